Source: an optimization exercise on an open RTL-to-GDS flow (aim: small area, a short achievable clock period and few clock cycles per item). Production flows keep margins and buffers that such runs may drop.
At most, simulation tests tie the RTL to the original design; equivalence was not proved.
The runs stand in the order in which they began. Some may have run side by side, so a run need not build on the results above it, and the first need not be the original design.
Some runs may be left out. An edit can pass the tests and still lose a function that they never use.
For runs 1, 3 and 4, only the layout was checked, not whether the RTL still works.

==> flow/design.v <==
module hrd_spim_engine (
    input  wire        clk,
    input  wire        rst,
    input  wire        cmd_valid,
    output wire        cmd_ready,
    input  wire [1:0]  cmd_op,
    input  wire [63:0] cmd_word,
    input  wire [7:0]  cmd_chip,
    input  wire [15:0] cmd_cols,
    input  wire        cmd_drop,
    output wire        rsp_valid,
    input  wire        rsp_ready,
    output wire [45:0] rsp_time,
    output wire [15:0] rsp_col,
    output wire [9:0]  rsp_x,
    output wire        rsp_bin,
    output wire        rsp_oor,
    output wire        rsp_badchip,
    output wire        rsp_wrap,
    output wire        rsp_zero
);
    localparam [1:0] OP_START = 2'd0;
    localparam [1:0] OP_LINE  = 2'd1;
    localparam [1:0] OP_EVENT = 2'd2;
    localparam [46:0] R_TU = 47'd53687091200000;
    localparam [2:0] S_IDLE = 3'd0;
    localparam [2:0] S_DIV  = 3'd1;
    localparam [2:0] S_FIX  = 3'd2;
    localparam [2:0] S_RESP = 3'd3;
    localparam [2:0] S_EXEC = 3'd4;
    reg [2:0] state;
    reg [1:0]  c_op;
    reg [63:0] c_word;
    reg [7:0]  c_chip;
    reg [15:0] c_cols;
    reg        c_drop;
    reg [45:0] edge_ph;    
    reg [45:0] ref_ph;     
    reg [45:0] iv;         
    reg        wrapped;    
    reg [45:0] r_time;
    reg [15:0] r_col;
    reg [9:0]  r_x;
    reg        r_bin;
    reg        r_oor;
    reg        r_badchip;
    reg        r_wrap;
    reg        r_zero;
    reg [63:0] div_quo;    
    reg [46:0] div_rem;
    reg [6:0]  div_cnt;
    reg        div_neg;
    reg [15:0] ev_cols;
    reg        ev_drop;
    wire [34:0] tdc_coarse = c_word[43:9];
    wire [3:0]  tdc_fine   = c_word[8:5];
    wire [46:0] tdc_sum    = 47'd6250 * {14'd0, tdc_coarse[32:0]} + 47'd520 * {43'd0, tdc_fine};
    wire [46:0] tdc_phase  = (tdc_sum >= R_TU) ? tdc_sum - R_TU : tdc_sum;
    wire signed [47:0] line_diff = $signed({2'b00, tdc_phase[45:0]}) - $signed({2'b00, edge_ph});
    wire               line_wrap = line_diff < 0;
    wire        [47:0] line_iv   = line_wrap ? line_diff + {1'b0, R_TU} : line_diff;
    wire [7:0]  pix_dcol  = {c_word[59:53], 1'b0};
    wire [7:0]  pix_x0    = pix_dcol + {7'd0, c_word[46]};
    wire [13:0] pix_toa   = c_word[43:30];
    wire [3:0]  pix_ftoa  = c_word[19:16];
    wire [15:0] pix_spidr = c_word[15:0];
    wire [33:0] pix_ticks = {pix_spidr, pix_toa, ~pix_ftoa};
    wire [45:0] pix_t     = {12'd0, pix_ticks} * 46'd3125;
    wire        pix_bad   = c_chip > 8'd3;
    reg [9:0] pix_x;
    always @(*) begin
        case (c_chip[1:0])
            2'd0:    pix_x = 10'd255  - {2'b00, pix_x0};
            2'd1:    pix_x = 10'd1020 - {2'b00, pix_x0};
            2'd2:    pix_x = 10'd765  - {2'b00, pix_x0};
            default: pix_x = 10'd510  - {2'b00, pix_x0};
        endcase
    end
    wire [46:0]        ev_ts   = (wrapped && pix_t < ref_ph) ? {1'b0, pix_t} + R_TU : {1'b0, pix_t};
    wire signed [47:0] ev_d    = $signed({1'b0, ev_ts}) - $signed({2'b00, ref_ph});
    wire signed [64:0] ev_prod = ev_d * $signed({1'b0, c_cols});
    wire               ev_neg  = ev_prod < 0;
    wire [63:0]        ev_mag  = ev_neg ? -ev_prod[63:0] : ev_prod[63:0];
    wire [46:0] div_sh   = {div_rem[45:0], div_quo[63]};
    wire        div_ge   = div_sh >= {1'b0, iv};
    wire [46:0] div_next = div_ge ? div_sh - {1'b0, iv} : div_sh;
    wire signed [65:0] col_q    = $signed({2'b00, div_quo});
    wire signed [65:0] col_fl   = div_neg ? -col_q - ((div_rem != 0) ? 66'sd1 : 66'sd0) : col_q;
    wire               col_low  = col_fl < 0;
    wire               col_high = col_fl >= $signed({50'd0, ev_cols});
    assign cmd_ready = (state == S_IDLE);
    assign rsp_valid = (state == S_RESP);
    always @(posedge clk) begin
        if (rst) begin
            state     <= S_IDLE;
            c_op      <= 2'd0;
            c_word    <= 64'd0;
            c_chip    <= 8'd0;
            c_cols    <= 16'd0;
            c_drop    <= 1'b0;
            edge_ph   <= 46'd0;
            ref_ph    <= 46'd0;
            iv        <= 46'd0;
            wrapped   <= 1'b0;
            r_time    <= 46'd0;
            r_col     <= 16'd0;
            r_x       <= 10'd0;
            r_bin     <= 1'b0;
            r_oor     <= 1'b0;
            r_badchip <= 1'b0;
            r_wrap    <= 1'b0;
            r_zero    <= 1'b0;
            div_quo   <= 64'd0;
            div_rem   <= 47'd0;
            div_cnt   <= 7'd0;
            div_neg   <= 1'b0;
            ev_cols   <= 16'd0;
            ev_drop   <= 1'b0;
        end else begin
            case (state)
                S_IDLE: begin
                    if (cmd_valid) begin
                        c_op   <= cmd_op;
                        c_word <= cmd_word;
                        c_chip <= cmd_chip;
                        c_cols <= cmd_cols;
                        c_drop <= cmd_drop;
                        state  <= S_EXEC;
                    end
                end
                S_EXEC: begin
                    begin
                        r_time    <= 46'd0;
                        r_col     <= 16'd0;
                        r_x       <= 10'd0;
                        r_bin     <= 1'b0;
                        r_oor     <= 1'b0;
                        r_badchip <= 1'b0;
                        r_wrap    <= 1'b0;
                        r_zero    <= 1'b0;
                        case (c_op)
                            OP_START: begin
                                edge_ph <= tdc_phase[45:0];
                                r_time  <= tdc_phase[45:0];
                                state   <= S_RESP;
                            end
                            OP_LINE: begin
                                ref_ph  <= edge_ph;
                                edge_ph <= tdc_phase[45:0];
                                iv      <= line_iv[45:0];
                                wrapped <= line_wrap;
                                r_time  <= tdc_phase[45:0];
                                r_wrap  <= line_wrap;
                                r_zero  <= (line_iv == 48'd0);
                                state   <= S_RESP;
                            end
                            OP_EVENT: begin
                                if (pix_bad) begin
                                    r_badchip <= 1'b1;
                                    state     <= S_RESP;
                                end else begin
                                    r_x    <= pix_x;
                                    r_time <= pix_t;
                                    if (iv == 46'd0) begin
                                        r_oor <= 1'b1;
                                        state <= S_RESP;
                                    end else begin
                                        div_quo <= ev_mag;
                                        div_rem <= 47'd0;
                                        div_cnt <= 7'd64;
                                        div_neg <= ev_neg;
                                        ev_cols <= c_cols;
                                        ev_drop <= c_drop;
                                        state   <= S_DIV;
                                    end
                                end
                            end
                            default: state <= S_RESP;
                        endcase
                    end
                end
                S_DIV: begin
                    div_rem <= div_next;
                    div_quo <= {div_quo[62:0], div_ge};
                    div_cnt <= div_cnt - 7'd1;
                    if (div_cnt == 7'd1)
                        state <= S_FIX;
                end
                S_FIX: begin
                    if (col_low || col_high) begin
                        r_oor <= 1'b1;
                        r_bin <= !ev_drop;
                        r_col <= col_low ? 16'd0 : ev_cols - 16'd1;
                    end else begin
                        r_bin <= 1'b1;
                        r_col <= col_fl[15:0];
                    end
                    state <= S_RESP;
                end
                S_RESP: begin
                    if (rsp_ready)
                        state <= S_IDLE;
                end
            endcase
        end
    end
    assign rsp_time    = r_time;
    assign rsp_col     = r_col;
    assign rsp_x       = r_x;
    assign rsp_bin     = r_bin;
    assign rsp_oor     = r_oor;
    assign rsp_badchip = r_badchip;
    assign rsp_wrap    = r_wrap;
    assign rsp_zero    = r_zero;
endmodule
==> flow/run.sh <==
#!/bin/bash
# synth_recipe.tcl (not shown) runs the flow's synth.tcl, then flattens the netlist and writes it again
# the make line also repeats each setting of config.mk as NAME=value (left out here)
make -C /OpenROAD-flow-scripts/flow DESIGN_CONFIG=/design/flow/config.mk WORK_HOME=/design/flow/orfs CLKGATE_MAP_FILE= SYNTH_SCRIPT=/design/flow/synth_recipe.tcl finish
==> flow/config.mk <==
export PLATFORM = sky130hd
export DESIGN_NAME = hrd_spim_engine
export DESIGN_NICKNAME = hrd_spim_engine
export VERILOG_FILES = /design/flow/design.v
export SDC_FILE = /design/flow/constraint.sdc
export NUM_CORES = 4
export LEC_CHECK = 0
export CAP_MARGIN = 20
export CORE_MARGIN = 2
export CORE_UTILIZATION = 40
export SLEW_MARGIN = 20
==> flow/constraint.sdc <==
create_clock -name core_clock -period 22.0 [get_ports {clk}]
set_input_delay 4.4000 -clock core_clock [delete_from_list [all_inputs] [get_ports {clk}]]
set_output_delay 4.4000 -clock core_clock [all_outputs]
set_load 0.01 [all_outputs]
==> results of run 1 <==
## flip-flops by register name, summed over array words and instances (netlist names), 16 cells and up
| name | cells |
|---|---|
| c_cols | 16 |
| c_word | 52 |
| div_quo | 64 |
| div_rem | 47 |
| edge_ph | 45 |
| ev_cols | 16 |
| iv | 45 |
| r_col | 16 |
| r_time | 46 |
| ref_ph | 45 |
## tightest hold or removal path: cells and delay by family (launching register included)
kind / cells / cell delay (ps)
flip-flops: 1 / 310
AND/OR/NAND/NOR: 1 / 50
AO/OA/AOI/OAI: 1 / 50
## synthesized netlist by cell type, types with 105 or more instances
master       n  area [um2]
inv_1     1567        5880
nand2_1   1173        4400
fa_1       932       18700
ha_1       697        8720
a21oi_1    672        3360
dfxtp_1    431        8630
nor2_1     428        1610
clkbuf_1   366        1370
and2_1     351        2200
o21ai_0    293        1470
xnor2_1    251        2200
a21o_1     227        1700
nand3_1    152         761
nor3_1     151         756
xor2_1     135        1180
a211oi_1   105         788
## layer usage
layer,GRT usage,up-vias,wire length (um)
met3,0.0315,474,13800
met4,0.139,0,15700
li1,-,30500,-
met5,0,-,0
met2,0.446,2015,117000
met1,0.333,32300,104000
## cell families (layout without fill, tap and decap cells)
kind of cell    Yosys count  count (layout)  share of synthesized area
flops                   431             431                      0.117
xor+xnor                387             387                     0.0460
other cells               0               2                          0
fa+ha+maj              1629            1629                      0.370
buf+inv                1971            1950                      0.101
compound gates         1997            1997                      0.178
simple gates           2795            2795                      0.182
mux                      49              49                    0.00670
## worst max path at each step
stage	start	to	slack, ps	depth (start not counted)
global placement	c_word[16]	div_quo[48]	2910	61
CTS	c_word[16]	div_quo[48]	2620	66
floorplan	c_word[16]	div_quo[9]	6460	64
detailed placement	c_word[16]	div_quo[48]	2700	66
global route	c_word[18]	div_quo[48]	1410	62
finish	c_word[16]	div_quo[48]	2260	61
## metrics by stage
step	hold WS (ps)	std cells	setup slack (ps)	instance area, um2
2_1_floorplan	432	9259	6460	73900
3_3_place_gp	445	11600	2910	78100
3_5_place_dp	447	11600	2700	78100
4_1_cts	452	11700	2620	80100
5_1_grt	473	11700	1410	80200
6_report	452	11700	2260	80200
## layout make-up
class / count / area share
well taps: 2464 / 0.0385
multi-input cells: 6857 / 0.723
inverters: 1569 / 0.0735
repair buffers: 278 / 0.0315
flip-flops and latches: 431 / 0.108
diodes: 2 / 0.0000624
clock buffers: 75 / 0.0199
clock inverters: 28 / 0.00596
==> results_dict.tcl, run 1 <==
set metrics [dict create \
    layout-drive-gt1-share 0.0380 \
    path_buf_inv 10 \
    clock.fmax_mhz 50.6 \
    start_util 0.403 \
    grt_overflow 0 \
    crit_required_ps 22560 \
    clk_pin_slew_ps 60 \
    start_kind "flop" \
    multi_input_area_mm2 0.0579 \
    finClkSkew_ps 55.4 \
    ant_nets 0 \
    cts.sinks 431 \
    gp_congestion 0.985 \
    min_period_ps 19740 \
    rows 157 \
    numCtsBuffers 56 \
    die_area_mm2 0.188 \
    area_delta_synth_final_pct 8.48 \
    maxSlewViolCount 0 \
    synth-seq-cells 431 \
    cts_root_buffer "clkbuf_16" \
    min_from "c_cols[5]" \
    worst_pin_slew_ps 1160 \
    critPathTopFamily "adder cells" \
    synth_area_mm2 0.0739 \
    first_pass_iters 6 \
    io_pins 174 \
    synth_flop_cell "dfxtp_1" \
    synth-async-reset-ratio 0 \
    seq_area_mm2 0.00864 \
    clkLatencyLatePin_ps 740 \
    hold_viol_final 0 \
    hold_buffers 0 \
    cts_setup_buffers 0 \
    cts.repair.resized 0 \
    grt_pass1_vias 66200 \
    max_stage_delay_ps 860 \
    r2r-end "div_quo[48]" \
    final_common_cell "inv_1" \
    finalNetCount 10900 \
    drtIter0Drc 4478 \
    grt_max_degree 177 \
    antenna_found_initial 3 \
    worstSetupPathType "flop to flop" \
    rsz0062_at_grt "no" \
    slew_headroom 0.223 \
    critPathMaxFanout 19 \
    fin_util 0.437 \
    wl_per_cell_um 21.4 \
    core_mm2 0.183 \
    endpoint_kind "flop" \
    regToRegStartpoint "c_word[16]" \
    reg2reg_depth 61 \
    track_usage 0.265 \
    syn_nets 11000 \
    hold-path-endpoint "c_cols[5]" \
    arrival_ps 20310 \
    vias_per_cell 5.57 \
    grt_pass1_wl_um 388000 \
    yosysSeqAreaShare 0.117 \
    critPathSlowestCell "xnor2_1" \
    status "complete, no violations" \
    num_vias 65200 \
    fin_tns_setup_ps 0 \
    route.detailed.drc 0 \
    cts_tree "done" \
    fp.dieW_um 434 \
    synth_cell_types 116 \
    clockBufferDepth 3 \
    io_buffers 161 \
    layout_common_cells "inv_1 (1567), nand2_1 (1170), fa_1 (932)" \
    dpl.hpwl_um 202000 \
    fp.dieH_um 434 \
    ys_warn_count 1 \
    synth_edf_count 0 \
    ff2ff_setup_slack_ps 2260 \
    syn_inst 9259 \
    nFillCells 18400 \
    finalSetupViolCount 0 \
    htree_levels 2 \
    fin_crit_sh 0.897 \
    min_path_cells 2 \
    hold_class "flop to flop" \
    syn_avg_cell_area_um2 7.98 \
    wirelength_um 250000 \
    cap_violations 0 \
]
Power of run 1 is left out: the tool's default activity adds up to more than one toggle a clock period on the data nets, which glitch-free logic cannot reach.
==> run 2, diff against run 1 <==
==> flow/design.v (replaced) <==
module hrd_spim_engine (
    input  wire        clk,
    input  wire        rst,
    input  wire        cmd_valid,
    output wire        cmd_ready,
    input  wire [1:0]  cmd_op,
    input  wire [63:0] cmd_word,
    input  wire [7:0]  cmd_chip,
    input  wire [15:0] cmd_cols,
    input  wire        cmd_drop,
    output wire        rsp_valid,
    input  wire        rsp_ready,
    output wire [45:0] rsp_time,
    output wire [15:0] rsp_col,
    output wire [9:0]  rsp_x,
    output wire        rsp_bin,
    output wire        rsp_oor,
    output wire        rsp_badchip,
    output wire        rsp_wrap,
    output wire        rsp_zero
);
    localparam [46:0] R_TU = 47'd53687091200000;
    localparam ND = 8;           
    localparam NS = 3 + ND;      
    reg adv_q, fen_q;
    wire adv = adv_q;
    wire fen = fen_q;
    assign cmd_ready = fen_q;
    reg        v0;
    reg [1:0]  op0;
    reg [51:0] w0;       
    reg        bad0;
    reg [1:0]  ch0;
    reg [15:0] cols0;
    reg        drop0;
    always @(posedge clk) begin
        if (rst) v0 <= 1'b0;
        else if (fen) v0 <= cmd_valid;
        if (fen) begin
            op0   <= cmd_op;
            w0    <= {cmd_word[59:53], cmd_word[46], cmd_word[43:0]};
            bad0  <= |cmd_chip[7:2];
            ch0   <= cmd_chip[1:0];
            cols0 <= cmd_cols;
            drop0 <= cmd_drop;
        end
    end
    wire [63:0] W;
    assign W = {4'd0, w0[51:45], 6'd0, w0[44], 2'd0, w0[43:0]};
    wire        is_ev0 = (op0 == 2'd2);
    wire [33:0] ticks  = {W[15:0], W[43:30], ~W[19:16]};
    wire [33:0] u      = is_ev0 ? ticks : {W[41:9], 1'b0};
    wire [46:0] m      = {13'd0, u} * 47'd3125;
    wire [46:0] s      = m + (is_ev0 ? 47'd0 : 47'd520 * {43'd0, W[8:5]});
    wire [46:0] p      = (s >= R_TU) ? s - R_TU : s;
    wire [7:0]  x0     = {W[59:53], W[46]};
    reg  [9:0]  xv;
    always @(*) begin
        case (ch0)
            2'd0:    xv = 10'd255  - {2'b00, x0};
            2'd1:    xv = 10'd1020 - {2'b00, x0};
            2'd2:    xv = 10'd765  - {2'b00, x0};
            default: xv = 10'd510  - {2'b00, x0};
        endcase
    end
    reg        v1;
    reg [1:0]  op1;
    reg [45:0] val1;
    reg [9:0]  x1;
    reg        bad1;
    reg [15:0] cols1;
    reg        drop1;
    always @(posedge clk) begin
        if (rst) v1 <= 1'b0;
        else if (fen) v1 <= v0;
        if (fen) begin
            op1 <= op0; val1 <= p[45:0]; x1 <= xv; bad1 <= bad0; cols1 <= cols0; drop1 <= drop0;
        end
    end
    reg [45:0] E, REF;
    reg        WRAP;
    reg        cur;
    reg [45:0] IVB [0:1];
    reg        IVZ [0:1];
    wire        ln1 = (op1 == 2'd1);
    wire        st1 = (op1 == 2'd0);
    wire        ev1 = (op1 == 2'd2);
    wire [45:0] iv_cur = IVB[cur];
    wire        ivz_cur = IVZ[cur];
    wire [45:0] bsel  = ln1 ? E : REF;
    wire [47:0] diff  = {2'b00, val1} - {2'b00, bsel};
    wire        negd  = diff[47];
    wire [47:0] adj   = diff + {1'b0, R_TU};
    wire [47:0] res   = (negd & (ln1 | WRAP)) ? adj : diff;
    wire        zero1 = (val1 == E);
    wire        low1  = negd & ~WRAP;
    wire        high1 = ~low1 & (res[45:0] >= iv_cur);
    wire        div1  = ev1 & ~bad1 & ~ivz_cur;
    wire [45:0] dsel  = low1 ? 46'd0 : (high1 ? iv_cur : res[45:0]);
    wire        bin1  = ev1 & ~bad1 & ~ivz_cur & (~(low1 | high1) | ~drop1);
    wire        oor1  = ev1 & ~bad1 & (ivz_cur | low1 | high1);
    always @(posedge clk) begin
        if (rst) begin
            E <= 46'd0; REF <= 46'd0; WRAP <= 1'b0; cur <= 1'b0;
            IVZ[0] <= 1'b1; IVZ[1] <= 1'b1;
        end else if (fen & v1) begin
            if (st1) E <= val1;
            if (ln1) begin
                E <= val1; REF <= E; WRAP <= negd; cur <= ~cur;
                IVB[~cur] <= res[45:0];
                IVZ[~cur] <= zero1;
            end
        end
    end
    reg        v    [2:NS];
    reg [45:0] tm   [2:NS];
    reg [9:0]  xx   [2:NS];
    reg        fb   [2:NS];    
    reg        fo   [2:NS];    
    reg        fc   [2:NS];    
    reg        fw   [2:NS];    
    reg        fz   [2:NS];    
    reg        fh   [2:NS];    
    reg        fl   [2:NS];    
    reg        dv   [2:NS];    
    reg        tg   [2:NS];
    reg [45:0] rm   [2:NS];    
    reg [15:0] pq   [2:NS];    
    wire [61:0] prod = rm[2] * pq[2];
    reg [45:0] rn [3:NS];
    reg [15:0] qn [3:NS];
    integer k, j;
    reg [46:0] t;
    reg [45:0] dvs;
    always @(*) begin
        for (k = 4; k <= NS; k = k + 1) begin
            rn[k] = rm[k-1];
            qn[k] = pq[k-1];
            dvs = IVB[tg[k-1]];
            for (j = 0; j < 2; j = j + 1) begin
                t = {rn[k], qn[k][15]};
                if (t >= {1'b0, dvs}) begin
                    rn[k] = t[45:0] - dvs;
                    qn[k] = {qn[k][14:0], 1'b1};
                end else begin
                    rn[k] = t[45:0];
                    qn[k] = {qn[k][14:0], 1'b0};
                end
            end
        end
    end
    always @(posedge clk) begin
        for (k = 2; k <= NS; k = k + 1)
            if (rst) v[k] <= 1'b0;
        if (!rst && adv) begin
            v[2] <= v1 & fen;
            for (k = 3; k <= NS; k = k + 1) v[k] <= v[k-1];
        end
        if (adv) begin
            tm[2] <= val1; xx[2] <= x1; fb[2] <= bin1; fo[2] <= oor1; fc[2] <= ev1 & bad1;
            fw[2] <= negd; fz[2] <= zero1; fh[2] <= high1; fl[2] <= low1; dv[2] <= div1; tg[2] <= cur;
            rm[2] <= dsel; pq[2] <= cols1;
            for (k = 3; k <= NS; k = k + 1) begin
                tm[k] <= tm[k-1]; xx[k] <= xx[k-1]; fb[k] <= fb[k-1]; fo[k] <= fo[k-1]; fc[k] <= fc[k-1];
                fw[k] <= fw[k-1]; fz[k] <= fz[k-1]; fh[k] <= fh[k-1]; fl[k] <= fl[k-1]; dv[k] <= dv[k-1]; tg[k] <= tg[k-1];
            end
            rm[3] <= prod[61:16]; pq[3] <= prod[15:0];
            for (k = 4; k <= NS; k = k + 1) begin
                rm[k] <= rn[k]; pq[k] <= qn[k];
            end
        end
    end
    wire [15:0] colf = fl[NS] ? 16'd0 : (fh[NS] ? pq[NS] - 16'd1 : pq[NS]);
    wire [76:0] F = {tm[NS], colf, xx[NS], fb[NS], fo[NS], fc[NS], fw[NS], fz[NS]};
    reg  [76:0] H, S;
    reg         hv, sv;
    wire        pop  = hv & rsp_ready;
    wire        push = adv & v[NS];
    always @(posedge clk) begin
        if (rst) begin
            hv <= 1'b0; sv <= 1'b0;
        end else begin
            if (!hv) begin
                hv <= push;
            end else if (pop) begin
                if (sv) begin sv <= 1'b0; end
                else hv <= push;
            end else begin
                if (push) sv <= 1'b1;
            end
        end
        if (!hv || (pop && !sv)) H <= F;
        else if (pop && sv) H <= S;
        if (hv && !pop && push) S <= F;
    end
    assign rsp_valid = hv;
    assign {rsp_time, rsp_col, rsp_x, rsp_bin, rsp_oor, rsp_badchip, rsp_wrap, rsp_zero} = H;
    wire [1:0] occ      = {1'b0, hv} + {1'b0, sv};
    wire [1:0] occ_next = occ + {1'b0, push} - {1'b0, pop};
    wire       adv_next = (occ_next <= 2'd1);
    wire       r1v_n  = fen ? v0 : v1;
    wire       r1ln_n = fen ? (op0 == 2'd1) : ln1;
    wire       cur_n  = cur ^ (fen & v1 & ln1);
    reg  [1:0] busy;
    always @(*) begin
        busy = 2'b00;
        if (v1 & ev1) busy[cur] = 1'b1;
        for (k = 2; k <= NS - 1; k = k + 1)
            if (v[k] & dv[k]) busy[tg[k]] = 1'b1;
    end
    wire lstall_n = r1v_n & r1ln_n & busy[~cur_n];
    always @(posedge clk) begin
        if (rst) begin
            adv_q <= 1'b1; fen_q <= 1'b1;
        end else begin
            adv_q <= adv_next;
            fen_q <= adv_next & ~lstall_n;
        end
    end
endmodule
==> results_dict.tcl, run 2 <==
set metrics [dict create \
    endpoint_kind "flop" \
    clockBufferDepth 4 \
    critPathMostFrequentCell "inv_1" \
    cts.repair.resized 0 \
    antenna_found_initial 18 \
    synth-async-reset-ratio 0 \
    track_usage 0.219 \
    syn_nets 15200 \
    crit_required_ps 22580 \
    synth_edf_count 1628 \
    numCtsBuffers 197 \
    worstSetupPathType "flop to flop" \
    fp.dieH_um 593 \
    critPathMaxFanout 41 \
    ys_warn_count 17 \
    layout-drive-gt1-share 0.0831 \
    hold_buffers 0 \
    io_pins 174 \
    fin_tns_setup_ps 0 \
    min_period_ps 10950 \
    synth_top_area_share 0.352 \
    cap_violations 0 \
    maxSlewViolCount 0 \
    synth_top_cell_by_area "edfxtp_1" \
    finClkSkew_ps 117 \
    die_area_mm2 0.352 \
    cts_root_buffer "clkbuf_16" \
    grt_pass1_wl_um 589000 \
    gp_congestion 0.980 \
    fp.dieW_um 593 \
    synthTopCellsByArea "edfxtp_1 (35%), fa_1 (11%), ha_1 (10%)" \
    netlist_top_cells_count "edfxtp_1 (1628), nand2_1 (1250), ha_1 (1157), inv_1 (1056), a21oi_1 (892)" \
    finalNetCount 15200 \
    htree_levels 4 \
    clk_pin_slew_ps 60 \
    final_common_cell "edfxtp_1" \
    drtIter0Drc 8078 \
    start_util 0.402 \
    arrival_ps 11530 \
    core_mm2 0.346 \
    clkLatencyLatePin_ps 910 \
    cts_tree "done" \
    synth_area_mm2 0.139 \
    largest_register_ffs 460 \
    hold_viol_final 0 \
    finalSetupViolCount 0 \
    slew_headroom 0.225 \
    syn_avg_cell_area_um2 10.5 \
    route.detailed.drc 0 \
    yosysSeqAreaShare 0.368 \
    hold_class "flop to flop" \
    rows 216 \
    cts_setup_buffers 0 \
    num_vias 98900 \
    wl_per_cell_um 21.6 \
    critPathSlowestCell "o31ai_1" \
    area_delta_synth_final_pct 9.42 \
    rsz0062_at_grt "no" \
    start_kind "flop" \
    vias_per_cell 5.51 \
    synth_most_common_cell "edfxtp_1" \
    synth_cell_types 101 \
    top_register "tm" \
    path_buf_inv 6 \
    grt_max_degree 187 \
    layout_common_cells "edfxtp_1 (1628), nand2_1 (1250), ha_1 (1157)" \
    first_pass_iters 6 \
    io_buffers 161 \
    fin_crit_sh 0.498 \
    max_stage_delay_ps 820 \
    wirelength_um 388000 \
    top_regs "tm (460), rm (414), pq (160)" \
    status "complete, no violations" \
    syn_inst 13200 \
    clock.fmax_mhz 91.3 \
    ant_nets 0 \
    grt_overflow 0 \
    synth_flop_cell "edfxtp_1" \
    dpl.hpwl_um 300000 \
    critPathTopFamily "adder cells" \
    cts.sinks 1739 \
    grt_pass1_vias 96900 \
    worst_pin_slew_ps 1150 \
    synth-seq-cells 1739 \
]
[run 2: changes by cell type in the layout (fill, tap and decap cells not counted), sizes merged, moves of 291 or more]
| cell | before | now |
|---|---|---|
| mux2i | 45 | 487 |
| edfxtp | 0 | 1628 |
| ha | 697 | 1157 |
| dfxtp | 431 | 111 |
| inv | 1570 | 1063 |
| mux2 | 4 | 525 |
| o21ai | 304 | 595 |
| a21o | 227 | 548 |
[run 2: per-stage QoR]
step	setup slack (ps)	std cells	instance area [um2]	hold WS, ps	util
floorplan	2430	13200	139000	400	-
global placement	11400	17600	146000	400	0.421
detailed placement	11400	17600	146000	405	0.421
CTS	11350	17900	152000	321	0.439
global route	10550	17900	152000	328	0.439
finish	11050	17900	152000	339	0.439
[run 2: layout make-up]
cell class,count,area [um2]
Fill cell,32800,194000
Multi-Input combinational cell,9882,81800
Sequential cell,1739,51100
Tap cell,4578,5730
Clock buffer,241,5170
Inverter,1058,3970
Timing Repair Buffer,334,2950
Clock inverter,111,1220
Antenna cell,5,12.5
[run 2: metal layers]
| metal | global-route usage | share of wire | wire length (um) |
|---|---|---|---|
| met5 | 0 | 0 | 0 |
| met4 | 0.104 | 0.054 | 21000 |
| met3 | 0.0232 | 0.054 | 20800 |
| met2 | 0.336 | 0.43 | 168000 |
| met1 | 0.309 | 0.46 | 179000 |
[run 2: final timing paths]
path	startpoint	endpoint	slack (ps)	cells after the start
setup / recovery	op0[1]	val1[43]	11050	35
hold / removal	tm[5][19]	tm[6][19]	340	0
setup reg to reg	op0[1]	val1[43]	11050	35
hold reg to reg	tm[5][19]	tm[6][19]	340	0
[run 2: worst register-to-register path, delay by kind of cell (launching register included)]
kind	cells	cell delay [ps]
AO/OA/AOI/OAI	7	2190
AND/OR/NAND/NOR	12	3050
XOR/XNOR	2	600
buffers and inverters	6	750
adder cells (fa/ha/maj)	7	3060
flip-flops	1	460
multiplexers	1	530
[run 2: kinds of logic after synthesis]
logic type,after synthesis,synth area share
adder cells (fa/ha/maj),1922,0.214
AO/OA/AOI/OAI,2943,0.135
buffers and inverters,1616,0.0442
AND/OR/NAND/NOR,3197,0.109
XOR/XNOR,808,0.0509
multiplexers,1012,0.0786
flip-flops,1739,0.368
Testbench counts for the RTL of run 2, summed over its fixed seeds: cycles 9,704, events 9,381.
Power of run 2 is left out for the same reason.
==> run 3, diff against run 2 <==
==> flow/design.v (replaced) <==
module hrd_spim_engine (
    input  wire        clk,
    input  wire        rst,
    input  wire        cmd_valid,
    output wire        cmd_ready,
    input  wire [1:0]  cmd_op,
    input  wire [63:0] cmd_word,
    input  wire [7:0]  cmd_chip,
    input  wire [15:0] cmd_cols,
    input  wire        cmd_drop,
    output wire        rsp_valid,
    input  wire        rsp_ready,
    output wire [45:0] rsp_time,
    output wire [15:0] rsp_col,
    output wire [9:0]  rsp_x,
    output wire        rsp_bin,
    output wire        rsp_oor,
    output wire        rsp_badchip,
    output wire        rsp_wrap,
    output wire        rsp_zero
);
    localparam [46:0] R_TU = 47'd53687091200000;
    localparam integer S4 = 1;                  
    localparam integer NL = 8;                  
    localparam integer SL = 9 - S4 - 2 * (NL - 4);   
    function [133:0] srt_step;
        input [48:0] rs, rc;
        input [17:0] lqs, lqc;
        input [45:0] nd;
        reg [48:0] a, b, sel, mm, s, c;
        reg [6:0]  e;
        reg        ge2, ge1, ge0, gem1;
        reg        neg, two, one;
        reg [1:0]  qp, qn;
        reg [2:0]  k;
        reg signed [6:0] m2, mm1, m1, m0;
        begin
            a = {rs[46:0], lqs[17:16]};
            b = {rc[46:0], lqc[17:16]};
            e = a[48:42] + b[48:42];
            k = nd[44:42];
            m1 = k[2] ? 7'sd6 : 7'sd4;
            m0 = k[2] ? -7'sd7 : -7'sd5;
            case (k)
                3'd0: begin m2 = 7'sd12; mm1 = -7'sd13; end
                3'd1: begin m2 = 7'sd14; mm1 = -7'sd15; end
                3'd2: begin m2 = 7'sd15; mm1 = -7'sd16; end
                3'd3: begin m2 = 7'sd16; mm1 = -7'sd18; end
                3'd4: begin m2 = 7'sd18; mm1 = -7'sd20; end
                3'd5: begin m2 = 7'sd20; mm1 = -7'sd20; end
                3'd6: begin m2 = 7'sd20; mm1 = -7'sd22; end
                default: begin m2 = 7'sd24; mm1 = -7'sd24; end
            endcase
            ge2  = $signed(e) >= m2;
            ge1  = $signed(e) >= m1;
            ge0  = $signed(e) >= m0;
            gem1 = $signed(e) >= mm1;
            neg = ~ge0;
            two = ge2 | ~gem1;
            one = (ge1 & ~ge2) | (gem1 & ~ge0);
            sel = two ? {2'b00, nd, 1'b0} : (one ? {3'b000, nd} : 49'd0);
            mm  = sel ^ {49{~neg}};
            s   = a ^ b ^ mm;
            c   = {(a[47:0] & b[47:0]) | (a[47:0] & mm[47:0]) | (b[47:0] & mm[47:0]), ~neg};
            qp  = neg ? 2'd0 : {two, one};
            qn  = neg ? {two, one} : 2'd0;
            srt_step = {s, c, lqs[15:0], qp, lqc[15:0], qn};
        end
    endfunction
    function [123:0] csa62;
        input [61:0] x, y, z;
        begin
            csa62 = {x ^ y ^ z, ((x & y) | (x & z) | (y & z)) << 1};
        end
    endfunction
    reg adv_q, fen_q;
    wire adv = adv_q;
    wire fen = fen_q;
    assign cmd_ready = fen_q;
    integer k, j;
    reg        v0;
    reg [1:0]  op0;
    reg [51:0] w0;       
    reg        bad0;
    reg [1:0]  ch0;
    reg [15:0] cols0;
    reg        drop0;
    always @(posedge clk) begin
        if (rst) v0 <= 1'b0;
        else if (fen) v0 <= cmd_valid;
        if (fen) begin
            op0   <= cmd_op;
            w0    <= {cmd_word[59:53], cmd_word[46], cmd_word[43:0]};
            bad0  <= |cmd_chip[7:2];
            ch0   <= cmd_chip[1:0];
            cols0 <= cmd_cols;
            drop0 <= cmd_drop;
        end
    end
    wire [63:0] W = {4'd0, w0[51:45], 6'd0, w0[44], 2'd0, w0[43:0]};
    wire        is_ev0 = (op0 == 2'd2);
    wire [33:0] ticks  = {W[15:0], W[43:30], ~W[19:16]};
    wire [33:0] u      = is_ev0 ? ticks : {W[41:9], 1'b0};
    wire [3:0]  fine   = is_ev0 ? 4'd0 : W[8:5];
    wire [46:0] t0 = {13'd0, u};
    wire [46:0] t1 = {11'd0, u, 2'd0};
    wire [46:0] t2 = {9'd0, u, 4'd0};
    wire [46:0] t3 = {8'd0, u, 5'd0};
    wire [46:0] t4 = {3'd0, u, 10'd0};
    wire [46:0] t5 = {2'd0, u[33:0], 11'd0};
    wire [46:0] t6 = {34'd0, fine, 9'd0};
    wire [46:0] t7 = {40'd0, fine, 3'd0};
    wire [46:0] a1s = t0 ^ t1 ^ t2, a1c = ((t0 & t1) | (t0 & t2) | (t1 & t2)) << 1;
    wire [46:0] b1s = t3 ^ t4 ^ t5, b1c = ((t3 & t4) | (t3 & t5) | (t4 & t5)) << 1;
    wire [46:0] a2s = a1s ^ a1c ^ b1s, a2c = ((a1s & a1c) | (a1s & b1s) | (a1c & b1s)) << 1;
    wire [46:0] b2s = b1c ^ t6 ^ t7,   b2c = ((b1c & t6) | (b1c & t7) | (t6 & t7)) << 1;
    wire [46:0] a3s = a2s ^ a2c ^ b2s, a3c = ((a2s & a2c) | (a2s & b2s) | (a2c & b2s)) << 1;
    wire [46:0] a4s = a3s ^ a3c ^ b2c, a4c = ((a3s & a3c) | (a3s & b2c) | (a3c & b2c)) << 1;
    wire [46:0] s   = a4s + a4c;
    wire        sge = (s[46:34] >= 13'd3125);
    wire [45:0] p   = {sge ? s[45:34] - 12'd3125 : s[45:34], s[33:0]};
    wire [7:0]  x0  = {W[59:53], W[46]};
    reg  [9:0]  xv;
    always @(*) begin
        case (ch0)
            2'd0:    xv = 10'd255  - {2'b00, x0};
            2'd1:    xv = 10'd1020 - {2'b00, x0};
            2'd2:    xv = 10'd765  - {2'b00, x0};
            default: xv = 10'd510  - {2'b00, x0};
        endcase
    end
    reg        v1;
    reg [1:0]  op1;
    reg [45:0] val1;
    reg [9:0]  x1;
    reg        bad1;
    reg [15:0] cols1;
    reg        drop1;
    always @(posedge clk) begin
        if (rst) v1 <= 1'b0;
        else if (fen) v1 <= v0;
        if (fen) begin
            op1 <= op0; val1 <= p; x1 <= xv; bad1 <= bad0; cols1 <= cols0; drop1 <= drop0;
        end
    end
    reg [45:0] E, REF, IV;
    reg        WRAP, IVZ;
    reg [5:0]  SH;           
    reg        cur;          
    reg [45:0] NB0, NB1;
    wire        ln1   = (op1 == 2'd1);
    wire        st1   = (op1 == 2'd0);
    wire        ev1   = (op1 == 2'd2);
    wire [45:0] bsel  = ln1 ? E : REF;
    wire [46:0] diff  = {1'b0, val1} - {1'b0, bsel};
    wire        negd  = diff[46];
    wire        addr  = negd & (ln1 | WRAP);
    wire [45:0] res   = {diff[45:34] + (addr ? 12'd3125 : 12'd0), diff[33:0]};
    wire        zero1 = (val1 == E);
    wire        low1  = negd & ~WRAP;
    always @(posedge clk) begin
        if (rst) begin
            E <= 46'd0; REF <= 46'd0; WRAP <= 1'b0; IVZ <= 1'b1;
        end else if (fen & v1) begin
            if (st1) E <= val1;
            if (ln1) begin
                E <= val1; REF <= E; WRAP <= negd; IVZ <= zero1;
            end
        end
        if (fen & v1 & ln1) IV <= res;
    end
    reg        v2, ln2, ev2, bad2, low2, drop2, wr2, zr2;
    reg [45:0] tm2, dd2;
    reg [9:0]  x2;
    reg [15:0] cols2;
    always @(posedge clk) begin
        if (rst) v2 <= 1'b0;
        else if (fen) v2 <= v1;
        if (fen) begin
            ln2 <= ln1; ev2 <= ev1; bad2 <= bad1; low2 <= low1; drop2 <= drop1;
            wr2 <= negd; zr2 <= zero1;
            tm2 <= val1; dd2 <= res; x2 <= x1; cols2 <= cols1;
        end
    end
    reg [5:0] lz;
    always @(*) begin
        lz = 6'd46;
        for (k = 0; k < 46; k = k + 1)
            if (dd2[k]) lz = 6'd45 - k[5:0];
    end
    wire [45:0] ncur   = cur ? NB1 : NB0;
    wire [5:0]  shamt  = ln2 ? lz : SH;
    wire [45:0] shd    = dd2 << shamt;
    wire        high2  = ~low2 & (dd2 >= IV);
    wire [45:0] dn     = low2 ? 46'd0 : (high2 ? ncur : shd);
    wire        div2   = ev2 & ~bad2 & ~IVZ;
    wire        bin2   = div2 & (~(low2 | high2) | ~drop2);
    wire        oor2   = ev2 & ~bad2 & (IVZ | low2 | high2);
    always @(posedge clk) begin
        if (rst) begin
            cur <= 1'b0;
        end else if (fen & v2 & ln2) begin
            cur <= ~cur;
        end
        if (fen & v2 & ln2) begin
            SH <= lz;
            if (cur) NB0 <= shd; else NB1 <= shd;
        end
    end
    reg        v    [3:NL];
    reg [45:0] tm   [3:NL];
    reg [9:0]  xx   [3:NL];
    reg        fb   [3:NL];
    reg        fo   [3:NL];
    reg        fc   [3:NL];
    reg        fw   [3:NL];
    reg        fz   [3:NL];
    reg        fh   [3:NL];
    reg        dv   [3:NL];
    reg        tg   [3:NL];
    reg [48:0] rs   [3:NL];    
    reg [48:0] rc   [3:NL];
    reg [17:0] lqs  [3:NL];    
    reg [17:0] lqc  [3:NL];
    reg [61:0] pp [0:15];
    reg [61:0] ys, yc;
    reg [123:0] tmp;
    reg [61:0] l1 [0:10];
    reg [61:0] l2 [0:7];
    reg [61:0] l3 [0:5];
    reg [61:0] l4 [0:3];
    reg [61:0] l5 [0:2];
    always @(*) begin
        for (k = 0; k < 16; k = k + 1)
            pp[k] = lqs[3][k] ? ({16'd0, rs[3][45:0]} << k) : 62'd0;
        for (k = 0; k < 5; k = k + 1) begin
            tmp = csa62(pp[3*k], pp[3*k+1], pp[3*k+2]);
            l1[2*k] = tmp[123:62]; l1[2*k+1] = tmp[61:0];
        end
        l1[10] = pp[15];
        for (k = 0; k < 3; k = k + 1) begin
            tmp = csa62(l1[3*k], l1[3*k+1], l1[3*k+2]);
            l2[2*k] = tmp[123:62]; l2[2*k+1] = tmp[61:0];
        end
        l2[6] = l1[9]; l2[7] = l1[10];
        for (k = 0; k < 2; k = k + 1) begin
            tmp = csa62(l2[3*k], l2[3*k+1], l2[3*k+2]);
            l3[2*k] = tmp[123:62]; l3[2*k+1] = tmp[61:0];
        end
        l3[4] = l2[6]; l3[5] = l2[7];
        for (k = 0; k < 2; k = k + 1) begin
            tmp = csa62(l3[3*k], l3[3*k+1], l3[3*k+2]);
            l4[2*k] = tmp[123:62]; l4[2*k+1] = tmp[61:0];
        end
        tmp = csa62(l4[0], l4[1], l4[2]);
        l5[0] = tmp[123:62]; l5[1] = tmp[61:0]; l5[2] = l4[3];
        tmp = csa62(l5[0], l5[1], l5[2]);
        ys = tmp[123:62]; yc = tmp[61:0];
    end
    reg [48:0] nrs [4:NL+1];
    reg [48:0] nrc [4:NL+1];
    reg [17:0] nls [4:NL+1];
    reg [17:0] nlc [4:NL+1];
    reg [133:0] st;
    reg [45:0]  nsel;
    always @(*) begin
        nrs[4] = {5'd0, ys[61:18]};
        nrc[4] = {5'd0, yc[61:18]};
        nls[4] = ys[17:0];
        nlc[4] = yc[17:0];
        nsel = tg[3] ? NB1 : NB0;
        for (j = 0; j < S4; j = j + 1) begin
            st = srt_step(nrs[4], nrc[4], nls[4], nlc[4], nsel);
            {nrs[4], nrc[4], nls[4], nlc[4]} = {st[133:85], st[84:36], st[35:18], st[17:0]};
        end
        for (k = 5; k <= NL + 1; k = k + 1) begin
            nrs[k] = rs[k-1]; nrc[k] = rc[k-1]; nls[k] = lqs[k-1]; nlc[k] = lqc[k-1];
            nsel = tg[k-1] ? NB1 : NB0;
            for (j = 0; j < ((k == NL + 1) ? SL : 2); j = j + 1) begin
                st = srt_step(nrs[k], nrc[k], nls[k], nlc[k], nsel);
                {nrs[k], nrc[k], nls[k], nlc[k]} = {st[133:85], st[84:36], st[35:18], st[17:0]};
            end
        end
    end
    always @(posedge clk) begin
        for (k = 3; k <= NL; k = k + 1)
            if (rst) v[k] <= 1'b0;
        if (!rst && adv) begin
            v[3] <= v2 & fen;
            for (k = 4; k <= NL; k = k + 1) v[k] <= v[k-1];
        end
        if (adv) begin
            tm[3] <= tm2; xx[3] <= x2; fb[3] <= bin2; fo[3] <= oor2; fc[3] <= ev2 & bad2;
            fw[3] <= wr2; fz[3] <= zr2; fh[3] <= high2; dv[3] <= div2; tg[3] <= cur;
            rs[3] <= {3'd0, dn}; rc[3] <= 49'd0; lqs[3] <= {2'd0, cols2}; lqc[3] <= 18'd0;
            for (k = 4; k <= NL; k = k + 1) begin
                tm[k] <= tm[k-1]; xx[k] <= xx[k-1]; fb[k] <= fb[k-1]; fo[k] <= fo[k-1]; fc[k] <= fc[k-1];
                fw[k] <= fw[k-1]; fz[k] <= fz[k-1]; fh[k] <= fh[k-1]; dv[k] <= dv[k-1]; tg[k] <= tg[k-1];
                rs[k] <= nrs[k]; rc[k] <= nrc[k]; lqs[k] <= nls[k]; lqc[k] <= nlc[k];
            end
        end
    end
    wire [48:0] rsum = nrs[NL+1] + nrc[NL+1];
    wire        rneg = rsum[48];
    wire [15:0] colf = nls[NL+1][15:0] - nlc[NL+1][15:0] - {15'd0, rneg | fh[NL]};
    wire [76:0] F = {tm[NL], colf, xx[NL], fb[NL], fo[NL], fc[NL], fw[NL], fz[NL]};
    reg  [76:0] H, S;
    reg         hv, sv;
    wire        pop  = hv & rsp_ready;
    wire        push = adv & v[NL];
    always @(posedge clk) begin
        if (rst) begin
            hv <= 1'b0; sv <= 1'b0;
        end else begin
            if (!hv) begin
                hv <= push;
            end else if (pop) begin
                if (sv) sv <= 1'b0;
                else hv <= push;
            end else begin
                if (push) sv <= 1'b1;
            end
        end
        if (!hv || (pop && !sv)) H <= F;
        else if (pop && sv) H <= S;
        if (hv && !pop && push) S <= F;
    end
    assign rsp_valid = hv;
    assign {rsp_time, rsp_col, rsp_x, rsp_bin, rsp_oor, rsp_badchip, rsp_wrap, rsp_zero} = H;
    wire [1:0] occ      = {1'b0, hv} + {1'b0, sv};
    wire [1:0] occ_next = occ + {1'b0, push} - {1'b0, pop};
    wire       adv_next = (occ_next <= 2'd1);
    wire       r2v_n  = fen ? v1 : v2;
    wire       r2ln_n = fen ? ln1 : ln2;
    wire       cur_n  = cur ^ (fen & v2 & ln2);
    reg  [1:0] busy;
    always @(*) begin
        busy = 2'b00;
        if (v2 & ev2) busy[cur] = 1'b1;
        for (k = 3; k <= NL; k = k + 1)
            if (v[k] & dv[k]) busy[tg[k]] = 1'b1;
    end
    wire lstall_n = r2v_n & r2ln_n & busy[~cur_n];
    always @(posedge clk) begin
        if (rst) begin
            adv_q <= 1'b1; fen_q <= 1'b1;
        end else begin
            adv_q <= adv_next;
            fen_q <= adv_next & ~lstall_n;
        end
    end
endmodule
==> results_dict.tcl, run 3 <==
set metrics [dict create \
    vias_per_cell 5.46 \
    dpl.hpwl_um 224000 \
    synth-seq-cells 1735 \
    num_vias 73600 \
    cts_tree "done" \
    crit_required_ps 22620 \
    arrival_ps 10740 \
    synth_top_area_share 0.423 \
    multi_input_area_mm2 0.0593 \
    regToRegStartpoint "tg[5]" \
    finalSetupViolCount 0 \
    critPathMaxFanout 47 \
    reg2reg_depth 33 \
    synth-async-reset-ratio 0 \
    nFillCells 25900 \
    critPathSlowestCell "mux2i_1" \
    wl_per_cell_um 22.7 \
    netlist_top_cells_count "edfxtp_1 (1632), fa_1 (1167), inv_1 (1026), nand2_1 (741), and2_1 (589)" \
    die_area_mm2 0.294 \
    syn_nets 11300 \
    dp_slack_ps 11900 \
    synth_edf_count 1632 \
    final_common_cell "edfxtp_1" \
    whs_ps 356 \
    grt_overflow 0 \
    fp.dieH_um 542 \
    antenna_found_initial 18 \
    grt.busiest_layer "met2" \
    clock.fmax_mhz 98.8 \
    status "complete, no violations" \
    seq_area_mm2 0.0511 \
    largest_register_ffs 283 \
    hold_viol_final 0 \
    core_mm2 0.288 \
    synth_flop_cell "edfxtp_1" \
    track_usage 0.207 \
    path_buf_inv 9 \
    synth_cell_types 90 \
    cap_violations 0 \
    clockBufferDepth 4 \
    syn_inst 9501 \
    slew_headroom 0.183 \
    synth_most_common_cell "edfxtp_1" \
    hold-path-endpoint "tm[5][27]" \
    ys_warn_count 26 \
    worst_pin_slew_ps 1220 \
    grt_pass1_wl_um 468000 \
    io_buffers 161 \
    ant_nets 0 \
    min_period_ps 10120 \
    finClkSkew_ps 90.9 \
    top_register "rs" \
    numCtsBuffers 192 \
    syn_avg_cell_area_um2 12.2 \
    route.detailed.drc 0 \
    hold_buffers 0 \
    dpl_cell_area_mm2 0.122 \
    layout_common_cells "edfxtp_1 (1632), fa_1 (1167), inv_1 (1024)" \
    grt_util_met2 0.325 \
    worstSetupPathType "flop to flop" \
    finalNetCount 11300 \
    maxSlewViolCount 0 \
    drtIter0Drc 6533 \
    io_pins 174 \
    first_pass_iters 6 \
    synth_top_cell_by_area "edfxtp_1" \
    wirelength_um 306000 \
    ff2ff_setup_slack_ps 11880 \
    layout-drive-gt1-share 0.0584 \
    max_stage_delay_ps 760 \
    critPathLaunch "tg[5]" \
    synthTopCellsByArea "edfxtp_1 (42%), fa_1 (20%), ha_1 (5.4%)" \
    cts_root_buffer "clkbuf_16" \
    htree_levels 4 \
    cts.repair.resized 0 \
    clkLatencyLatePin_ps 890 \
    gp_congestion 0.891 \
    grt_pass1_vias 76100 \
    clk_pin_slew_ps 60 \
    area_delta_synth_final_pct 10.7 \
    start_kind "flop" \
    met1_usage 0.288 \
    endpoint_kind "flop" \
    yosysSeqAreaShare 0.441 \
    met3_usage 0.0341 \
    cts.sinks 1735 \
    critPathTopFamily "buffers and inverters" \
    fp.dieW_um 542 \
    fin_crit_sh 0.460 \
    r2r-end "rs[6][2]" \
    min_from "tm[4][27]" \
    grt_max_degree 201 \
    design_area_mm2 0.128 \
    start_util 0.402 \
    min_path_cells 0 \
    rows 197 \
    fin_tns_setup_ps 0 \
    synth_area_mm2 0.116 \
    top_regs "rs (283), tm (276), rc (236)" \
    rsz0062_at_grt "no" \
    cts_setup_buffers 0 \
    fin_ws_ps 11880 \
    hold_class "flop to flop" \
]
[run 3: per-layer routing]
metal	wire length [um]	part of all wire
met3	22000	0.072
met1	134000	0.44
met2	139000	0.45
met4	12300	0.040
met5	23	0.000075
[run 3: kinds of logic (layout without fill, tap and decap cells)]
logic type	count (synthesis)	in the layout	synth area share
AND/OR/NAND/NOR	2043	2043	0.0852
multiplexers	500	500	0.0451
AO/OA/AOI/OAI	1597	1597	0.0884
other	0	4	0
adder cells (fa/ha/maj)	1671	1671	0.256
XOR/XNOR	466	466	0.0354
flip-flops	1735	1735	0.441
buffers and inverters	1489	1677	0.0490
[run 3: worst max path at each step]
stage | to | slack, ps | cells past startpoint
floorplan | S[0] | 4220 | 2
global placement | rs[5][2] | 12110 | 33
detailed placement | rs[5][2] | 11900 | 33
CTS | rs[5][2] | 11850 | 33
global route | rs[6][2] | 11310 | 33
finish | rs[6][2] | 11880 | 33
[run 3: final cells by class]
cell class              count  area share
clock buffers             219      0.0384
diodes                      4   0.0000781
multi-input cells        6277       0.463
well taps                3781      0.0369
clock inverters           137      0.0126
repair buffers            289      0.0205
inverters                1032      0.0302
flip-flops and latches   1735       0.398
[run 3: through the flow]
stage | instances | util
after floorplan | 9501 | -
after global placement | 13100 | 0.422
after detailed placement | 13100 | 0.422
after CTS | 13500 | 0.445
after global routing | 13500 | 0.445
final | 13500 | 0.445
[run 3: worst register-to-register path: cells and delay by family (launching register included)]
family	cells	cell delay, ps
mux	1	840
simple gates	5	1070
xor+xnor	4	900
compound gates	9	1730
flops	1	390
buf+inv	9	2840
fa+ha+maj	5	2130
Power of run 3 is left out for the same reason.
==> run 4, diff against run 3 <==
--- a/flow/design.v
+++ b/flow/design.v
@@ -24,46 +24,57 @@
     localparam integer NL = 8;                  
     localparam integer SL = 9 - S4 - 2 * (NL - 4);   
-    function [133:0] srt_step;
-        input [48:0] rs, rc;
+    function [135:0] srt_step;
+        input [49:0] rs, rc;
         input [17:0] lqs, lqc;
         input [45:0] nd;
-        reg [48:0] a, b, sel, mm, s, c;
-        reg [6:0]  e;
-        reg        ge2, ge1, ge0, gem1;
+        input [2:0]  kd;
+        reg [49:0] a, b, sel, mm, sm, cy;
+        reg [7:0]  m2, m1, m0, mm1, t2, t1, t0, tm1;
         reg        neg, two, one;
         reg [1:0]  qp, qn;
-        reg [2:0]  k;
-        reg signed [6:0] m2, mm1, m1, m0;
         begin
-            a = {rs[46:0], lqs[17:16]};
-            b = {rc[46:0], lqc[17:16]};
-            e = a[48:42] + b[48:42];
-            k = nd[44:42];
-            m1 = k[2] ? 7'sd6 : 7'sd4;
-            m0 = k[2] ? -7'sd7 : -7'sd5;
-            case (k)
-                3'd0: begin m2 = 7'sd12; mm1 = -7'sd13; end
-                3'd1: begin m2 = 7'sd14; mm1 = -7'sd15; end
-                3'd2: begin m2 = 7'sd15; mm1 = -7'sd16; end
-                3'd3: begin m2 = 7'sd16; mm1 = -7'sd18; end
-                3'd4: begin m2 = 7'sd18; mm1 = -7'sd20; end
-                3'd5: begin m2 = 7'sd20; mm1 = -7'sd20; end
-                3'd6: begin m2 = 7'sd20; mm1 = -7'sd22; end
-                default: begin m2 = 7'sd24; mm1 = -7'sd24; end
+            a = {rs[47:0], lqs[17:16]};
+            b = {rc[47:0], lqc[17:16]};
+            m1 = kd[2] ? 8'd6 : 8'd4;
+            m0 = kd[2] ? -8'd7 : -8'd5;
+            case (kd)
+                3'd0: begin m2 = 8'd12; mm1 = -8'd13; end
+                3'd1: begin m2 = 8'd14; mm1 = -8'd15; end
+                3'd2: begin m2 = 8'd15; mm1 = -8'd16; end
+                3'd3: begin m2 = 8'd16; mm1 = -8'd18; end
+                3'd4: begin m2 = 8'd18; mm1 = -8'd20; end
+                3'd5: begin m2 = 8'd20; mm1 = -8'd20; end
+                3'd6: begin m2 = 8'd20; mm1 = -8'd22; end
+                default: begin m2 = 8'd24; mm1 = -8'd24; end
             endcase
-            ge2  = $signed(e) >= m2;
-            ge1  = $signed(e) >= m1;
-            ge0  = $signed(e) >= m0;
-            gem1 = $signed(e) >= mm1;
-            neg = ~ge0;
-            two = ge2 | ~gem1;
-            one = (ge1 & ~ge2) | (gem1 & ~ge0);
-            sel = two ? {2'b00, nd, 1'b0} : (one ? {3'b000, nd} : 49'd0);
-            mm  = sel ^ {49{~neg}};
-            s   = a ^ b ^ mm;
-            c   = {(a[47:0] & b[47:0]) | (a[47:0] & mm[47:0]) | (b[47:0] & mm[47:0]), ~neg};
+            t2  = a[49:42] + b[49:42] - m2;
+            t1  = a[49:42] + b[49:42] - m1;
+            t0  = a[49:42] + b[49:42] - m0;
+            tm1 = a[49:42] + b[49:42] - mm1;
+            neg = t0[7];
+            two = ~t2[7] | tm1[7];
+            one = (~t1[7] & t2[7]) | (~tm1[7] & t0[7]);
+            sel = two ? {3'b000, nd, 1'b0} : (one ? {4'b0000, nd} : 50'd0);
+            mm  = sel ^ {50{~neg}};
+            sm  = a ^ b ^ mm;
+            cy  = {(a[48:0] & b[48:0]) | (a[48:0] & mm[48:0]) | (b[48:0] & mm[48:0]), ~neg};
             qp  = neg ? 2'd0 : {two, one};
             qn  = neg ? {two, one} : 2'd0;
-            srt_step = {s, c, lqs[15:0], qp, lqc[15:0], qn};
+            srt_step = {sm, cy, lqs[15:0], qp, lqc[15:0], qn};
+        end
+    endfunction
+    function carry49;
+        input [48:0] x, y;
+        reg [48:0] g, p;
+        integer d, i;
+        begin
+            g = x & y;
+            p = x ^ y;
+            for (d = 1; d < 49; d = d * 2)
+                for (i = 48; i >= d; i = i - 1) begin
+                    g[i] = g[i] | (p[i] & g[i-d]);
+                    p[i] = p[i] & p[i-d];
+                end
+            carry49 = g[48];
         end
     endfunction
@@ -117,7 +128,10 @@
     wire [46:0] a3s = a2s ^ a2c ^ b2s, a3c = ((a2s & a2c) | (a2s & b2s) | (a2c & b2s)) << 1;
     wire [46:0] a4s = a3s ^ a3c ^ b2c, a4c = ((a3s & a3c) | (a3s & b2c) | (a3c & b2c)) << 1;
-    wire [46:0] s   = a4s + a4c;
-    wire        sge = (s[46:34] >= 13'd3125);
-    wire [45:0] p   = {sge ? s[45:34] - 12'd3125 : s[45:34], s[33:0]};
+    wire [34:0] slo = {1'b0, a4s[33:0]} + {1'b0, a4c[33:0]};
+    wire [12:0] sh0 = a4s[46:34] + a4c[46:34];
+    wire [12:0] sh1 = a4s[46:34] + a4c[46:34] + 13'd1;
+    wire [11:0] ph0 = (sh0 >= 13'd3125) ? sh0[11:0] - 12'd3125 : sh0[11:0];
+    wire [11:0] ph1 = (sh1 >= 13'd3125) ? sh1[11:0] - 12'd3125 : sh1[11:0];
+    wire [45:0] p   = {slo[34] ? ph1 : ph0, slo[33:0]};
     wire [7:0]  x0  = {W[59:53], W[46]};
     reg  [9:0]  xv;
@@ -219,6 +233,7 @@
     reg        dv   [3:NL];
     reg        tg   [3:NL];
-    reg [48:0] rs   [3:NL];    
-    reg [48:0] rc   [3:NL];
+    reg [2:0]  kk   [3:NL];
+    reg [49:0] rs   [3:NL];    
+    reg [49:0] rc   [3:NL];
     reg [17:0] lqs  [3:NL];    
     reg [17:0] lqc  [3:NL];
@@ -258,19 +273,19 @@
         ys = tmp[123:62]; yc = tmp[61:0];
     end
-    reg [48:0] nrs [4:NL+1];
-    reg [48:0] nrc [4:NL+1];
+    reg [49:0] nrs [4:NL+1];
+    reg [49:0] nrc [4:NL+1];
     reg [17:0] nls [4:NL+1];
     reg [17:0] nlc [4:NL+1];
-    reg [133:0] st;
+    reg [135:0] st;
     reg [45:0]  nsel;
     always @(*) begin
-        nrs[4] = {5'd0, ys[61:18]};
-        nrc[4] = {5'd0, yc[61:18]};
+        nrs[4] = {6'd0, ys[61:18]};
+        nrc[4] = {6'd0, yc[61:18]};
         nls[4] = ys[17:0];
         nlc[4] = yc[17:0];
         nsel = tg[3] ? NB1 : NB0;
         for (j = 0; j < S4; j = j + 1) begin
-            st = srt_step(nrs[4], nrc[4], nls[4], nlc[4], nsel);
-            {nrs[4], nrc[4], nls[4], nlc[4]} = {st[133:85], st[84:36], st[35:18], st[17:0]};
+            st = srt_step(nrs[4], nrc[4], nls[4], nlc[4], nsel, kk[3]);
+            {nrs[4], nrc[4], nls[4], nlc[4]} = {st[135:86], st[85:36], st[35:18], st[17:0]};
         end
         for (k = 5; k <= NL + 1; k = k + 1) begin
@@ -278,6 +293,6 @@
             nsel = tg[k-1] ? NB1 : NB0;
             for (j = 0; j < ((k == NL + 1) ? SL : 2); j = j + 1) begin
-                st = srt_step(nrs[k], nrc[k], nls[k], nlc[k], nsel);
-                {nrs[k], nrc[k], nls[k], nlc[k]} = {st[133:85], st[84:36], st[35:18], st[17:0]};
+                st = srt_step(nrs[k], nrc[k], nls[k], nlc[k], nsel, kk[k-1]);
+                {nrs[k], nrc[k], nls[k], nlc[k]} = {st[135:86], st[85:36], st[35:18], st[17:0]};
             end
         end
@@ -292,16 +307,17 @@
         if (adv) begin
             tm[3] <= tm2; xx[3] <= x2; fb[3] <= bin2; fo[3] <= oor2; fc[3] <= ev2 & bad2;
-            fw[3] <= wr2; fz[3] <= zr2; fh[3] <= high2; dv[3] <= div2; tg[3] <= cur;
-            rs[3] <= {3'd0, dn}; rc[3] <= 49'd0; lqs[3] <= {2'd0, cols2}; lqc[3] <= 18'd0;
+            fw[3] <= wr2; fz[3] <= zr2; fh[3] <= high2; dv[3] <= div2; tg[3] <= cur; kk[3] <= ncur[44:42];
+            rs[3] <= {4'd0, dn}; rc[3] <= 50'd0; lqs[3] <= {2'd0, cols2}; lqc[3] <= 18'd0;
             for (k = 4; k <= NL; k = k + 1) begin
                 tm[k] <= tm[k-1]; xx[k] <= xx[k-1]; fb[k] <= fb[k-1]; fo[k] <= fo[k-1]; fc[k] <= fc[k-1];
-                fw[k] <= fw[k-1]; fz[k] <= fz[k-1]; fh[k] <= fh[k-1]; dv[k] <= dv[k-1]; tg[k] <= tg[k-1];
+                fw[k] <= fw[k-1]; fz[k] <= fz[k-1]; fh[k] <= fh[k-1]; dv[k] <= dv[k-1]; tg[k] <= tg[k-1]; kk[k] <= kk[k-1];
                 rs[k] <= nrs[k]; rc[k] <= nrc[k]; lqs[k] <= nls[k]; lqc[k] <= nlc[k];
             end
         end
     end
-    wire [48:0] rsum = nrs[NL+1] + nrc[NL+1];
-    wire        rneg = rsum[48];
-    wire [15:0] colf = nls[NL+1][15:0] - nlc[NL+1][15:0] - {15'd0, rneg | fh[NL]};
+    wire        rneg = nrs[NL+1][49] ^ nrc[NL+1][49] ^ carry49(nrs[NL+1][48:0], nrc[NL+1][48:0]);
+    wire [15:0] dq0  = nls[NL+1][15:0] - nlc[NL+1][15:0];
+    wire [15:0] dq1  = nls[NL+1][15:0] + ~nlc[NL+1][15:0];
+    wire [15:0] colf = (rneg | fh[NL]) ? dq1 : dq0;
     wire [76:0] F = {tm[NL], colf, xx[NL], fb[NL], fo[NL], fc[NL], fw[NL], fz[NL]};
     reg  [76:0] H, S;
@@ -322,7 +338,6 @@
             end
         end
-        if (!hv || (pop && !sv)) H <= F;
-        else if (pop && sv) H <= S;
-        if (hv && !pop && push) S <= F;
+        if (!hv || rsp_ready) H <= sv ? S : F;
+        if (!sv) S <= F;
     end
     assign rsp_valid = hv;
==> flow/flow/run.sh (new file) <==
#!/bin/bash
# The standard layout (standard.sh: the standard flow's own synthesis, floorplan, placement, CTS, routing),
# with ORFS's repair_timing asked for a larger setup margin so that it works on the paths that
# set the achieved clock period. Each tool's output goes to the ORFS logs; make's own output
# goes to flow_make.log here.
set -euo pipefail
bash standard.sh SETUP_SLACK_MARGIN=16 finish > flow_make.log 2>&1
==> flow/standard.sh (new file) <==
#!/bin/bash
# synth_recipe.tcl (not shown) runs the flow's synth.tcl, then flattens the netlist and writes it again
# the make line also repeats each setting of config.mk as NAME=value (left out here)
make -C /OpenROAD-flow-scripts/flow DESIGN_CONFIG=/design/flow/config.mk WORK_HOME=/design/flow/orfs CLKGATE_MAP_FILE= SYNTH_SCRIPT=/design/flow/synth_recipe.tcl "${@:-finish}"
removed: flow/run.sh
==> results_dict.tcl, run 4 <==
set metrics [dict create \
    start_kind "flop" \
    rsz0062_at_grt "yes" \
    min_from "x1[4]" \
    layout-drive-gt1-share 0.256 \
    gp_congestion 0.907 \
    critPathSlowestCell "fa_2" \
    clock.fmax_mhz 124 \
    ant_nets 0 \
    regToRegStartpoint "rc[7][40]" \
    io_buffers 161 \
    seq_area_mm2 0.0510 \
    rows 199 \
    multi_input_area_mm2 0.0698 \
    numCtsBuffers 198 \
    stdcell_count 14300 \
    synth_top_cell_by_area "edfxtp_1" \
    crit_required_ps 22620 \
    synth-async-reset-ratio 0 \
    cap_violations 0 \
    synth_edf_count 1578 \
    maxSlewViolCount 0 \
    dpl.hpwl_um 229000 \
    cts.sinks 1758 \
    critPathMaxFanout 5 \
    netlist_top_cells_count "edfxtp_1 (1578), fa_1 (1174), inv_1 (1029), nand2_1 (635), and2_1 (634)" \
    wirelength_um 376000 \
    htree_levels 4 \
    grt_overflow 0 \
    top_regs "rs (287), tm (276), rc (240)" \
    ys_warn_count 27 \
    syn_avg_cell_area_um2 12.3 \
    synth-seq-cells 1758 \
    hold_class "flop to flop" \
    critPathLaunch "rc[7][40]" \
    fp.dieH_um 548 \
    wl_per_cell_um 26.2 \
    synthTopCellsByArea "edfxtp_1 (40%), fa_1 (20%), ha_1 (5.1%)" \
    whs_ps 401 \
    synth_top_area_share 0.400 \
    clk_pin_slew_ps 70 \
    arrival_ps 8690 \
    synth_flop_cell "edfxtp_1" \
    syn_inst 9616 \
    syn_nets 11400 \
    largest_register_ffs 287 \
    finClkSkew_ps 77.1 \
    nFillCells 24600 \
    synth_area_mm2 0.118 \
    vias_per_cell 5.58 \
    worstSetupPathType "flop to flop" \
    hold_viol_final 0 \
    slew_headroom 0.152 \
    route.detailed.drc 0 \
    fin_util 0.500 \
    endpoint_kind "flop" \
    dp_cells 13300 \
    status "complete, no violations" \
    synth_most_common_cell "edfxtp_1" \
    final_common_cell "edfxtp_1" \
    finalNetCount 12000 \
    cts_tree "done" \
    drtIter0Drc 8033 \
    clkLatencyLatePin_ps 930 \
    antenna_found_initial 23 \
    die_area_mm2 0.301 \
    first_pass_iters 9 \
    worst_pin_slew_ps 1260 \
    core_mm2 0.294 \
    grt_pass1_wl_um 550000 \
    yosysSeqAreaShare 0.430 \
    grt_pass1_vias 83400 \
    num_vias 80000 \
    track_usage 0.245 \
    grt_max_degree 199 \
    min_period_ps 8080 \
    synth_cell_types 111 \
    area_delta_synth_final_pct 24.1 \
    fin_tns_setup_ps 0 \
    start_util 0.403 \
    max_stage_delay_ps 600 \
    io_pins 174 \
    top_register "rs" \
    fin_crit_sh 0.367 \
    layout_common_cells "edfxtp_1 (1578), inv_1 (930), fa_1 (926)" \
    fp.dieW_um 548 \
    finalSetupViolCount 0 \
    clockBufferDepth 4 \
    cts_root_buffer "clkbuf_16" \
]
run 4: changes by cell type after synthesis, moves of 45 or more:
cell / delta
a21oi_1: -106
a22oi_1: +119
and2_1: +45
dfxtp_1: +77
edfxtp_1: -54
mux2_2: +291
mux2i_1: -121
nand2_1: -106
nand3_1: +98
nor2_1: -132
o21ai_0: +132
o22ai_1: -450
o31ai_1: +92
xor2_1: +176
run 4: layout make-up:
type                            instances  area share
Sequential cell                      1758       0.347
Tap cell                             3919      0.0333
Inverter                             1034      0.0268
Clock inverter                        109     0.00821
Timing Repair Buffer                  859      0.0739
Multi-Input combinational cell       6373       0.475
Clock buffer                          255      0.0359
Antenna cell                           22    0.000374
run 4: cell families after synthesis:
kind of cell,share of synthesized area
buffers and inverters,0.0480
xor gates and xnor gates,0.0488
DFF,0.430
AOI/OAI and AO/OA,0.0784
and+or+nand+nor,0.0857
muxes,0.0596
adders and majority gates,0.249
run 4: metrics by stage:
stage	setup slack (ps)	area, um2
4_1_cts	14100	144000
5_1_grt	13570	147000
6_report	13920	147000
2_1_floorplan	13070	119000
3_5_place_dp	11850	124000
3_3_place_gp	12070	124000
run 4: routing by layer:
metal,part of all wire,track usage,wire length [um]
met1,0.39,0.313,147000
met2,0.45,0.385,170000
met3,0.084,0.0515,31700
met4,0.072,0.142,27100
met5,0.000074,0,28
run 4: what timing repair did:
item,CTS,global route
resized for setup,1779,422
setup buffers,348,122
cloned,119,5
endpoints found under the setup margin,654,549
pin swaps,660,391
hold buffers,0,0
run 4: worst max-delay path: cells and delay by family, from the launching register on:
family / cells / cell delay, ps
AO/OA/AOI/OAI: 9 / 1640
XOR/XNOR: 3 / 590
AND/OR/NAND/NOR: 8 / 940
adder cells (fa/ha/maj): 8 / 2830
buffers and inverters: 7 / 760
flip-flops: 1 / 450
multiplexers: 2 / 560
run 4: final timing paths:
check                                 end  slack [ps]  cells after the start
worst max-delay path            rs[8][24]       13920                     37
worst min-delay path                x2[4]         400                      0
worst max register to register  rs[8][24]       13920                     37
worst min register to register      x2[4]         400                      0
Power of run 4 is left out for the same reason.
==> run 5, diff against run 4 <==
--- a/flow/design.v
+++ b/flow/design.v
@@ -24,4 +24,49 @@
     localparam integer NL = 8;                  
     localparam integer SL = 9 - S4 - 2 * (NL - 4);   
+    function [2:0] qsel;
+        input [7:0] e;
+        input [2:0] kd;
+        reg signed [7:0] m2, m1, m0, mm1;
+        reg ge2, ge1, ge0, gem1;
+        begin
+            m1 = kd[2] ? 8'sd6 : 8'sd4;
+            m0 = kd[2] ? -8'sd7 : -8'sd5;
+            case (kd)
+                3'd0: begin m2 = 8'sd12; mm1 = -8'sd13; end
+                3'd1: begin m2 = 8'sd14; mm1 = -8'sd15; end
+                3'd2: begin m2 = 8'sd15; mm1 = -8'sd16; end
+                3'd3: begin m2 = 8'sd16; mm1 = -8'sd18; end
+                3'd4: begin m2 = 8'sd18; mm1 = -8'sd20; end
+                3'd5: begin m2 = 8'sd20; mm1 = -8'sd20; end
+                3'd6: begin m2 = 8'sd20; mm1 = -8'sd22; end
+                default: begin m2 = 8'sd24; mm1 = -8'sd24; end
+            endcase
+            ge2  = $signed(e) >= m2;
+            ge1  = $signed(e) >= m1;
+            ge0  = $signed(e) >= m0;
+            gem1 = $signed(e) >= mm1;
+            qsel = {~ge0, ge2 | ~gem1, (ge1 & ~ge2) | (gem1 & ~ge0)};
+        end
+    endfunction
+    function [49:0] mmgen;
+        input [2:0]  q;
+        input [45:0] nd;
+        begin
+            mmgen = (q[1] ? {3'b000, nd, 1'b0} : (q[0] ? {4'b0000, nd} : 50'd0)) ^ {50{~q[2]}};
+        end
+    endfunction
+    function [135:0] srt_apply;
+        input [49:0] a, b;
+        input [15:0] lqs, lqc;
+        input [2:0]  q;
+        input [45:0] nd;
+        reg [49:0] mm;
+        begin
+            mm = mmgen(q, nd);
+            srt_apply = {a ^ b ^ mm,
+                         (a[48:0] & b[48:0]) | (a[48:0] & mm[48:0]) | (b[48:0] & mm[48:0]), ~q[2],
+                         lqs, q[2] ? 2'd0 : q[1:0], lqc, q[2] ? q[1:0] : 2'd0};
+        end
+    endfunction
     function [135:0] srt_step;
         input [49:0] rs, rc;
@@ -29,37 +74,73 @@
         input [45:0] nd;
         input [2:0]  kd;
-        reg [49:0] a, b, sel, mm, sm, cy;
-        reg [7:0]  m2, m1, m0, mm1, t2, t1, t0, tm1;
-        reg        neg, two, one;
-        reg [1:0]  qp, qn;
+        reg [49:0] a, b;
+        reg [2:0]  q;
         begin
             a = {rs[47:0], lqs[17:16]};
             b = {rc[47:0], lqc[17:16]};
-            m1 = kd[2] ? 8'd6 : 8'd4;
-            m0 = kd[2] ? -8'd7 : -8'd5;
-            case (kd)
-                3'd0: begin m2 = 8'd12; mm1 = -8'd13; end
-                3'd1: begin m2 = 8'd14; mm1 = -8'd15; end
-                3'd2: begin m2 = 8'd15; mm1 = -8'd16; end
-                3'd3: begin m2 = 8'd16; mm1 = -8'd18; end
-                3'd4: begin m2 = 8'd18; mm1 = -8'd20; end
-                3'd5: begin m2 = 8'd20; mm1 = -8'd20; end
-                3'd6: begin m2 = 8'd20; mm1 = -8'd22; end
-                default: begin m2 = 8'd24; mm1 = -8'd24; end
+            q = qsel(a[49:42] + b[49:42], kd);
+            srt_step = srt_apply(a, b, lqs[15:0], lqc[15:0], q, nd);
+        end
+    endfunction
+    function [135:0] srt_first;
+        input [49:0] rs, rc;
+        input [17:0] lqs, lqc;
+        input [45:0] nd;
+        input [2:0]  kd;
+        reg [49:0] a, b;
+        reg [7:0]  e;
+        reg        q1;
+        begin
+            a = {rs[47:0], lqs[17:16]};
+            b = {rc[47:0], lqc[17:16]};
+            e = a[49:42] + b[49:42];
+            q1 = $signed(e) >= (kd[2] ? 8'sd6 : 8'sd4);
+            srt_first = srt_apply(a, b, lqs[15:0], lqc[15:0], {1'b0, 1'b0, q1}, nd);
+        end
+    endfunction
+    function [135:0] srt_step2;
+        input [49:0] rs, rc;
+        input [17:0] lqs, lqc;
+        input [45:0] nd;
+        input [2:0]  kd;
+        reg [49:0] a, b, a2, b2, mv;
+        reg [135:0] st;
+        reg [2:0]  qa, qb, qv0, qv1, qv2, qv3, qv4;
+        reg [7:0]  s8, c8;
+        begin
+            a = {rs[47:0], lqs[17:16]};
+            b = {rc[47:0], lqc[17:16]};
+            qa = qsel(a[49:42] + b[49:42], kd);
+            mv = mmgen(3'b010, nd);       
+            s8 = a[47:40] ^ b[47:40] ^ mv[47:40];
+            c8 = (a[46:39] & b[46:39]) | (a[46:39] & mv[46:39]) | (b[46:39] & mv[46:39]);
+            qv0 = qsel(s8 + c8, kd);
+            mv = mmgen(3'b001, nd);       
+            s8 = a[47:40] ^ b[47:40] ^ mv[47:40];
+            c8 = (a[46:39] & b[46:39]) | (a[46:39] & mv[46:39]) | (b[46:39] & mv[46:39]);
+            qv1 = qsel(s8 + c8, kd);
+            mv = mmgen(3'b000, nd);       
+            s8 = a[47:40] ^ b[47:40] ^ mv[47:40];
+            c8 = (a[46:39] & b[46:39]) | (a[46:39] & mv[46:39]) | (b[46:39] & mv[46:39]);
+            qv2 = qsel(s8 + c8, kd);
+            mv = mmgen(3'b101, nd);       
+            s8 = a[47:40] ^ b[47:40] ^ mv[47:40];
+            c8 = (a[46:39] & b[46:39]) | (a[46:39] & mv[46:39]) | (b[46:39] & mv[46:39]);
+            qv3 = qsel(s8 + c8, kd);
+            mv = mmgen(3'b110, nd);       
+            s8 = a[47:40] ^ b[47:40] ^ mv[47:40];
+            c8 = (a[46:39] & b[46:39]) | (a[46:39] & mv[46:39]) | (b[46:39] & mv[46:39]);
+            qv4 = qsel(s8 + c8, kd);
+            case (qa)
+                3'b010:  qb = qv0;
+                3'b001:  qb = qv1;
+                3'b101:  qb = qv3;
+                3'b110:  qb = qv4;
+                default: qb = qv2;
             endcase
-            t2  = a[49:42] + b[49:42] - m2;
-            t1  = a[49:42] + b[49:42] - m1;
-            t0  = a[49:42] + b[49:42] - m0;
-            tm1 = a[49:42] + b[49:42] - mm1;
-            neg = t0[7];
-            two = ~t2[7] | tm1[7];
-            one = (~t1[7] & t2[7]) | (~tm1[7] & t0[7]);
-            sel = two ? {3'b000, nd, 1'b0} : (one ? {4'b0000, nd} : 50'd0);
-            mm  = sel ^ {50{~neg}};
-            sm  = a ^ b ^ mm;
-            cy  = {(a[48:0] & b[48:0]) | (a[48:0] & mm[48:0]) | (b[48:0] & mm[48:0]), ~neg};
-            qp  = neg ? 2'd0 : {two, one};
-            qn  = neg ? {two, one} : 2'd0;
-            srt_step = {sm, cy, lqs[15:0], qp, lqc[15:0], qn};
+            st = srt_apply(a, b, lqs[15:0], lqc[15:0], qa, nd);
+            a2 = {st[133:86], lqs[15:14]};
+            b2 = {st[83:36], lqc[15:14]};
+            srt_step2 = srt_apply(a2, b2, st[33:18], st[15:0], qb, nd);
         end
     endfunction
@@ -92,9 +173,12 @@
     reg        v0;
     reg [1:0]  op0;
-    reg [51:0] w0;       
+    reg [33:0] u0;       
+    reg [3:0]  fine0;    
+    reg [7:0]  x00;      
     reg        bad0;
     reg [1:0]  ch0;
     reg [15:0] cols0;
     reg        drop0;
+    wire       cmd_ev = (cmd_op == 2'd2);
     always @(posedge clk) begin
         if (rst) v0 <= 1'b0;
@@ -102,5 +186,7 @@
         if (fen) begin
             op0   <= cmd_op;
-            w0    <= {cmd_word[59:53], cmd_word[46], cmd_word[43:0]};
+            u0    <= cmd_ev ? {cmd_word[15:0], cmd_word[43:30], ~cmd_word[19:16]} : {cmd_word[41:9], 1'b0};
+            fine0 <= cmd_ev ? 4'd0 : cmd_word[8:5];
+            x00   <= {cmd_word[59:53], cmd_word[46]};
             bad0  <= |cmd_chip[7:2];
             ch0   <= cmd_chip[1:0];
@@ -109,9 +195,6 @@
         end
     end
-    wire [63:0] W = {4'd0, w0[51:45], 6'd0, w0[44], 2'd0, w0[43:0]};
-    wire        is_ev0 = (op0 == 2'd2);
-    wire [33:0] ticks  = {W[15:0], W[43:30], ~W[19:16]};
-    wire [33:0] u      = is_ev0 ? ticks : {W[41:9], 1'b0};
-    wire [3:0]  fine   = is_ev0 ? 4'd0 : W[8:5];
+    wire [33:0] u      = u0;
+    wire [3:0]  fine   = fine0;
     wire [46:0] t0 = {13'd0, u};
     wire [46:0] t1 = {11'd0, u, 2'd0};
@@ -134,5 +217,5 @@
     wire [11:0] ph1 = (sh1 >= 13'd3125) ? sh1[11:0] - 12'd3125 : sh1[11:0];
     wire [45:0] p   = {slo[34] ? ph1 : ph0, slo[33:0]};
-    wire [7:0]  x0  = {W[59:53], W[46]};
+    wire [7:0]  x0  = x00;
     reg  [9:0]  xv;
     always @(*) begin
@@ -228,6 +311,4 @@
     reg        fo   [3:NL];
     reg        fc   [3:NL];
-    reg        fw   [3:NL];
-    reg        fz   [3:NL];
     reg        fh   [3:NL];
     reg        dv   [3:NL];
@@ -286,5 +367,5 @@
         nsel = tg[3] ? NB1 : NB0;
         for (j = 0; j < S4; j = j + 1) begin
-            st = srt_step(nrs[4], nrc[4], nls[4], nlc[4], nsel, kk[3]);
+            st = srt_first(nrs[4], nrc[4], nls[4], nlc[4], nsel, kk[3]);
             {nrs[4], nrc[4], nls[4], nlc[4]} = {st[135:86], st[85:36], st[35:18], st[17:0]};
         end
@@ -292,6 +373,6 @@
             nrs[k] = rs[k-1]; nrc[k] = rc[k-1]; nls[k] = lqs[k-1]; nlc[k] = lqc[k-1];
             nsel = tg[k-1] ? NB1 : NB0;
-            for (j = 0; j < ((k == NL + 1) ? SL : 2); j = j + 1) begin
-                st = srt_step(nrs[k], nrc[k], nls[k], nlc[k], nsel, kk[k-1]);
+            if (k <= NL) begin
+                st = srt_step2(nrs[k], nrc[k], nls[k], nlc[k], nsel, kk[k-1]);
                 {nrs[k], nrc[k], nls[k], nlc[k]} = {st[135:86], st[85:36], st[35:18], st[17:0]};
             end
@@ -306,10 +387,10 @@
         end
         if (adv) begin
-            tm[3] <= tm2; xx[3] <= x2; fb[3] <= bin2; fo[3] <= oor2; fc[3] <= ev2 & bad2;
-            fw[3] <= wr2; fz[3] <= zr2; fh[3] <= high2; dv[3] <= div2; tg[3] <= cur; kk[3] <= ncur[44:42];
+            tm[3] <= tm2; xx[3] <= x2; fb[3] <= ln2 ? wr2 : bin2; fo[3] <= ln2 ? zr2 : oor2; fc[3] <= ev2 & bad2;
+            fh[3] <= high2; dv[3] <= div2; tg[3] <= cur; kk[3] <= ncur[44:42];
             rs[3] <= {4'd0, dn}; rc[3] <= 50'd0; lqs[3] <= {2'd0, cols2}; lqc[3] <= 18'd0;
             for (k = 4; k <= NL; k = k + 1) begin
                 tm[k] <= tm[k-1]; xx[k] <= xx[k-1]; fb[k] <= fb[k-1]; fo[k] <= fo[k-1]; fc[k] <= fc[k-1];
-                fw[k] <= fw[k-1]; fz[k] <= fz[k-1]; fh[k] <= fh[k-1]; dv[k] <= dv[k-1]; tg[k] <= tg[k-1]; kk[k] <= kk[k-1];
+                fh[k] <= fh[k-1]; dv[k] <= dv[k-1]; tg[k] <= tg[k-1]; kk[k] <= kk[k-1];
                 rs[k] <= nrs[k]; rc[k] <= nrc[k]; lqs[k] <= nls[k]; lqc[k] <= nlc[k];
             end
@@ -320,6 +401,6 @@
     wire [15:0] dq1  = nls[NL+1][15:0] + ~nlc[NL+1][15:0];
     wire [15:0] colf = (rneg | fh[NL]) ? dq1 : dq0;
-    wire [76:0] F = {tm[NL], colf, xx[NL], fb[NL], fo[NL], fc[NL], fw[NL], fz[NL]};
-    reg  [76:0] H, S;
+    wire [74:0] F = {tm[NL], colf, xx[NL], fb[NL], fo[NL], fc[NL]};
+    reg  [74:0] H, S;
     reg         hv, sv;
     wire        pop  = hv & rsp_ready;
@@ -342,5 +423,7 @@
     end
     assign rsp_valid = hv;
-    assign {rsp_time, rsp_col, rsp_x, rsp_bin, rsp_oor, rsp_badchip, rsp_wrap, rsp_zero} = H;
+    assign {rsp_time, rsp_col, rsp_x, rsp_bin, rsp_oor, rsp_badchip} = H;
+    assign rsp_wrap = H[2];
+    assign rsp_zero = H[1];
     wire [1:0] occ      = {1'b0, hv} + {1'b0, sv};
     wire [1:0] occ_next = occ + {1'b0, push} - {1'b0, pop};
==> results_dict.tcl, run 5 <==
set metrics [dict create \
    status "complete, no violations" \
    critPathLaunch "lqs[3][12]" \
    cts_tree "done" \
    worstSetupPathType "flop to flop" \
    start_kind "flop" \
    hold_viol_final 0 \
    drtIter0Drc 6188 \
    ff2ff_setup_slack_ps 15850 \
    cts.sinks 1735 \
    synth_cell_types 109 \
    ant_nets 0 \
    synth_flop_cell "edfxtp_1" \
    clkLatencyLatePin_ps 900 \
    clk_pin_slew_ps 70 \
    io_buffers 161 \
    top_register "rs" \
    fin_tns_setup_ps 0 \
    min_path_cells 0 \
    area_delta_synth_final_pct 14.7 \
    dpl.hpwl_um 246000 \
    syn_nets 13200 \
    ys_warn_count 25 \
    fp.dieW_um 571 \
    synth_most_common_cell "edfxtp_1" \
    worst_pin_slew_ps 1170 \
    clock.fmax_mhz 163 \
    route.detailed.drc 0 \
    netlist_top_cells_count "edfxtp_1 (1557), inv_1 (1508), fa_1 (1292), ha_1 (834), and2_1 (645)" \
    fp.dieH_um 571 \
    hold_class "flop to flop" \
    critPathSlowestCell "fa_1" \
    wl_per_cell_um 21.7 \
    r2r-end "rs[4][12]" \
    syn_inst 11000 \
    layout-drive-gt1-share 0.130 \
    top_regs "rs (286), tm (276), rc (240)" \
    regToRegStartpoint "lqs[3][12]" \
    clockBufferDepth 4 \
    rsz0062_at_grt "yes" \
    cap_violations 0 \
    max_stage_delay_ps 550 \
    largest_register_ffs 286 \
    maxSlewViolCount 0 \
    grt_max_degree 184 \
    gp_congestion 0.914 \
    crit_required_ps 22590 \
    hold_buffers 0 \
    grt_pass1_wl_um 516000 \
    min_period_ps 6150 \
    slew_headroom 0.217 \
    fin_crit_sh 0.280 \
    num_vias 83400 \
    finalNetCount 13500 \
    numCtsBuffers 195 \
    synth_edf_count 1557 \
    grt_pass1_vias 86300 \
    critPathMaxFanout 8 \
    arrival_ps 6740 \
    antenna_found_initial 14 \
    grt_overflow 0 \
    finalSetupViolCount 0 \
    stdcell_count 15700 \
    io_pins 174 \
    critPathCapture "rs[4][12]" \
    critPathMostFrequentCell "inv_2" \
    track_usage 0.204 \
    cts_root_buffer "clkbuf_16" \
    core_mm2 0.320 \
    synth-async-reset-ratio 0 \
    synthTopCellsByArea "edfxtp_1 (36%), fa_1 (20%), ha_1 (8.1%)" \
    wirelength_um 341000 \
    finClkSkew_ps 65.3 \
    synth_top_area_share 0.364 \
    vias_per_cell 5.31 \
    die_area_mm2 0.326 \
    start_util 0.401 \
    final_common_cell "edfxtp_1" \
    yosysSeqAreaShare 0.391 \
    rows 208 \
    layout_common_cells "edfxtp_1 (1557), inv_1 (1478), fa_1 (1228)" \
    synth_area_mm2 0.129 \
    reg2reg_depth 28 \
    syn_avg_cell_area_um2 11.7 \
    htree_levels 4 \
    fin_ws_ps 15850 \
    first_pass_iters 8 \
    dp_cells 15100 \
    dp_slack_ps 14850 \
    endpoint_kind "flop" \
    synth-seq-cells 1735 \
    synth_top_cell_by_area "edfxtp_1" \
]
-- run 5: cell count changes after synthesis, sizes merged, moves of 84 or more --
| cell | delta |
|---|---|
| inv | +477 |
| fa | +118 |
| nand2 | -95 |
| a22oi | -84 |
| o31ai | -84 |
| a21o | +94 |
| xnor2 | +106 |
| o22ai | +173 |
| nor2 | +112 |
| a21oi | +243 |
| mux2 | -99 |
| ha | +352 |
-- run 5: cell families (layout without fill, tap and decap cells) --
| kind of cell | after synthesis | in the layout | synth area share |
|---|---|---|---|
| AND/OR/NAND/NOR | 2154 | 2156 | 0.0865 |
| adder cells (fa/ha/maj) | 2126 | 2126 | 0.282 |
| buffers and inverters | 1928 | 2383 | 0.0572 |
| flip-flops | 1735 | 1735 | 0.391 |
| AO/OA/AOI/OAI | 1732 | 1732 | 0.0864 |
| XOR/XNOR | 725 | 725 | 0.0494 |
| multiplexers | 561 | 561 | 0.0467 |
| other | 0 | 2 | 0 |
-- run 5: what timing repair did --
item,4_1_cts,5_1_grt
endpoints found under the setup margin,599,491
setup buffers,84,108
gates resized for setup,399,531
pin swaps,70,225
gates cloned,22,17
-- run 5: routing by layer --
layer  up-vias  part of all wire  global-route usage
met5         -           0.00023                   0
met2      2418              0.48               0.338
met4        10             0.036              0.0617
met3       532             0.056              0.0265
li1      37900                 -                   -
met1     42600              0.43               0.278
-- run 5: how the worst min path moves through the flow --
stage | startpoint | endpoint | slack, ps
2_1_floorplan | bad0 | bad1 | 400
3_3_place_gp | xx[6][3] | xx[7][3] | 400
3_5_place_dp | cols0[8] | cols1[8] | 400
4_1_cts | xx[3][2] | xx[4][2] | 360
5_1_grt | xx[6][6] | xx[7][6] | 390
6_report | kk[3][1] | kk[4][1] | 380
-- run 5: per-stage QoR --
stage               instance area (um2)   util  hold WS, ps
finish                           147000  0.460          379
global route                     147000  0.460          386
CTS                              144000  0.449          357
detailed placement               135000  0.422          405
global placement                 135000  0.422          400
floorplan                        129000      -          400
-- run 5: worst max-delay path, delay by kind of cell, from the launching register on --
family                   cells  cell delay (ps)
adder cells (fa/ha/maj)     10             3570
buffers and inverters       12             1070
AND/OR/NAND/NOR              3              440
flip-flops                   1              410
AO/OA/AOI/OAI                3              390
-- run 5: layout make-up --
class                   instances  area (um2)
fillers                     28700      173000
multi-input cells            7300       74100
flip-flops and latches       1735       50300
inverters                    1513        5690
well taps                    4305        5390
repair buffers                508        5330
clock buffers                 249        5230
clock inverters               113        1280
diodes                          2        5.00
Testbench counts for the RTL of run 5, summed over its fixed seeds: cycles 9,680, events 9,381.
Power of run 5 is left out for the same reason.
==> run 6, diff against run 5 <==
--- a/flow/design.v
+++ b/flow/design.v
@@ -399,5 +399,5 @@
     wire        rneg = nrs[NL+1][49] ^ nrc[NL+1][49] ^ carry49(nrs[NL+1][48:0], nrc[NL+1][48:0]);
     wire [15:0] dq0  = nls[NL+1][15:0] - nlc[NL+1][15:0];
-    wire [15:0] dq1  = nls[NL+1][15:0] + ~nlc[NL+1][15:0];
+    wire [15:0] dq1  = dq0 - 16'd1;
     wire [15:0] colf = (rneg | fh[NL]) ? dq1 : dq0;
     wire [74:0] F = {tm[NL], colf, xx[NL], fb[NL], fo[NL], fc[NL]};
==> flow/flow/run.sh (replaced) <==
#!/bin/bash
# The standard layout (standard.sh: the standard flow's own synthesis, floorplan, placement, CTS, routing)
# with two changes for timing: ORFS's repair_timing is asked for a larger setup margin, so that
# it works on the paths that set the achieved clock period, and the port buffers that
# buffer_ports inserts on every input and output are buf_4 cells. Each tool's output goes to
# the ORFS logs under orfs/logs; make's own output goes to flow_make.log here.
set -euo pipefail
bash standard.sh SETUP_SLACK_MARGIN=16 "BUFFER_PORTS_ARGS=-buffer_cell sky130_fd_sc_hd__buf_4" finish > flow_make.log 2>&1
==> results_dict.tcl, run 6 <==
set metrics [dict create \
    fp.dieH_um 570 \
    synth_top_cell_by_area "edfxtp_1" \
    hold_viol_final 0 \
    io_buffers 161 \
    core_mm2 0.319 \
    top_register "rs" \
    worstSetupPathType "flop to flop" \
    critPathLaunch "u0[33]" \
    slew_headroom 0.244 \
    synth_cell_types 105 \
    area_delta_synth_final_pct 14.0 \
    ff2ff_setup_slack_ps 15830 \
    critPathMaxFanout 7 \
    ant_nets 0 \
    wirelength_um 338000 \
    fin_tns_setup_ps 0 \
    wl_per_cell_um 21.8 \
    path_cells "inv_1 > fa_1 > inv_1 > fa_1 > inv_2 > fa_1 > inv_2 > ha_4 > ha_4 > inv_2 > fa_2 > or3b_1 > a2111o_1 > a211oi_4 > buf_4 > nand4_1 > nor3_1 > o21ai_2 > o22a_4 > nor2_4 > mux2_4 > a21oi_2 > xnor2_1" \
    ys_warn_count 25 \
    clkLatencyLatePin_ps 890 \
    route.detailed.drc 0 \
    yosysSeqAreaShare 0.392 \
    hold_buffers 0 \
    start_kind "flop" \
    start_util 0.403 \
    syn_nets 13100 \
    synth-seq-cells 1735 \
    r2r-end "val1[40]" \
    status "complete, no violations" \
    die_area_mm2 0.325 \
    synthTopCellsByArea "edfxtp_1 (36%), fa_1 (20%), ha_1 (8.1%)" \
    finalSetupViolCount 0 \
    synth_top_area_share 0.365 \
    io_pins 174 \
    fp.dieW_um 570 \
    endpoint_kind "flop" \
    synth_area_mm2 0.128 \
    maxSlewViolCount 0 \
    synth_flop_cell "edfxtp_1" \
    cp.depth 23 \
    grt_max_degree 178 \
    rows 207 \
    synth-async-reset-ratio 0 \
    drtIter0Drc 6060 \
    min_period_ps 6170 \
    regToRegStartpoint "u0[33]" \
    synth_edf_count 1557 \
    grt_pass1_wl_um 514000 \
    netlist_top_cells_count "edfxtp_1 (1557), inv_1 (1495), fa_1 (1292), ha_1 (834), and2_1 (638)" \
    cts_tree "done" \
    vias_per_cell 5.33 \
    num_vias 82500 \
    crit_required_ps 22600 \
    htree_levels 4 \
    finalNetCount 13300 \
    clk_pin_slew_ps 60 \
    numCtsBuffers 197 \
    synth_most_common_cell "edfxtp_1" \
    antenna_found_initial 3 \
    grt_overflow 0 \
    grt_pass1_vias 86000 \
    min_from "xx[5][9]" \
    top_regs "rs (286), tm (276), rc (240)" \
    critPathCapture "val1[40]" \
    track_usage 0.203 \
    layout-drive-gt1-share 0.138 \
    hold_class "flop to flop" \
    critPathTopFamily "adder cells" \
    cap_violations 0 \
    critPathSlowestCell "edfxtp_1" \
    cts.sinks 1735 \
    max_stage_delay_ps 540 \
    clockBufferDepth 4 \
    final_common_cell "edfxtp_1" \
    layout_common_cells "edfxtp_1 (1557), inv_1 (1469), fa_1 (1246)" \
    fin_crit_sh 0.281 \
    clock.fmax_mhz 162 \
    worst_pin_slew_ps 1130 \
    finClkSkew_ps 74.8 \
    arrival_ps 6770 \
    dpl.hpwl_um 245000 \
    syn_avg_cell_area_um2 11.8 \
    path_buf_inv 6 \
    syn_inst 10800 \
    largest_register_ffs 286 \
    gp_congestion 0.923 \
    cts_root_buffer "clkbuf_16" \
    rsz0062_at_grt "yes" \
    first_pass_iters 6 \
    reg2reg_depth 23 \
]
==> run 6: cell types whose count changed in the layout (fill, tap and decap cells not counted), moves of 22 or more <==
cell / previous run / this run
a21oi_2: 68 / 26
a21oi_1: 462 / 373
nor2_4: 32 / 6
mux2i_1: 301 / 275
o21ai_0: 194 / 166
a22oi_1: 44 / 148
dlygate4sd2_1: 27 / 0
buf_4: 264 / 397
a22oi_2: 3 / 44
clkdlybuf4s15_1: 31 / 0
clkdlybuf4s50_1: 81 / 0
o22ai_1: 229 / 164
nor3_1: 85 / 107
==> run 6: cell families (layout without fill, tap and decap cells) <==
logic type               after synthesis  in the layout  share of synthesized area
buffers and inverters               1910           2356                     0.0564
multiplexers                         560            560                     0.0467
adder cells (fa/ha/maj)             2127           2127                      0.283
AND/OR/NAND/NOR                     2117           2117                     0.0852
other                                  0              4                          0
AO/OA/AOI/OAI                       1679           1679                     0.0867
flip-flops                          1735           1735                      0.392
XOR/XNOR                             720            720                     0.0494
==> run 6: per-stage QoR <==
step | util | std cells | hold slack, ps | area [um2] | setup slack [ps]
after floorplan | - | 10800 | 400 | 128000 | 13160
after global placement | 0.422 | 14900 | 400 | 134000 | 14850
after detailed placement | 0.422 | 14900 | 405 | 134000 | 14800
after CTS | 0.449 | 15400 | 341 | 143000 | 15740
after global routing | 0.459 | 15500 | 345 | 146000 | 15660
final | 0.459 | 15500 | 346 | 146000 | 15830
==> run 6: layer usage <==
layer / routed length (um) / GRT usage / up-vias
met5: 0 / 0 / -
met4: 12000 / 0.0630 / 0
met3: 16900 / 0.0239 / 494
met2: 160000 / 0.335 / 2146
met1: 149000 / 0.280 / 42300
li1: - / - / 37600
==> run 6: worst min path at each step <==
stage	slack, ps	depth (start not counted)	end
after floorplan	400	0	bad1
after global placement	400	0	xx[8][6]
after detailed placement	400	0	bad1
after CTS	340	0	xx[6][9]
after global routing	350	0	xx[6][9]
final	350	0	xx[6][9]
==> run 6: layout make-up <==
type	instances	area (um2)
clock buffer	240	5310
antenna	4	10.0
tap	4180	5230
timing repair buffer	484	4720
sequential	1735	50300
multi-input combinational	7203	73500
clock inverter	127	1400
inverter	1505	5660
fill	28600	172000
==> run 6: repair_timing <==
item | in CTS | in global routing
resized for setup | 212 | 431
setup endpoints to repair | 524 | 488
setup buffers | 86 | 81
pin swaps | 56 | 158
gates cloned | 14 | 15
Testbench counts for the RTL of run 6, summed over its fixed seeds: cycles 9,680, events 9,381.
Power of run 6 is left out for the same reason.
==> run 7, diff against run 6 <==
--- a/flow/design.v
+++ b/flow/design.v
@@ -83,18 +83,30 @@
         end
     endfunction
-    function [135:0] srt_first;
-        input [49:0] rs, rc;
-        input [17:0] lqs, lqc;
-        input [45:0] nd;
-        input [2:0]  kd;
-        reg [49:0] a, b;
-        reg [7:0]  e;
-        reg        q1;
+    function q1_sel;
+        input [4:0] dt, ct;
+        input [3:0] nt;       
+        reg   [8:0] t;
+        reg   [9:0] pr;
         begin
-            a = {rs[47:0], lqs[17:16]};
-            b = {rc[47:0], lqc[17:16]};
-            e = a[49:42] + b[49:42];
-            q1 = $signed(e) >= (kd[2] ? 8'sd6 : 8'sd4);
-            srt_first = srt_apply(a, b, lqs[15:0], lqc[15:0], {1'b0, 1'b0, q1}, nd);
+            case (nt)
+                4'd0: t = 9'd182;
+                4'd1: t = 9'd192;
+                4'd2: t = 9'd203;
+                4'd3: t = 9'd214;
+                4'd4: t = 9'd224;
+                4'd5: t = 9'd235;
+                4'd6: t = 9'd246;
+                4'd7: t = 9'd256;
+                4'd8: t = 9'd267;
+                4'd9: t = 9'd278;
+                4'd10: t = 9'd288;
+                4'd11: t = 9'd299;
+                4'd12: t = 9'd310;
+                4'd13: t = 9'd320;
+                4'd14: t = 9'd331;
+                4'd15: t = 9'd342;
+            endcase
+            pr = dt * ct;
+            q1_sel = pr >= {1'b0, t};
         end
     endfunction
@@ -175,4 +187,5 @@
     reg [33:0] u0;       
     reg [3:0]  fine0;    
+    reg        ovf0;     
     reg [7:0]  x00;      
     reg        bad0;
@@ -188,4 +201,5 @@
             u0    <= cmd_ev ? {cmd_word[15:0], cmd_word[43:30], ~cmd_word[19:16]} : {cmd_word[41:9], 1'b0};
             fine0 <= cmd_ev ? 4'd0 : cmd_word[8:5];
+            ovf0  <= ~cmd_ev & (&cmd_word[41:9]) & (cmd_word[8:5] >= 4'd13);
             x00   <= {cmd_word[59:53], cmd_word[46]};
             bad0  <= |cmd_chip[7:2];
@@ -197,5 +211,5 @@
     wire [33:0] u      = u0;
     wire [3:0]  fine   = fine0;
-    wire [46:0] t0 = {13'd0, u};
+    wire [46:0] t0 = {ovf0 ? 13'd5067 : 13'd0, u};
     wire [46:0] t1 = {11'd0, u, 2'd0};
     wire [46:0] t2 = {9'd0, u, 4'd0};
@@ -203,18 +217,12 @@
     wire [46:0] t4 = {3'd0, u, 10'd0};
     wire [46:0] t5 = {2'd0, u[33:0], 11'd0};
-    wire [46:0] t6 = {34'd0, fine, 9'd0};
-    wire [46:0] t7 = {40'd0, fine, 3'd0};
+    wire [46:0] tf = {34'd0, fine, 2'd0, fine, 3'd0};
     wire [46:0] a1s = t0 ^ t1 ^ t2, a1c = ((t0 & t1) | (t0 & t2) | (t1 & t2)) << 1;
     wire [46:0] b1s = t3 ^ t4 ^ t5, b1c = ((t3 & t4) | (t3 & t5) | (t4 & t5)) << 1;
     wire [46:0] a2s = a1s ^ a1c ^ b1s, a2c = ((a1s & a1c) | (a1s & b1s) | (a1c & b1s)) << 1;
-    wire [46:0] b2s = b1c ^ t6 ^ t7,   b2c = ((b1c & t6) | (b1c & t7) | (t6 & t7)) << 1;
-    wire [46:0] a3s = a2s ^ a2c ^ b2s, a3c = ((a2s & a2c) | (a2s & b2s) | (a2c & b2s)) << 1;
-    wire [46:0] a4s = a3s ^ a3c ^ b2c, a4c = ((a3s & a3c) | (a3s & b2c) | (a3c & b2c)) << 1;
-    wire [34:0] slo = {1'b0, a4s[33:0]} + {1'b0, a4c[33:0]};
-    wire [12:0] sh0 = a4s[46:34] + a4c[46:34];
-    wire [12:0] sh1 = a4s[46:34] + a4c[46:34] + 13'd1;
-    wire [11:0] ph0 = (sh0 >= 13'd3125) ? sh0[11:0] - 12'd3125 : sh0[11:0];
-    wire [11:0] ph1 = (sh1 >= 13'd3125) ? sh1[11:0] - 12'd3125 : sh1[11:0];
-    wire [45:0] p   = {slo[34] ? ph1 : ph0, slo[33:0]};
+    wire [46:0] a3s = a2s ^ a2c ^ b1c, a3c = ((a2s & a2c) | (a2s & b1c) | (a2c & b1c)) << 1;
+    wire [46:0] a4s = a3s ^ a3c ^ tf,  a4c = ((a3s & a3c) | (a3s & tf) | (a3c & tf)) << 1;
+    wire [46:0] s   = a4s + a4c;
+    wire [45:0] p   = s[45:0];
     wire [7:0]  x0  = x00;
     reg  [9:0]  xv;
@@ -251,7 +259,8 @@
     wire [45:0] bsel  = ln1 ? E : REF;
     wire [46:0] diff  = {1'b0, val1} - {1'b0, bsel};
+    wire [46:0] diffr = {1'b0, val1} - {1'b0, bsel} + R_TU;
     wire        negd  = diff[46];
     wire        addr  = negd & (ln1 | WRAP);
-    wire [45:0] res   = {diff[45:34] + (addr ? 12'd3125 : 12'd0), diff[33:0]};
+    wire [45:0] res   = addr ? diffr[45:0] : diff[45:0];
     wire        zero1 = (val1 == E);
     wire        low1  = negd & ~WRAP;
@@ -315,4 +324,5 @@
     reg        tg   [3:NL];
     reg [2:0]  kk   [3:NL];
+    reg        n41_3;        
     reg [49:0] rs   [3:NL];    
     reg [49:0] rc   [3:NL];
@@ -367,5 +377,6 @@
         nsel = tg[3] ? NB1 : NB0;
         for (j = 0; j < S4; j = j + 1) begin
-            st = srt_first(nrs[4], nrc[4], nls[4], nlc[4], nsel, kk[3]);
+            st = srt_apply({nrs[4][47:0], nls[4][17:16]}, {nrc[4][47:0], nlc[4][17:16]}, nls[4][15:0], nlc[4][15:0],
+                           {2'b00, q1_sel(rs[3][45:41], lqs[3][15:11], {kk[3], n41_3})}, nsel);
             {nrs[4], nrc[4], nls[4], nlc[4]} = {st[135:86], st[85:36], st[35:18], st[17:0]};
         end
@@ -388,5 +399,5 @@
         if (adv) begin
             tm[3] <= tm2; xx[3] <= x2; fb[3] <= ln2 ? wr2 : bin2; fo[3] <= ln2 ? zr2 : oor2; fc[3] <= ev2 & bad2;
-            fh[3] <= high2; dv[3] <= div2; tg[3] <= cur; kk[3] <= ncur[44:42];
+            fh[3] <= high2; dv[3] <= div2; tg[3] <= cur; kk[3] <= ncur[44:42]; n41_3 <= ncur[41];
             rs[3] <= {4'd0, dn}; rc[3] <= 50'd0; lqs[3] <= {2'd0, cols2}; lqc[3] <= 18'd0;
             for (k = 4; k <= NL; k = k + 1) begin
==> results_dict.tcl, run 7 <==
set metrics [dict create \
    synth_edf_count 1559 \
    clock.fmax_mhz 163 \
    layout-drive-gt1-share 0.110 \
    vias_per_cell 5.39 \
    seq_area_mm2 0.0505 \
    core_mm2 0.324 \
    critPathSlowestCell "edfxtp_1" \
    min_path_cells 0 \
    min_from "cols2[7]" \
    dpl_cell_area_mm2 0.136 \
    grt_pass1_vias 87100 \
    syn_nets 13400 \
    grt_overflow 0 \
    rows 209 \
    start_util 0.401 \
    final_common_cell "edfxtp_1" \
    first_pass_iters 6 \
    top_regs "rs (286), tm (276), rc (240)" \
    synth_top_area_share 0.360 \
    wl_per_cell_um 22.9 \
    ff2ff_setup_slack_ps 16030 \
    arrival_ps 1740 \
    min_period_ps 6140 \
    antenna_found_initial 18 \
    cap_violations 0 \
    slew_headroom 0.104 \
    hold_class "flop to flop" \
    fin_crit_sh 0.279 \
    clkLatencyLatePin_ps 920 \
    clockBufferDepth 4 \
    synthTopCellsByArea "edfxtp_1 (36%), fa_1 (20%), ha_1 (8.2%)" \
    path_buf_inv 1 \
    max_stage_delay_ps 680 \
    fin_util 0.452 \
    regToRegStartpoint "rc[6][40]" \
    r2r-end "rs[7][2]" \
    largest_register_ffs 286 \
    hold-path-endpoint "lqs[3][7]" \
    critPathTopFamily "flip-flops" \
    top_register "rs" \
    rsz0062_at_grt "yes" \
    die_area_mm2 0.329 \
    clk_pin_slew_ps 80 \
    dpl.hpwl_um 267000 \
    ant_nets 0 \
    num_vias 85100 \
    crit_required_ps 17600 \
    cts_tree "done" \
    synth_cell_types 112 \
    grt_max_degree 89 \
    synth-async-reset-ratio 0 \
    track_usage 0.213 \
    htree_levels 4 \
    hold_viol_final 0 \
    start_kind "flop" \
    syn_avg_cell_area_um2 11.7 \
    endpoint_kind "primary output" \
    grt_pass1_wl_um 540000 \
    finalNetCount 13600 \
    layout_common_cells "edfxtp_1 (1559), inv_1 (1510), fa_1 (1292)" \
    path_cells "buf_6" \
    syn_inst 11100 \
    fp.dieH_um 574 \
    worstSetupPathType "flop to primary output" \
    io_buffers 161 \
    status "complete, no violations" \
    drtIter0Drc 6733 \
    reg2reg_depth 17 \
    fp.dieW_um 574 \
    route.detailed.drc 0 \
    worst_pin_slew_ps 1340 \
    yosysSeqAreaShare 0.389 \
    netlist_top_cells_count "edfxtp_1 (1559), inv_1 (1522), fa_1 (1304), ha_1 (852), and2_1 (636)" \
    nFillCells 29500 \
    finClkSkew_ps 98.1 \
    ys_warn_count 25 \
    cts_root_buffer "clkbuf_16" \
    finalSetupViolCount 0 \
    area_delta_synth_final_pct 12.5 \
    synth_area_mm2 0.130 \
    maxSlewViolCount 0 \
    multi_input_area_mm2 0.0737 \
    synth_top_cell_by_area "edfxtp_1" \
    design_area_mm2 0.146 \
    cts.sinks 1744 \
    synth_flop_cell "edfxtp_1" \
    wirelength_um 362000 \
    synth_most_common_cell "edfxtp_1" \
    io_pins 174 \
    synth-seq-cells 1744 \
    critPathMaxFanout 1 \
    fin_tns_setup_ps 0 \
    numCtsBuffers 195 \
    gp_congestion 0.903 \
]
## run 7: routing by layer
metal / routed length, um / GRT usage / up-vias
met1: 161000 / 0.300 / 43400
met3: 21200 / 0.0301 / 582
met4: 12300 / 0.0596 / 10
met2: 168000 / 0.342 / 2557
li1: - / - / 38600
met5: 55 / 0 / -
## run 7: through the flow
| step | worst slack, ps | hold WS, ps | std cells |
|---|---|---|---|
| after CTS | 15830 | 397 | 15700 |
| after detailed placement | 14510 | 405 | 15300 |
| after global routing | 15850 | 408 | 15800 |
| after floorplan | 12970 | 400 | 11100 |
| after global placement | 14630 | 400 | 15300 |
| final | 15860 | 391 | 15800 |
## run 7: logic make-up (layout without fill, tap and decap cells)
group | after synthesis | after routing | share of synthesized area
other | 0 | 5 | 0
and+or+nand+nor | 2226 | 2229 | 0.0880
adders and majority gates | 2156 | 2156 | 0.283
muxes | 470 | 470 | 0.0383
buffers and inverters | 1972 | 2330 | 0.0584
AOI/OAI and AO/OA | 1851 | 1854 | 0.0975
xor gates and xnor gates | 684 | 684 | 0.0461
DFF | 1744 | 1744 | 0.389
## run 7: how the worst max path moves through the flow
| stage | start | slack, ps | cells past startpoint | endpoint |
|---|---|---|---|---|
| global placement | tg[5] | 14630 | 20 | rs[6][1] |
| floorplan | adv_q | 12970 | 6 | flop |
| finish | H[64] | 15860 | 1 | rsp_time[35] |
| global route | H[64] | 15850 | 1 | rsp_time[35] |
| detailed placement | tg[5] | 14510 | 19 | rs[6][3] |
| CTS | H[64] | 15830 | 1 | rsp_time[35] |
## run 7: area by class of cell
type                       count  share of cell area
multi-input combinational   7393               0.504
sequential                  1744               0.346
antenna                        5           0.0000856
clock buffer                 250              0.0360
timing repair buffer         435              0.0286
inverter                    1534              0.0396
tap                         4325              0.0370
clock inverter               111             0.00908
## run 7: timing repair
action	in CTS	in global routing
gates cloned	14	15
pin swaps	18	87
endpoints found under the setup margin	491	465
hold buffers	0	0
resized for setup	118	254
setup buffers	39	77
Testbench counts for the RTL of run 7, summed over its fixed seeds: cycles 9,680, events 9,381.
Power of run 7 is left out for the same reason.
==> run 8, diff against run 7 <==
--- a/flow/design.v
+++ b/flow/design.v
@@ -249,5 +249,5 @@
         end
     end
-    reg [45:0] E, REF, IV;
+    reg [45:0] E, REF;
     reg        WRAP, IVZ;
     reg [5:0]  SH;           
@@ -274,5 +274,4 @@
             end
         end
-        if (fen & v1 & ln1) IV <= res;
     end
     reg        v2, ln2, ev2, bad2, low2, drop2, wr2, zr2;
@@ -298,5 +297,6 @@
     wire [5:0]  shamt  = ln2 ? lz : SH;
     wire [45:0] shd    = dd2 << shamt;
-    wire        high2  = ~low2 & (dd2 >= IV);
+    wire [45:0] topm   = ~({46{1'b1}} >> SH);
+    wire        high2  = ~low2 & ((|(dd2 & topm)) | (shd >= ncur));
     wire [45:0] dn     = low2 ? 46'd0 : (high2 ? ncur : shd);
     wire        div2   = ev2 & ~bad2 & ~IVZ;
==> results_dict.tcl, run 8 <==
set metrics [dict create \
    status "complete, no violations" \
    reg2reg_depth 25 \
    top_register "rs" \
    netlist_top_cells_count "edfxtp_1 (1513), inv_1 (1501), fa_1 (1304), ha_1 (852), nand2_1 (635)" \
    ys_warn_count 25 \
    synth_top_cell_by_area "edfxtp_1" \
    grt_overflow 0 \
    synthTopCellsByArea "edfxtp_1 (35%), fa_1 (20%), ha_1 (8.2%)" \
    cap_violations 0 \
    stdcell_count 16000 \
    synth_edf_count 1513 \
    nFillCells 28600 \
    area_delta_synth_final_pct 16.7 \
    track_usage 0.211 \
    largest_register_ffs 286 \
    clk_pin_slew_ps 60 \
    dp_cells 15300 \
    cts_tree "done" \
    synth_area_mm2 0.129 \
    regToRegStartpoint "dd2[21]" \
    first_pass_iters 6 \
    clockBufferDepth 4 \
    route.detailed.drc 0 \
    die_area_mm2 0.328 \
    clkLatencyLatePin_ps 880 \
    fin_crit_sh 0.313 \
    synth_most_common_cell "edfxtp_1" \
    critPathLaunch "dd2[21]" \
    drtIter0Drc 6488 \
    core_mm2 0.321 \
    fin_tns_setup_ps 0 \
    grt_max_degree 190 \
    crit_required_ps 22580 \
    grt_pass1_vias 88700 \
    hold_class "flop to flop" \
    rsz0062_at_grt "yes" \
    grt_pass1_wl_um 540000 \
    final_common_cell "edfxtp_1" \
    synth_flop_cell "edfxtp_1" \
    layout_common_cells "edfxtp_1 (1513), inv_1 (1487), fa_1 (1172)" \
    critPathCapture "rs[3][16]" \
    finClkSkew_ps 78.4 \
    ant_nets 0 \
    dpl.hpwl_um 266000 \
    synth-seq-cells 1698 \
    numCtsBuffers 187 \
    num_vias 86000 \
    critPathMaxFanout 8 \
    syn_inst 11100 \
    multi_input_area_mm2 0.0780 \
    start_kind "flop" \
    yosysSeqAreaShare 0.380 \
    gp_congestion 0.935 \
    arrival_ps 7470 \
    synth_cell_types 111 \
    finalNetCount 13800 \
    slew_headroom 0.178 \
    layout-drive-gt1-share 0.170 \
    syn_nets 13400 \
    fp.dieH_um 573 \
    cts.sinks 1698 \
    syn_avg_cell_area_um2 11.6 \
    top_regs "rs (286), tm (276), rc (240)" \
    min_period_ps 6890 \
    clock.fmax_mhz 145 \
    synth-async-reset-ratio 0 \
    r2r-end "rs[3][16]" \
    fp.dieW_um 573 \
    seq_area_mm2 0.0492 \
    maxSlewViolCount 0 \
    finalSetupViolCount 0 \
    io_buffers 161 \
    antenna_found_initial 17 \
    htree_levels 4 \
    worst_pin_slew_ps 1220 \
    cts_root_buffer "clkbuf_16" \
    vias_per_cell 5.39 \
    wirelength_um 367000 \
    start_util 0.403 \
    endpoint_kind "flop" \
    synth_top_area_share 0.351 \
    rows 208 \
    wl_per_cell_um 23.0 \
    hold_buffers 0 \
    ff2ff_setup_slack_ps 15110 \
    worstSetupPathType "flop to flop" \
    io_pins 174 \
    hold_viol_final 0 \
]
## run 8: cell types whose count changed after synthesis, moves of 17 or more
cell,delta
a311oi_1,-17
o32ai_1,-44
a21oi_1,+34
a22oi_1,+55
mux2_2,+42
a211oi_1,-36
mux2i_1,+19
o21ai_0,-22
nand3_1,+31
edfxtp_1,-46
inv_1,-21
o22ai_1,-23
## run 8: routing by layer
layer / track usage / part of all wire
met1: 0.291 / 0.43
met2: 0.348 / 0.47
met3: 0.0278 / 0.053
met4: 0.0618 / 0.039
met5: 0 / 0.000074
## run 8: how the worst min path moves through the flow
stage          startpoint          to  slack [ps]  cells after the start
6_report            x2[4]    xx[3][4]         400                      0
3_5_place_dp     cols0[8]    cols1[8]         400                      0
5_1_grt         lqs[6][7]  lqs[7][11]         410                      0
4_1_cts             x2[4]    xx[3][4]         400                      0
2_1_floorplan        bad0        bad1         400                      0
3_3_place_gp    tm[4][23]   tm[5][23]         400                      0
## run 8: timing repair
action / 4_1_cts / 5_1_grt
setup buffers: 149 / 128
pin swaps: 162 / 401
gates cloned: 21 / 36
setup endpoints to repair: 443 / 506
gates resized for setup: 396 / 691
## run 8: cell families (layout without fill, tap and decap cells)
kind of cell	count (synthesis)	after routing	share of synthesized area
simple gates	2273	2277	0.0903
fa+ha+maj	2161	2161	0.285
buf+inv	1948	2472	0.0583
compound gates	1830	1830	0.0964
flops	1698	1698	0.380
xor+xnor	686	686	0.0464
mux	535	535	0.0442
other cells	0	4	0
## run 8: area by class of cell
class,instances,area share
antenna,4,0.0000663
tap,4305,0.0357
timing repair buffer,624,0.0422
clock buffer,232,0.0329
sequential,1698,0.326
inverter,1504,0.0375
multi-input combinational,7489,0.516
clock inverter,112,0.00975
## run 8: metrics by stage
step	utilization	cell area (um2)	setup slack [ps]	hold WS, ps
finish	0.470	151000	15110	403
global route	0.470	151000	15020	408
CTS	0.453	145000	15150	404
detailed placement	0.421	135000	12450	405
global placement	0.421	135000	12360	401
floorplan	-	129000	13170	400
## run 8: worst max-delay path, cell delays in order, from the launching register on
cell      delay, ps
edfxtp_1        400
buf_6           140
or4_4           540
a311oi_4        290
o21ai_2         140
a31oi_4         310
buf_6           180
buf_16          140
mux2i_2         300
mux2i_4         180
a22o_1          290
a221oi_4        350
o211ai_1        270
ha_1            380
nand4_1         190
nor4_4          420
nand2_2         130
or4_4           600
buf_4           180
a211oi_4        290
buf_4           240
nor2_4           70
buf_8           150
buf_4           140
nand4_1         120
o211ai_1        140
Testbench counts for the RTL of run 8, summed over its fixed seeds: cycles 9,680, events 9,381.
Power of run 8 is left out for the same reason.
==> run 9, diff against run 8 <==
--- a/flow/config.mk
+++ b/flow/config.mk
@@ -9,3 +9,5 @@
 export CORE_MARGIN = 2
 export CORE_UTILIZATION = 40
+export CTS_CLUSTER_DIAMETER = 100
+export CTS_CLUSTER_SIZE = 24
 export SLEW_MARGIN = 20
==> results_dict.tcl, run 9 <==
set metrics [dict create \
    status "complete, no violations" \
    io_buffers 161 \
    worstSetupPathType "flop to flop" \
    finalSetupViolCount 0 \
    final_common_cell "edfxtp_1" \
    regToRegStartpoint "dd2[2]" \
    yosysSeqAreaShare 0.380 \
    hold_class "flop to flop" \
    cts.sinks 1698 \
    nFillCells 29100 \
    finClkSkew_ps 81.4 \
    critPathLaunch "dd2[2]" \
    vias_per_cell 5.40 \
    htree_levels 3 \
    layout-drive-gt1-share 0.137 \
    start_kind "flop" \
    arrival_ps 7520 \
    dpl.hpwl_um 266000 \
    clockBufferDepth 4 \
    seq_area_mm2 0.0492 \
    clk_pin_slew_ps 100 \
    io_pins 174 \
    fin_tns_setup_ps 0 \
    r2r-end "rs[3][13]" \
    fp.dieW_um 573 \
    syn_avg_cell_area_um2 11.6 \
    critPathMaxFanout 8 \
    numCtsBuffers 98 \
    num_vias 85000 \
    ys_warn_count 25 \
    synth_area_mm2 0.129 \
    start_util 0.403 \
    synthTopCellsByArea "edfxtp_1 (35%), fa_1 (20%), ha_1 (8.2%)" \
    syn_inst 11100 \
    hold_buffers 0 \
    maxSlewViolCount 0 \
    wl_per_cell_um 22.8 \
    fin_util 0.454 \
    clock.fmax_mhz 144 \
    track_usage 0.209 \
    wirelength_um 359000 \
    gp_congestion 0.935 \
    stdcell_count 15700 \
    synth_top_cell_by_area "edfxtp_1" \
    first_pass_iters 8 \
    top_regs "rs (286), tm (276), rc (240)" \
    synth-seq-cells 1698 \
    netlist_top_cells_count "edfxtp_1 (1513), inv_1 (1501), fa_1 (1304), ha_1 (852), nand2_1 (635)" \
    endpoint_kind "flop" \
    synth_flop_cell "edfxtp_1" \
    rsz0062_at_grt "yes" \
    synth-async-reset-ratio 0 \
    synth_cell_types 111 \
    route.detailed.drc 0 \
    hold_viol_final 0 \
    fin_crit_sh 0.315 \
    synth_edf_count 1513 \
    layout_common_cells "edfxtp_1 (1513), inv_1 (1492), fa_1 (1246)" \
    largest_register_ffs 286 \
    antenna_found_initial 15 \
    clkLatencyLatePin_ps 880 \
    synth_top_area_share 0.351 \
    core_mm2 0.321 \
    slew_headroom 0.163 \
    grt_pass1_vias 87700 \
    fp.dieH_um 573 \
    min_from "tm[5][7]" \
    top_register "rs" \
    drtIter0Drc 6803 \
    grt_pass1_wl_um 535000 \
    multi_input_area_mm2 0.0765 \
    worst_pin_slew_ps 1250 \
    finalNetCount 13600 \
    synth_most_common_cell "edfxtp_1" \
    die_area_mm2 0.328 \
    min_period_ps 6930 \
    hold-path-endpoint "tm[6][7]" \
    area_delta_synth_final_pct 12.7 \
    min_path_cells 0 \
    grt_overflow 0 \
    syn_nets 13400 \
    cts_tree "done" \
    dp_cells 15300 \
    crit_required_ps 22590 \
    ff2ff_setup_slack_ps 15070 \
    cap_violations 0 \
    reg2reg_depth 27 \
    rows 208 \
    cts_root_buffer "clkbuf_16" \
    grt_max_degree 190 \
    ant_nets 0 \
]
-- run 9: changes by cell type in the layout (fill, tap and decap cells not counted), moves of 15 or more --
cell / before / now
xnor2_1: 420 / 457
bufinv_16: 26 / 2
o22ai_4: 56 / 10
fa_1: 1172 / 1246
o22ai_1: 161 / 196
fa_2: 132 / 58
xnor2_2: 105 / 66
a32oi_1: 8 / 41
buf_4: 476 / 437
xor2_1: 126 / 141
a32oi_2: 33 / 6
clkinv_2: 29 / 2
clkbuf_16: 209 / 117
xor2_2: 35 / 20
-- run 9: what timing repair did --
item / 4_1_cts / 5_1_grt
gates resized for setup: 425 / 384
cloned: 22 / 27
pin swaps: 130 / 218
hold endpoints to repair: 0 / 0
setup buffers: 146 / 95
endpoints found under the setup margin: 442 / 478
-- run 9: worst max path at each step --
stage | end | slack (ps) | cells after the start
6_report | rs[3][13] | 15070 | 27
3_3_place_gp | rs[3][41] | 12360 | 24
2_1_floorplan | flop | 13170 | 7
4_1_cts | rs[3][18] | 15140 | 25
5_1_grt | rs[3][30] | 14940 | 29
3_5_place_dp | rs[3][40] | 12450 | 24
-- run 9: per-stage QoR --
stage	hold WS [ps]	cell area, um2	worst slack [ps]
3_3_place_gp	401	135000	12360
3_5_place_dp	405	135000	12450
4_1_cts	398	142000	15140
2_1_floorplan	400	129000	13170
6_report	410	146000	15070
5_1_grt	414	146000	14940
-- run 9: final cells by class --
type                    count  share of cell area
well taps                4305              0.0369
inverters                1504              0.0388
multi-input cells        7487               0.525
diodes                      3           0.0000515
flip-flops and latches   1698               0.337
clock inverters            39             0.00338
clock buffers             128              0.0179
repair buffers            582              0.0411
-- run 9: cell families (layout without fill, tap and decap cells) --
family                     after synthesis  count (layout)  share of synthesized area
AOI/OAI and AO/OA                     1830            1830                     0.0964
xor gates and xnor gates               686             686                     0.0464
adders and majority gates             2161            2161                      0.285
buffers and inverters                 1948            2253                     0.0583
DFF                                   1698            1698                      0.380
muxes                                  535             535                     0.0442
other                                    0               3                          0
and+or+nand+nor                       2273            2275                     0.0903
-- run 9: routing by layer --
| layer | vias to the layer above | track usage | wire [um] |
|---|---|---|---|
| met5 | - | 0 | 13 |
| li1 | 38600 | - | - |
| met4 | 2 | 0.0540 | 11600 |
| met3 | 512 | 0.0247 | 19000 |
| met1 | 43400 | 0.292 | 157000 |
| met2 | 2524 | 0.346 | 171000 |
-- run 9: critical path: stages (launching register included) --
cell and delay, ps:
edfxtp_1 500, or4_1 610, a311oi_4 280, o21ai_2 120, a31oi_4 310, buf_6 140
buf_6 110, buf_16 140, buf_4 150, mux2i_1 190, mux2i_1 120, mux2_2 340
a22oi_2 330, o221ai_4 210, ha_1 350, nand4_1 190, nor4_4 450, nand2_2 130
or4_4 620, o22ai_4 210, or4_4 170, a221oi_4 60, nand3_4 130, or2_4 180
buf_8 170, clkbuf_16 160, a21oi_1 80, o21a_1 150
Power of run 9 is left out for the same reason.
==> run 10, diff against run 9 <==
--- a/flow/design.v
+++ b/flow/design.v
@@ -249,5 +249,5 @@
         end
     end
-    reg [45:0] E, REF;
+    reg [45:0] E, REF, IV;
     reg        WRAP, IVZ;
     reg [5:0]  SH;           
@@ -274,4 +274,5 @@
             end
         end
+        if (fen & v1 & ln1) IV <= res;
     end
     reg        v2, ln2, ev2, bad2, low2, drop2, wr2, zr2;
@@ -297,6 +298,5 @@
     wire [5:0]  shamt  = ln2 ? lz : SH;
     wire [45:0] shd    = dd2 << shamt;
-    wire [45:0] topm   = ~({46{1'b1}} >> SH);
-    wire        high2  = ~low2 & ((|(dd2 & topm)) | (shd >= ncur));
+    wire        high2  = ~low2 & (dd2 >= IV);
     wire [45:0] dn     = low2 ? 46'd0 : (high2 ? ncur : shd);
     wire        div2   = ev2 & ~bad2 & ~IVZ;
==> results_dict.tcl, run 10 <==
set metrics [dict create \
    status "complete, no violations" \
    first_pass_iters 6 \
    largest_register_ffs 286 \
    antenna_found_initial 16 \
    dpl.hpwl_um 267000 \
    grt_pass1_wl_um 539000 \
    synth_edf_count 1559 \
    die_area_mm2 0.329 \
    critPathTopFamily "flip-flops" \
    clockBufferDepth 4 \
    io_buffers 161 \
    clk_pin_slew_ps 90 \
    min_period_ps 6150 \
    area_delta_synth_final_pct 9.88 \
    synth_flop_cell "edfxtp_1" \
    grt_max_degree 89 \
    layout_common_cells "edfxtp_1 (1559), inv_1 (1511), fa_1 (1292)" \
    clkLatencyLatePin_ps 920 \
    fin_crit_sh 0.279 \
    synth_most_common_cell "edfxtp_1" \
    top_register "rs" \
    num_vias 84500 \
    fp.dieH_um 574 \
    synth_cell_types 112 \
    grt_pass1_vias 86100 \
    synth_comb_area_leader "adder cells" \
    route.detailed.drc 0 \
    hold_viol_final 0 \
    clock.fmax_mhz 163 \
    io_pins 174 \
    cts_tree "done" \
    finalNetCount 13500 \
    numCtsBuffers 101 \
    wirelength_um 360000 \
    syn_nets 13400 \
    ys_warn_count 25 \
    synth_compound_area_frac 0.0975 \
    ant_nets 0 \
    synthSimpleGateAreaFrac 0.0880 \
    yosys-mux-area-fraction 0.0383 \
    synth-async-reset-ratio 0 \
    final_common_cell "edfxtp_1" \
    synth-seq-cells 1744 \
    grt_overflow 0 \
    fin_tns_setup_ps 0 \
    nFillCells 29800 \
    core_mm2 0.324 \
    synthTopCellsByArea "edfxtp_1 (36%), fa_1 (20%), ha_1 (8.2%)" \
    slew_headroom 0.184 \
    layout-drive-gt1-share 0.0951 \
    yosys.area_share.xor_xnor 0.0461 \
    worstSetupPathType "flop to primary output" \
    finalSetupViolCount 0 \
    yosysSeqAreaShare 0.389 \
    syn_avg_cell_area_um2 11.7 \
    maxSlewViolCount 0 \
    max_stage_delay_ps 630 \
    gp_congestion 0.903 \
    whs_ps 388 \
    endpoint_kind "primary output" \
    fin_util 0.441 \
    netlist_top_cells_count "edfxtp_1 (1559), inv_1 (1522), fa_1 (1304), ha_1 (852), and2_1 (636)" \
    hold_class "flop to flop" \
    top_regs "rs (286), tm (276), rc (240)" \
    synth_area_mm2 0.130 \
    wl_per_cell_um 23.1 \
    synth_top_cell_by_area "edfxtp_1" \
    crit_required_ps 17600 \
    cts_root_buffer "clkbuf_16" \
    critPathMaxFanout 1 \
    htree_levels 3 \
    path_cells "buf_6" \
    cts.sinks 1744 \
    arrival_ps 1740 \
    cap_violations 0 \
    vias_per_cell 5.41 \
    rows 209 \
    track_usage 0.213 \
    path_buf_inv 1 \
    worst_pin_slew_ps 1220 \
    rsz0062_at_grt "yes" \
    seq_area_mm2 0.0505 \
    fp.dieW_um 574 \
    multi_input_area_mm2 0.0734 \
    drtIter0Drc 7090 \
    syn_inst 11100 \
    start_kind "flop" \
    synth_top_area_share 0.360 \
    finClkSkew_ps 92.8 \
    critPathSlowestCell "edfxtp_1" \
    start_util 0.401 \
    synth_fa_ha_area_frac 0.283 \
]
## run 10: worst paths after layout
kind,start,endpoint,slack (ps),cells past startpoint
max,H[64],rsp_time[35],15860,1
min,tm[5][3],tm[6][3],390,0
max reg2reg,tg[5],rs[6][25],16020,21
min reg2reg,tm[5][3],tm[6][3],390,0
## run 10: layout make-up
type                            instances  area share
Timing Repair Buffer                  446      0.0305
Antenna cell                            6    0.000105
Clock buffer                          134      0.0189
Inverter                             1534      0.0405
Sequential cell                      1744       0.354
Multi-Input combinational cell       7394       0.514
Clock inverter                         38     0.00388
Tap cell                             4325      0.0379
## run 10: metal layers
layer / global-route usage / vias up / wire length [um]
met5: 0 / - / 57
met2: 0.345 / 2515 / 168000
met3: 0.0274 / 453 / 21500
li1: - / 38300 / -
met4: 0.0552 / 10 / 10700
met1: 0.301 / 43200 / 160000
## run 10: logic make-up (layout without fill, tap and decap cells)
| family | after synthesis | count (layout) |
|---|---|---|
| compound gates | 1851 | 1854 |
| buf+inv | 1972 | 2152 |
| simple gates | 2226 | 2230 |
| flops | 1744 | 1744 |
| fa+ha+maj | 2156 | 2156 |
| mux | 470 | 470 |
| other cells | 0 | 6 |
| xor+xnor | 684 | 684 |
## run 10: what timing repair did
| action | in CTS | in global routing |
|---|---|---|
| hold buffers | 0 | 0 |
| setup endpoints to repair | 500 | 453 |
| gates cloned | 19 | 13 |
| pin swaps | 29 | 69 |
| endpoints found under the hold margin | 0 | 0 |
| gates resized for setup | 148 | 193 |
| setup buffers | 52 | 73 |
## run 10: per-stage QoR
step / setup WS, ps / std cells / instance area [um2]
floorplan: 12970 / 11100 / 130000
global placement: 14630 / 15300 / 136000
detailed placement: 14510 / 15300 / 136000
finish: 15860 / 15600 / 143000
CTS: 15820 / 15500 / 141000
global route: 15820 / 15600 / 143000
Testbench counts for the RTL of run 10, summed over its fixed seeds: cycles 9,680, events 9,381.
Power of run 10 is left out for the same reason.

-- afterwards: timing with drivers on the ports --
The flow's constraints put no driver on any port. The routed layouts listed below were extracted and timed again, unchanged, in two steps.
Step 1 (the two cells are an assumption about what drives the block):
set clk [get_ports {clk}]
set_driving_cell -lib_cell sky130_fd_sc_hd__clkbuf_16 $clk
set_driving_cell -lib_cell sky130_fd_sc_hd__buf_2 [delete_from_list [all_inputs] $clk]
Step 2 times the ports against the registers' clock, not the clock port: input delays grow and output delays shrink by t, the midpoint of the rising clock arrivals with the driver on.
Three values: no drivers, after step 1, after step 2; two values: the first two.
| run | t, ns | setup WS [ns] | worst hold slack (ns) | latest minus earliest clock arrival (ns) | pins driven straight from the clock port |
|---|---|---|---|---|---|
| run 1 | 0.803 | 2.255 / 2.255 / 2.255 | 0.452 / 0.452 / 0.452 | 0.055 / 0.055 | 1 |
| run 2 | 0.936 | 11.051 / 11.051 / 11.051 | 0.339 / 0.339 / 0.339 | 0.116 / 0.117 | 1 |
| run 3 | 0.953 | 11.880 / 11.880 / 11.880 | 0.356 / 0.356 / 0.356 | 0.099 / 0.099 | 1 |
| run 4 | 0.994 | 13.924 / 13.924 / 13.924 | 0.401 / 0.401 / 0.401 | 0.078 / 0.077 | 1 |
| run 5 | 0.956 | 15.851 / 15.851 / 15.270 | 0.379 / 0.379 / 0.379 | 0.070 / 0.070 | 1 |
| run 6 | 0.947 | 15.826 / 15.826 / 15.703 | 0.346 / 0.346 / 0.346 | 0.080 / 0.079 | 1 |
| run 7 | 0.964 | 15.855 / 15.759 / 15.926 | 0.391 / 0.391 / 0.391 | 0.104 / 0.104 | 1 |
| run 8 | 0.937 | 15.113 / 15.113 / 15.113 | 0.403 / 0.403 / 0.403 | 0.080 / 0.080 | 1 |
| run 9 | 0.928 | 15.068 / 15.068 / 15.068 | 0.410 / 0.410 / 0.410 | 0.084 / 0.084 | 1 |
| run 10 | 0.964 | 15.855 / 15.759 / 15.901 | 0.388 / 0.388 / 0.388 | 0.109 / 0.109 | 1 |
After both steps setup and hold are still met in every run listed. For run 5, which loses most, drivers alone change the setup slack by 0.000 ns; drivers and shift together by -0.581 ns.
